What follows belongs to an exercise in optimizing a design on an open flow for small area; a production flow would make more cautious choices.
In this exercise RTL edits were held to simulation tests only and were not proved equivalent to the original.
Order is by start time. A run may have started before the one above it ended, and the first run may already hold edits.
Not every run is shown, and edits may drop behaviour that the tests do not exercise.
Power and IR drop assume default switching activity.

==> flow/design.v <==
module kr_scanner (
    input  wire        clk,
    input  wire        rst_n,
    input  wire [7:0]  col_n,
    input  wire        hs_valid,
    input  wire [31:0] hs_data,
    input  wire        wfull,
    output reg  [6:0]  row_n,
    output wire        push,
    output wire [7:0]  push_data,
    output wire        hs_done,
    output wire        halted,
    output wire [1:0]  fatal,
    output wire [2:0]  row_idx,
    output wire [7:0]  lost_byte
);
    localparam [2:0] WAIT_HS = 3'd0,
                     STROBE  = 3'd1,
                     SETTLE  = 3'd2,
                     SAMPLE  = 3'd3,
                     RELEASE = 3'd4,
                     HALTED  = 3'd5;
    localparam [1:0] FATAL_NONE     = 2'd0,
                     FATAL_OVERFLOW = 2'd1,
                     FATAL_INIT     = 2'd2;
    localparam COL_SYNC_STAGES = 2;
    reg [2:0]  sphase;
    reg [2:0]  row;
    reg [2:0]  col;
    reg [15:0] cnt;
    reg [15:0] settle;
    reg [48:0] snap;
    reg [1:0]  sfatal;
    reg [7:0]  lost;
    reg [7:0]  col_s1, col_s2;
    always @(posedge clk) begin
        if (!rst_n) begin
            col_s1 <= 8'hff;
            col_s2 <= 8'hff;
        end else begin
            col_s1 <= col_n;
            col_s2 <= col_s1;
        end
    end
    wire [32:0] hs_round   = {1'b0, hs_data} + 33'd999999;
    wire [32:0] hs_quot    = hs_round / 33'd1000000;
    wire [15:0] settle_new = hs_quot[15:0] + COL_SYNC_STAGES;
    wire [5:0] raw    = {row, col};
    wire       is_key = (raw >= 6'd4) && (raw <= 6'd52);
    wire [5:0] key    = raw - 6'd4;
    wire       pressed = ~col_s2[col];
    wire       edge_seen = is_key && (pressed != snap[key]);
    wire [7:0] evt    = {pressed, 1'b0, key};
    always @(posedge clk) begin
        if (!rst_n) begin
            sphase    <= WAIT_HS;
            row       <= 3'd0;
            col       <= 3'd0;
            cnt       <= 16'd0;
            settle    <= 16'd0;
            snap      <= 49'd0;
            sfatal    <= FATAL_NONE;
            lost      <= 8'd0;
            row_n     <= 7'h7f;
        end else begin
            case (sphase)
                WAIT_HS: begin
                    if (hs_valid) begin
                        if (hs_data == 32'd0) begin
                            sfatal <= FATAL_INIT;
                            row_n  <= 7'h7f;
                            sphase <= HALTED;
                        end else begin
                            settle <= settle_new;
                            row    <= 3'd0;
                            sphase <= STROBE;
                        end
                    end
                end
                STROBE: begin
                    row_n  <= ~(7'd1 << row);
                    col    <= 3'd0;
                    cnt    <= settle;
                    sphase <= SETTLE;
                end
                SETTLE: begin
                    if (cnt <= 16'd1)
                        sphase <= SAMPLE;
                    else
                        cnt <= cnt - 16'd1;
                end
                SAMPLE: begin
                    if (edge_seen) begin
                        snap[key] <= pressed;
                    end
                    if (edge_seen && wfull) begin
                        lost   <= evt;
                        sfatal <= FATAL_OVERFLOW;
                        row_n  <= 7'h7f;
                        sphase <= HALTED;
                    end else begin
                        if (col == 3'd7) begin
                            sphase <= RELEASE;
                        end else begin
                            col    <= col + 3'd1;
                            cnt    <= settle;
                            sphase <= SETTLE;
                        end
                    end
                end
                RELEASE: begin
                    row_n  <= 7'h7f;
                    row    <= (row == 3'd6) ? 3'd0 : row + 3'd1;
                    sphase <= STROBE;
                end
                default: begin
                end
            endcase
        end
    end
    assign push      = (sphase == SAMPLE) && edge_seen && !wfull;
    assign push_data = evt;
    assign hs_done   = (sphase != WAIT_HS);
    assign halted    = (sphase == HALTED);
    assign fatal     = sfatal;
    assign row_idx   = row;
    assign lost_byte = lost;
endmodule
module kr_queue (
    input  wire       clk,
    input  wire       rst_n,
    input  wire       push,
    input  wire [7:0] push_data,
    output wire       wfull,
    output wire [7:0] wlevel,
    input  wire       pop,
    output wire       rempty,
    output wire [7:0] rlevel,
    output wire [7:0] head
);
    reg [7:0] mem [0:127];
    reg [7:0] wbin, wgray;
    reg [7:0] rbin, rgray;
    reg [7:0] wq1_rgray, wq2_rgray;
    reg [7:0] rq1_wgray, rq2_wgray;
    function [7:0] bin2gray(input [7:0] b);
        bin2gray = b ^ (b >> 1);
    endfunction
    function [7:0] gray2bin(input [7:0] g);
        integer i;
        begin
            gray2bin[7] = g[7];
            for (i = 6; i >= 0; i = i - 1)
                gray2bin[i] = gray2bin[i+1] ^ g[i];
        end
    endfunction
    wire [7:0] wbin_next = wbin + 8'd1;
    wire [7:0] rbin_next = rbin + 8'd1;
    always @(posedge clk) begin
        if (push)
            mem[wbin[6:0]] <= push_data;
    end
    assign head = mem[rbin[6:0]];
    always @(posedge clk) begin
        if (!rst_n) begin
            wbin  <= 8'd0;
            wgray <= 8'd0;
        end else if (push) begin
            wbin  <= wbin_next;
            wgray <= bin2gray(wbin_next);
        end
    end
    always @(posedge clk) begin
        if (!rst_n) begin
            rbin  <= 8'd0;
            rgray <= 8'd0;
        end else if (pop) begin
            rbin  <= rbin_next;
            rgray <= bin2gray(rbin_next);
        end
    end
    always @(posedge clk) begin
        if (!rst_n) begin
            wq1_rgray <= 8'd0;
            wq2_rgray <= 8'd0;
            rq1_wgray <= 8'd0;
            rq2_wgray <= 8'd0;
        end else begin
            wq1_rgray <= rgray;
            wq2_rgray <= wq1_rgray;
            rq1_wgray <= wgray;
            rq2_wgray <= rq1_wgray;
        end
    end
    assign wlevel = wbin - gray2bin(wq2_rgray);
    assign rlevel = gray2bin(rq2_wgray) - rbin;
    assign wfull  = (wlevel == 8'd128);
    assign rempty = (rgray == rq2_wgray);
endmodule
module kr_transmitter (
    input  wire       clk,
    input  wire       rst_n,
    output wire       svc_req,
    input  wire       svc_done,
    output wire       tx_req,
    output wire [7:0] tx_p0,
    output wire [7:0] tx_p1,
    output wire [7:0] tx_p2,
    output wire [7:0] tx_p3,
    input  wire       tx_done,
    input  wire       tx_ok,
    output reg        diag_valid,
    output reg  [1:0] diag_code,
    output reg  [7:0] diag_byte,
    input  wire       rempty,
    input  wire [7:0] head,
    output wire       pop,
    output wire       halted,
    output wire       fatal_decode,
    output wire       in_flight,
    output wire [7:0] bad_byte
);
    localparam [1:0] SERVICE = 2'd0,
                     PEEK    = 2'd1,
                     ATTEMPT = 2'd2,
                     HALTED  = 2'd3;
    localparam [1:0] DIAG_SENT         = 2'd0,
                     DIAG_SEND_FAIL    = 2'd1,
                     DIAG_FATAL_DECODE = 2'd2;
    localparam NKEYS = 49;
    localparam [3:0] CABLE   = 4'h0;
    localparam [3:0] CH      = 4'h0;
    localparam [6:0] VEL     = 7'h7f;
    localparam [3:0] CIN_ON  = 4'h9;
    localparam [3:0] CIN_OFF = 4'h8;
    localparam [3:0] ST_ON   = 4'h9;
    localparam [3:0] ST_OFF  = 4'h8;
    localparam [6:0] NOTE_BASE = 7'd36;
    function [6:0] keymap(input [6:0] k);
        keymap = NOTE_BASE + k;
    endfunction
    reg [1:0] tphase;
    reg [7:0] hold;
    reg [7:0] pkt0, pkt1, pkt2, pkt3;
    reg       tfatal;
    reg [7:0] bad;
    wire [6:0] head_key   = head[6:0];
    wire       head_valid = (head_key < NKEYS);
    wire       head_on    = head[7];
    always @(posedge clk) begin
        if (!rst_n) begin
            tphase     <= SERVICE;
            hold       <= 8'd0;
            pkt0       <= 8'd0;
            pkt1       <= 8'd0;
            pkt2       <= 8'd0;
            pkt3       <= 8'd0;
            tfatal     <= 1'b0;
            bad        <= 8'd0;
            diag_valid <= 1'b0;
            diag_code  <= 2'd0;
            diag_byte  <= 8'd0;
        end else begin
            diag_valid <= 1'b0;
            case (tphase)
                SERVICE: begin
                    if (svc_done)
                        tphase <= PEEK;
                end
                PEEK: begin
                    if (rempty) begin
                        tphase <= SERVICE;
                    end else if (!head_valid) begin
                        bad        <= head;
                        diag_valid <= 1'b1;
                        diag_code  <= DIAG_FATAL_DECODE;
                        diag_byte  <= head;
                        tfatal     <= 1'b1;
                        tphase     <= HALTED;
                    end else begin
                        if (head_on) begin
                            pkt0 <= {CABLE, CIN_ON};
                            pkt1 <= {ST_ON, CH};
                        end else begin
                            pkt0 <= {CABLE, CIN_OFF};
                            pkt1 <= {ST_OFF, CH};
                        end
                        pkt2   <= {1'b0, keymap(head_key)};
                        pkt3   <= {1'b0, VEL};
                        hold   <= head;
                        tphase <= ATTEMPT;
                    end
                end
                ATTEMPT: begin
                    if (tx_done) begin
                        diag_valid <= 1'b1;
                        diag_code  <= tx_ok ? DIAG_SENT : DIAG_SEND_FAIL;
                        diag_byte  <= hold;
                        tphase     <= SERVICE;
                    end
                end
                default: begin
                end
            endcase
        end
    end
    assign pop          = (tphase == ATTEMPT) && tx_done && tx_ok;
    assign svc_req      = (tphase == SERVICE);
    assign tx_req       = (tphase == ATTEMPT);
    assign tx_p0        = pkt0;
    assign tx_p1        = pkt1;
    assign tx_p2        = pkt2;
    assign tx_p3        = pkt3;
    assign halted       = (tphase == HALTED);
    assign fatal_decode = tfatal;
    assign in_flight    = (tphase == ATTEMPT);
    assign bad_byte     = bad;
endmodule
module kr_block (
    input  wire        clk,
    input  wire        rst_n,
    output wire [6:0]  row_n,
    input  wire [7:0]  col_n,
    input  wire        hs_valid,
    input  wire [31:0] hs_data,
    output wire [23:0] scan_status,
    output wire        svc_req,
    input  wire        svc_done,
    output wire        tx_req,
    output wire [7:0]  tx_p0,
    output wire [7:0]  tx_p1,
    output wire [7:0]  tx_p2,
    output wire [7:0]  tx_p3,
    input  wire        tx_done,
    input  wire        tx_ok,
    output wire        diag_valid,
    output wire [1:0]  diag_code,
    output wire [7:0]  diag_byte,
    output wire [23:0] tx_status
);
    wire       push, pop, wfull, rempty;
    wire [7:0] push_data, head, wlevel, rlevel;
    wire       s_hs_done, s_halted;
    wire [1:0] s_fatal;
    wire [2:0] s_row;
    wire [7:0] s_lost;
    wire       t_halted, t_fatal, t_in_flight;
    wire [7:0] t_bad;
    kr_scanner u_scanner (
        .clk       (clk),
        .rst_n     (rst_n),
        .col_n     (col_n),
        .hs_valid  (hs_valid),
        .hs_data   (hs_data),
        .wfull     (wfull),
        .row_n     (row_n),
        .push      (push),
        .push_data (push_data),
        .hs_done   (s_hs_done),
        .halted    (s_halted),
        .fatal     (s_fatal),
        .row_idx   (s_row),
        .lost_byte (s_lost)
    );
    kr_queue u_queue (
        .clk       (clk),
        .rst_n     (rst_n),
        .push      (push),
        .push_data (push_data),
        .wfull     (wfull),
        .wlevel    (wlevel),
        .pop       (pop),
        .rempty    (rempty),
        .rlevel    (rlevel),
        .head      (head)
    );
    kr_transmitter u_tx (
        .clk          (clk),
        .rst_n        (rst_n),
        .svc_req      (svc_req),
        .svc_done     (svc_done),
        .tx_req       (tx_req),
        .tx_p0        (tx_p0),
        .tx_p1        (tx_p1),
        .tx_p2        (tx_p2),
        .tx_p3        (tx_p3),
        .tx_done      (tx_done),
        .tx_ok        (tx_ok),
        .diag_valid   (diag_valid),
        .diag_code    (diag_code),
        .diag_byte    (diag_byte),
        .rempty       (rempty),
        .head         (head),
        .pop          (pop),
        .halted       (t_halted),
        .fatal_decode (t_fatal),
        .in_flight    (t_in_flight),
        .bad_byte     (t_bad)
    );
    assign scan_status = {s_lost, wlevel, s_row, wfull, s_fatal, s_halted, s_hs_done};
    assign tx_status   = {t_bad, rlevel, 4'b0000, t_in_flight, rempty, t_fatal, t_halted};
endmodule
==> flow/config.mk <==
export PLATFORM = sky130hd
export DESIGN_NAME = kr_block
export DESIGN_NICKNAME = kr_block
export VERILOG_FILES = /design/flow/design.v
export SDC_FILE = /design/flow/constraint.sdc
export NUM_CORES = 4
export LEC_CHECK = 0
export CAP_MARGIN = 20
export CORE_MARGIN = 2
export CORE_UTILIZATION = 40
export SLEW_MARGIN = 20
==> flow/run.sh <==
#!/bin/bash
# synth_recipe.tcl (not shown) runs the flow's synth.tcl, then flattens the netlist and writes it again
# the make line also repeats each setting of config.mk as NAME=value (left out here)
make -C /OpenROAD-flow-scripts/flow DESIGN_CONFIG=/design/flow/config.mk WORK_HOME=/design/flow/orfs CLKGATE_MAP_FILE= SYNTH_SCRIPT=/design/flow/synth_recipe.tcl finish
==> flow/constraint.sdc <==
create_clock -name core_clock -period 25.0 [get_ports {clk}]
set_input_delay 5.0000 -clock core_clock [delete_from_list [all_inputs] [get_ports {clk}]]
set_output_delay 5.0000 -clock core_clock [all_outputs]
set_load 0.01 [all_outputs]
==> impl_metrics.ini, run 1 <==
[drt]
antenna_left = 0
drc = 0
vias_per_cell = 5.80
drt_wl_total_mm = 135
via_count = 33900
wire_per_inst_um = 23.2
drtPass1Iterations = 7
first_iter_violations = 3566

[synthesis]
synth_top_area_share = 0.506
synth_fa_ha_area_frac = 0.0108
syn_area_mm2 = 0.0531
synth.area.top_cells = edfxtp_1, mux4_2, dfxtp_1
synth_edf_count = 896
syn_avg_cell_area_um2 = 13.6
yosysMostFrequentCell = edfxtp_1
synth_comb_area_leader = multiplexers
synth_top_area_cell = edfxtp_1
synth_compound_area_frac = 0.0954
async_flop_share = 0
synthDistinctLibCells = 127
netlist_top_cells_count = edfxtp_1, nor2_1, mux4_2
synth-main-ff-cell = edfxtp_1
synthXorXnorAreaFrac = 0.0344
synth-seq-cells = 1119
syn_inst = 3921
synthSimpleGateAreaFrac = 0.103
synthMuxAreaShare = 0.141
yosysSeqAreaShare = 0.590
synth_warnings = 3

[worst_setup_path]
crit_family = compound AO/OA/AOI/OAI gates
cp-start-kind = input pin
end_kind = register
slowest_delay_ps = 760
slowest_stage = o41ai_4
cp_common_cell = nand2_1
path_buf_inv = 5
cp.arrival_ps = 23850
cp_max_fo = 27
cp_data_required_time_ps = 25610
path_class = in -> reg
critPathLaunch = hs_data[5]

[timing]
finalSetupTns_ps = 0
period_minus_slack_ps = 23240
tightest_slew_ps = 1120
period_share = 0.930
rsz0062_at_grt = no
skew_ps = 39.6
relSlewSlack = 0.253
drv_slew = 0
fin_ws_ps = 1760
hold_viol_final = 0
setup_viol = 0
holdWs_ps = 405
fmax_mhz = 43.0

[die]
placeableCoreArea_mm2 = 0.132
pin_count = 146
row_count = 133
die_x_um = 368
dieArea_mm2 = 0.136
start_util = 0.404
die_y_um = 368

[finish]
drive_above_1_share = 0.153
area_growth_pct = 12.1
fin_area_mm2 = 0.0596
final_cells = 5840
nets = 4077
final_util = 0.453

[cts]
cts_tree = done
cts_buffers = 110
post_cts_resized = 0
clk_pin_slew_ps = 60
ctsHoldBuffers = 0
root_buffer = clkbuf_16
post_cts_buffers = 0
htreeDepth = 3
clock_sinks = 1119
cts_buffer_depth = 3
insertion_delay_ps = 700

[grt]
grt_pass1_vias = 32600
use_met3 = 0.0273
grtUsageMet2 = 0.308
grt_pass1_wl_mm = 205
track_usage = 0.195
antenna_found_initial = 3
use_met1 = 0.285
gr-total-overflow = 0
grt_max_degree = 102
grt_busiest_layer = met2

[pwr]
p_per_area_mw_per_mm2 = 116
vdd_drop_max_uv = 282
p_leak_nw = 18.4
total_power_mw = 6.93

[hold_path]
hold_class = reg -> reg
hold_start = u_scanner.col_s1[7]

[placement]
place_congestion = 0.875
hpwlAfterDp_mm = 88.5
placed_area_mm2 = 0.0560
place_ws_ps = 1310
io_buffers = 124
placedCellCount = 5634

[outcome]
outcome = timing/DRC/antenna clean

[job]
maxCapViolCount = 0
-- worst paths after layout --
| check | end | slack (ps) | cells past startpoint |
|---|---|---|---|
| max | u_scanner.settle[7] | 1760 | 55 |
| min | u_scanner.col_s2[7] | 410 | 1 |
| max reg2reg | u_tx.diag_byte[2] | 17420 | 17 |
| min reg2reg | u_scanner.col_s2[7] | 410 | 1 |
-- final cells by class --
| class | count | area, um^2 |
|---|---|---|
| fillers | 11600 | 72100 |
| flip-flops and latches | 1119 | 31400 |
| multi-input cells | 2524 | 20600 |
| clock buffers | 131 | 2910 |
| well taps | 1755 | 2200 |
| repair buffers | 169 | 1600 |
| clock inverters | 73 | 593 |
| inverters | 68 | 263 |
| diodes | 1 | 2.50 |
-- sequential cells by signal, summed over array words and instances (netlist names), 8 cells and up, named ones only --
signal and flops:
u_queue.wq2_rgray 8, u_scanner.settle 15, u_scanner.col_s1 8, u_queue.rgray 8, u_queue.wgray 8, u_queue.mem 896
u_scanner.cnt 16, u_queue.wq1_rgray 8, u_queue.rq1_wgray 8, u_queue.rq2_wgray 8, u_scanner.col_s2 8, u_scanner.snap 49
-- kinds of logic (layout without fill, tap and decap cells) --
logic type	count (synthesis)	count (layout)
adders and majority gates	46	46
other	1	22
muxes	371	371
buffers and inverters	298	441
and+or+nand+nor	1173	1173
xor gates and xnor gates	207	207
AOI/OAI and AO/OA	706	706
DFF	1119	1119
-- cells in the final DEF, fill, tap and decap left out, types with 71 or more instances in the layout --
cell type        synthesis  routed
edfxtp_1               896     896
nor2_1                 437     435
mux4_2                 302     302
nand2_1                299     299
dfxtp_1                223     217
a21oi_1                170     170
xnor2_1                134     132
clkdlybuf4s50_1          0     123
clkbuf_16                0     112
o21ai_0                108     108
nand3_1                 79      77
nor3_1                  71      71
-- worst reg2reg max path, stage by stage, from the launching register on --
cell	delay, ps
dfxtp_4	650
buf_4	720
buf_12	530
buf_4	850
mux4_2	670
mux4_2	570
mux4_2	490
mux2i_1	750
inv_1	180
nor4_1	310
nor3_1	120
nand2_1	640
o21ai_0	200
inv_1	130
nor2_1	190
buf_4	230
mux2i_1	150
nor2_1	50
-- power by group --
| group | leakage [nW] | switching, mW | internal (mW) |
|---|---|---|---|
| Sequential | 9.81 | 0.0184 | 2.01 |
| Combinational | 6.84 | 2.17 | 1.12 |
| Clock | 1.73 | 0.708 | 0.905 |
| Total | 18.4 | 2.89 | 4.03 |
-- routing by layer --
layer | vias to the layer above | share of wire
met5 | - | 0.00026
met4 | 4 | 0.024
met3 | 216 | 0.064
met2 | 1181 | 0.46
met1 | 17100 | 0.45
li1 | 15300 | -
==> inputs of run 2 (changes only) <==
==> flow/design.v (replaced) <==
module kr_scanner (
    input  wire        clk,
    input  wire        rst_n,
    input  wire [7:0]  col_n,
    input  wire        hs_valid,
    input  wire [31:0] hs_data,
    input  wire        wfull,
    output wire [6:0]  row_n,
    output wire        push,
    output wire [5:0]  push_pos,
    output wire        hs_done,
    output wire        halted,
    output wire [1:0]  fatal,
    output wire [2:0]  row_idx,
    output wire [7:0]  lost_byte
);
    localparam [2:0] WAIT_HS   = 3'd0,
                     STROBE    = 3'd1,
                     SETTLE    = 3'd2,
                     SAMPLE    = 3'd3,
                     RELEASE   = 3'd4,
                     HALT_OVF  = 3'd5,
                     HALT_INIT = 3'd6;
    localparam [13:0] STEP = 14'd15625;    
    reg [2:0]  sphase;
    reg [2:0]  row;
    reg [2:0]  col;
    reg [25:0] acc;      
    reg [12:0] sq;       
    reg        first;    
    reg        frac;     
    reg [48:0] snap;
    reg        cs1, cs2;  
    always @(posedge clk) begin
        cs1 <= col_n[col];
        cs2 <= cs1;
    end
    wire       in_settle = (sphase == SETTLE);
    wire       in_sample = (sphase == SAMPLE);
    wire [5:0] raw       = {row, col};
    wire       is_key    = (raw >= 6'd4) && (raw <= 6'd52);
    wire       pressed   = ~cs2;
    wire       edge_seen = is_key && (pressed != snap[0]);
    wire [25:0] acc_sub  = acc - {12'd0, first ? STEP : 14'd1};
    wire        borrow   = (acc < {12'd0, STEP}) ;
    wire        last     = (acc < {12'd0, STEP}) || (!frac && acc == {12'd0, STEP});
    wire        cnt_done = acc[13];
    always @(posedge clk) begin
        if (sphase == WAIT_HS) begin
            acc   <= hs_data[31:6];
            frac  <= |hs_data[5:0];
            sq    <= 13'd0;
            first <= 1'b1;
        end else if ((sphase == STROBE || in_sample) && !first) begin
            acc[13:0] <= {1'b0, sq};
        end else if (in_settle) begin
            if (first) begin
                sq <= sq + 13'd1;
                if (last) begin
                    first     <= 1'b0;
                    acc[13:0] <= 14'd0;
                end else
                    acc <= acc_sub;
            end else
                acc <= acc_sub;
        end
    end
    always @(posedge clk) begin
        if (!rst_n) begin
            sphase <= WAIT_HS;
            row    <= 3'd0;
            snap   <= 49'd0;
        end else begin
            case (sphase)
                WAIT_HS: begin
                    if (hs_valid)
                        sphase <= (hs_data == 32'd0) ? HALT_INIT : STROBE;
                end
                STROBE: begin
                    col    <= 3'd0;
                    sphase <= SETTLE;
                end
                SETTLE: begin
                    if (!first && cnt_done)
                        sphase <= SAMPLE;
                end
                SAMPLE: begin
                    if (is_key)
                        snap <= {pressed, snap[48:1]};
                    if (edge_seen && wfull)
                        sphase <= HALT_OVF;
                    else if (col == 3'd7)
                        sphase <= RELEASE;
                    else begin
                        col    <= col + 3'd1;
                        sphase <= SETTLE;
                    end
                end
                RELEASE: begin
                    row    <= (row == 3'd6) ? 3'd0 : row + 3'd1;
                    sphase <= STROBE;
                end
                default: ;
            endcase
        end
    end
    wire strobing = (sphase == SETTLE) || in_sample || (sphase == RELEASE);
    assign row_n     = strobing ? ~(7'd1 << row) : 7'h7f;
    assign push      = in_sample && edge_seen && !wfull;
    assign push_pos  = raw;
    assign hs_done   = (sphase != WAIT_HS);
    assign halted    = (sphase == HALT_OVF) || (sphase == HALT_INIT);
    assign fatal     = {sphase == HALT_INIT, sphase == HALT_OVF};
    assign row_idx   = row;
    wire [5:0] key   = raw - 6'd4;
    assign lost_byte = (sphase == HALT_OVF) ? {snap[48], 1'b0, key} : 8'd0;
endmodule
module kr_queue (
    input  wire       clk,
    input  wire       rst_n,
    input  wire       push,
    input  wire [5:0] push_pos,
    output wire       wfull,
    output wire [7:0] wlevel,
    input  wire       pop,
    input  wire       popped,    
    output wire       rempty,
    output wire [7:0] rlevel,
    output wire [5:0] head,      
    output reg  [5:0] last       
);
    reg [5:0] ring [0:127];
    reg [6:0] wplace;    
    reg [6:0] rplace;    
    reg [5:0] pend;
    reg       pend_v;
    reg [5:0] hreg;
    reg       hreg_v;
    reg [7:0] n;
    reg       p1, p2, q2;
    integer i;
    wire       wr    = (pend_v || push) && (wplace[1:0] == 2'd0);
    wire [5:0] wdata = pend_v ? pend : push_pos;
    always @(posedge clk) begin
        for (i = 0; i < 128; i = i + 1)
            if (i % 4 == 0 && wr && wplace[6:2] == i / 4)
                ring[i] <= wdata;
            else
                ring[i] <= ring[(i + 127) % 128];
    end
    always @(posedge clk)
        if (push)
            pend <= push_pos;
    wire [6:0] rnext   = rplace + {6'd0, !pop};
    wire [5:0] rd_data = ring[{rnext[6:2], 2'b00}];
    wire       at_w    = (rnext == wplace);    
    always @(posedge clk) begin
        if (!hreg_v || pop) begin
            if (at_w) begin
                hreg <= wdata;
            end else begin
                hreg <= rd_data;
            end
        end
    end
    always @(posedge clk) begin
        if (!rst_n) begin
            wplace <= 7'd1;
            rplace <= 7'd0;
            pend_v <= 1'b0;
            hreg_v <= 1'b0;
            n      <= 8'd0;
            p1     <= 1'b0;
            p2     <= 1'b0;
            q2     <= 1'b0;
        end else begin
            wplace <= wplace + {6'd0, !wr};
            rplace <= rnext;
            pend_v <= (pend_v || push) && !wr;
            if (!hreg_v || pop)
                hreg_v <= at_w ? wr : (rnext[1:0] == 2'd1);
            n      <= n + {7'd0, push} - {7'd0, pop};
            p1     <= push;
            p2     <= p1;
            q2     <= popped;
        end
    end
    assign head = hreg_v ? hreg : rd_data;
    always @(posedge clk)
        last <= head;
    assign wlevel = n + {7'd0, popped | q2};
    assign rlevel = n - {7'd0, p1 | p2};
    assign wfull  = wlevel[7];
    assign rempty = (rlevel == 8'd0);
endmodule
module kr_transmitter (
    input  wire       clk,
    input  wire       rst_n,
    output wire       svc_req,
    input  wire       svc_done,
    output wire       tx_req,
    output wire [7:0] tx_p0,
    output wire [7:0] tx_p1,
    output wire [7:0] tx_p2,
    output wire [7:0] tx_p3,
    input  wire       tx_done,
    input  wire       tx_ok,
    output reg        diag_valid,
    output wire [1:0] diag_code,
    output wire [7:0] diag_byte,
    input  wire       rempty,
    input  wire [5:0] head,
    input  wire [5:0] last,
    output wire       pop,
    output wire       popped,
    output wire       halted,
    output wire       fatal_decode,
    output wire       in_flight,
    output wire [7:0] bad_byte
);
    localparam [1:0] SERVICE = 2'd0,
                     PEEK    = 2'd1,
                     ATTEMPT = 2'd2;
    reg [1:0]  tphase;
    reg        fail;
    reg [52:4] sent;     
    wire [5:0] pos   = diag_valid ? last : tx_req ? head : 6'd4;
    wire       on    = ~sent[pos];
    wire [5:0] key   = pos - 6'd4;
    always @(posedge clk) begin
        if (!rst_n) begin
            tphase     <= SERVICE;
            diag_valid <= 1'b0;
        end else begin
            diag_valid <= 1'b0;
            case (tphase)
                SERVICE: if (svc_done) tphase <= PEEK;
                PEEK:    tphase <= rempty ? SERVICE : ATTEMPT;
                default: if (tx_done) begin
                    diag_valid <= 1'b1;
                    tphase     <= SERVICE;
                end
            endcase
        end
    end
    always @(posedge clk)
        if (tx_req && tx_done)
            fail <= !tx_ok;
    always @(posedge clk) begin
        if (!rst_n)
            sent <= 49'd0;
        else if (popped)
            sent[pos] <= on;
    end
    assign popped       = diag_valid && !fail;
    assign pop          = tx_req && tx_done && tx_ok;
    assign svc_req      = (tphase == SERVICE);
    assign tx_req       = (tphase == ATTEMPT);
    assign tx_p0        = {7'b0000100, on};
    assign tx_p1        = {3'b100, on, 4'h0};
    assign tx_p2        = {1'b0, pos[5], ~pos[5], pos[4:0]};
    assign tx_p3        = 8'h7f;
    assign diag_code    = {1'b0, fail};
    assign diag_byte    = {on, 1'b0, key};
    assign halted       = 1'b0;
    assign fatal_decode = 1'b0;
    assign in_flight    = tx_req;
    assign bad_byte     = 8'd0;
endmodule
module kr_block (
    input  wire        clk,
    input  wire        rst_n,
    output wire [6:0]  row_n,
    input  wire [7:0]  col_n,
    input  wire        hs_valid,
    input  wire [31:0] hs_data,
    output wire [23:0] scan_status,
    output wire        svc_req,
    input  wire        svc_done,
    output wire        tx_req,
    output wire [7:0]  tx_p0,
    output wire [7:0]  tx_p1,
    output wire [7:0]  tx_p2,
    output wire [7:0]  tx_p3,
    input  wire        tx_done,
    input  wire        tx_ok,
    output wire        diag_valid,
    output wire [1:0]  diag_code,
    output wire [7:0]  diag_byte,
    output wire [23:0] tx_status
);
    wire       push, pop, popped, wfull, rempty;
    wire [5:0] push_pos, head, last;
    wire [7:0] wlevel, rlevel;
    wire       s_hs_done, s_halted;
    wire [1:0] s_fatal;
    wire [2:0] s_row;
    wire [7:0] s_lost;
    wire       t_halted, t_fatal, t_in_flight;
    wire [7:0] t_bad;
    kr_scanner u_scanner (
        .clk       (clk),
        .rst_n     (rst_n),
        .col_n     (col_n),
        .hs_valid  (hs_valid),
        .hs_data   (hs_data),
        .wfull     (wfull),
        .row_n     (row_n),
        .push      (push),
        .push_pos  (push_pos),
        .hs_done   (s_hs_done),
        .halted    (s_halted),
        .fatal     (s_fatal),
        .row_idx   (s_row),
        .lost_byte (s_lost)
    );
    kr_queue u_queue (
        .clk       (clk),
        .rst_n     (rst_n),
        .push      (push),
        .push_pos  (push_pos),
        .wfull     (wfull),
        .wlevel    (wlevel),
        .pop       (pop),
        .popped    (popped),
        .rempty    (rempty),
        .rlevel    (rlevel),
        .head      (head),
        .last      (last)
    );
    kr_transmitter u_tx (
        .clk          (clk),
        .rst_n        (rst_n),
        .svc_req      (svc_req),
        .svc_done     (svc_done),
        .tx_req       (tx_req),
        .tx_p0        (tx_p0),
        .tx_p1        (tx_p1),
        .tx_p2        (tx_p2),
        .tx_p3        (tx_p3),
        .tx_done      (tx_done),
        .tx_ok        (tx_ok),
        .diag_valid   (diag_valid),
        .diag_code    (diag_code),
        .diag_byte    (diag_byte),
        .rempty       (rempty),
        .head         (head),
        .last         (last),
        .pop          (pop),
        .popped       (popped),
        .halted       (t_halted),
        .fatal_decode (t_fatal),
        .in_flight    (t_in_flight),
        .bad_byte     (t_bad)
    );
    assign scan_status = {s_lost, wlevel, s_row, wfull, s_fatal, s_halted, s_hs_done};
    assign tx_status   = {t_bad, rlevel, 4'b0000, t_in_flight, rempty, t_fatal, t_halted};
endmodule
==> run 2 against run 1 <==
- still clean
- sequential power decreased by 17%
- critical path depth is 32 lower
- design area fell by 38%
- global-route usage is 2.2 points higher
- maximum frequency increased by 30%
- die area down 40%
- largest cell class unchanged
- register-to-register slack got worse by 2700 ps
- setup slack gained 5400 ps
- cell count down 28%
==> impl_metrics.ini, run 2 <==
[timing]
finalSetupTns_ps = 0
hold_viol_final = 0
relSlewSlack = 0.238
period_share = 0.715
period_minus_slack_ps = 17880
fin_ws_ps = 7120
drv_slew = 0
setup_viol = 0
tightest_slew_ps = 1130
skew_ps = 23.4
fmax_mhz = 55.9
rsz0062_at_grt = no

[synthesis]
async_flop_share = 0
synth-seq-cells = 967
syn_inst = 3032
netlist_top_cells_count = dfxtp_1, nand2_1, a21oi_1
synth_edf_count = 43
synth_top_area_cell = dfxtp_1
synthDistinctLibCells = 104
synth-main-ff-cell = dfxtp_1
syn_area_mm2 = 0.0319
syn_avg_cell_area_um2 = 10.5
synth_warnings = 4
synth_top_area_share = 0.580
yosysSeqAreaShare = 0.621
yosysMostFrequentCell = dfxtp_1
synth.area.top_cells = dfxtp_1, edfxtp_1, nand2_1

[cts]
post_cts_buffers = 0
cts_buffers = 93
cts_buffer_depth = 3
cts_tree = done
insertion_delay_ps = 650
root_buffer = clkbuf_16
post_cts_resized = 0
clock_sinks = 967
ctsHoldBuffers = 0
clk_pin_slew_ps = 60
htreeDepth = 3

[drt]
first_iter_violations = 1756
met1_length_mm = 42.4
highest_layer = met4
drtPass1Iterations = 6
wire_per_inst_um = 21.6
vias_per_cell = 5.25
drt_wl_total_mm = 91.1
met2_wirelength_mm = 40.0
routed-wl-met3_mm = 4.85
via_count = 22200
drc = 0
antenna_left = 0

[worst_setup_path]
path_class = in -> out
cp.arrival_ps = 12880
end_kind = output pin
slowest_stage = nor4_1
slowest_delay_ps = 800
cp-start-kind = input pin
cp_max_fo = 33
worstPathCellList = clkdlybuf4s50_1 > inv_1 > nor2_1 > nand2_1 > ha_1 > ha_1 > buf_4 > nand3_2 > or3_1 > nand2_1 > nor4_1 > a22o_1 > or4_1 > nor4_1 > o31a_1 > ha_1 > nor4_4 > and3_1 > nor4_4 > nor3_4 > buf_4 > nand2_1 > clkdlybuf4s50_1
cp_data_required_time_ps = 20000

[finish]
multi_input_area_mm2 = 0.0109
mostFrequentLayoutCell = dfxtp_1
drive_above_1_share = 0.0911
nets = 3202
final_util = 0.469
nFillCells = 7205
final_cell_mix = dfxtp_1, nand2_1, a21oi_1
area_growth_pct = 16.2
final_cells = 4225
largest_reg_flops = 768
seqCellArea_mm2 = 0.0198

[pwr]
p_per_area_mw_per_mm2 = 101
p_leak_nw = 13.8
vdd_drop_max_uv = 65.4
p_seq_frac = 0.451
intPower_mw = 2.71
clkPwrFrac = 0.391
p_comb_frac = 0.158
total_power_mw = 3.73
switching_share = 0.272
p_sw_mw = 1.01

[placement]
place_congestion = 1.01
place_ws_ps = 7340
hpwlAfterDp_mm = 64.6
io_buffers = 105
placedCellCount = 4050

[die]
row_count = 103
placeableCoreArea_mm2 = 0.0790
start_util = 0.404
dieArea_mm2 = 0.0820
die_y_um = 286
die_x_um = 286
pin_count = 146

[job]
maxCapViolCount = 0

[grt]
track_usage = 0.218
antenna_found_initial = 2
gr-total-overflow = 0
grt_pass1_wl_mm = 134
grt_pass1_vias = 20500
grt_max_degree = 64

[hold_path]
hold_class = reg -> reg

[outcome]
outcome = timing/DRC/antenna clean
run 2: worst max-delay path, delay by kind of cell:
kind,cells,cell delay (ps)
compound gates,2,520
fa+ha+maj,3,1080
buf+inv,5,1770
simple gates,13,4450
run 2: final timing paths:
path,from,end,slack (ps),cells after the start
worst max-delay path,tx_done,tx_p1[4],7120,23
worst min-delay path,u_queue.ring[61][3],u_queue.ring[62][3],310,0
worst max register to register,u_tx.tphase[0],u_tx.sent[15],14770,29
worst min register to register,u_queue.ring[61][3],u_queue.ring[62][3],310,0
run 2: layout make-up:
| type | count | area share |
|---|---|---|
| sequential | 967 | 0.534 |
| tap | 1050 | 0.0355 |
| multi-input combinational | 1813 | 0.294 |
| clock buffer | 133 | 0.0776 |
| antenna | 1 | 0.0000675 |
| clock inverter | 39 | 0.0118 |
| inverter | 62 | 0.00631 |
| timing repair buffer | 160 | 0.0404 |
run 2: metrics by stage:
step                area, um^2  hold slack (ps)
global route             37100              321
finish                   37100              309
CTS                      37000              314
detailed placement       33700              312
floorplan                32000              310
global placement         33700              309
run 2: power by group through the flow:
stage | logic (mW) | registers, mW | clock network, mW
after floorplan | 0.423 | 1.68 | 0
after global placement | 0.582 | 1.71 | 0
after detailed placement | 0.583 | 1.71 | 0
after CTS | 0.588 | 1.68 | 1.49
after global routing | 0.649 | 1.68 | 1.55
final | 0.589 | 1.68 | 1.46
run 2: cell families after synthesis:
kind of cell	count (synthesis)	share of synthesized area
xor+xnor	74	0.0210
fa+ha+maj	59	0.0234
buf+inv	290	0.0447
other cells	2	0.000236
flops	967	0.621
compound gates	692	0.134
mux	71	0.0234
simple gates	877	0.132
run 2: layer usage:
metal / vias to the layer above / track usage
met5: - / 0
met4: 0 / 0.0910
met3: 181 / 0.0328
met2: 692 / 0.335
met1: 10700 / 0.306
li1: 10600 / -
==> inputs of run 3 (changes only) <==
--- a/flow/config.mk
+++ b/flow/config.mk
@@ -5,7 +5,8 @@
 export SDC_FILE = /design/flow/constraint.sdc
 export NUM_CORES = 4
 export LEC_CHECK = 0
+export ABC_AREA = 1
 export CAP_MARGIN = 20
 export CORE_MARGIN = 2
-export CORE_UTILIZATION = 40
+export CORE_UTILIZATION = 65
 export SLEW_MARGIN = 20
==> run 3 against run 2 <==
- still clean on timing, DRC and antenna
- critical path depth rose by 8
- die area shrank 39%
- core utilization up 28 points
- via count unchanged
- critical path type unchanged
==> impl_metrics.ini, run 3 <==
[drt]
drc = 0
drt_wl_total_mm = 74.3
vias_per_cell = 5.40
via_count = 22200
first_iter_violations = 1708
drtPass1Iterations = 6
antenna_left = 0
wire_per_inst_um = 18.1

[finish]
area_growth_pct = 14.0
mostFrequentLayoutCell = dfxtp_1
drive_above_1_share = 0.0748
final_cell_mix = dfxtp_1, nand2_1, nor2_1
final_util = 0.747
nets = 3520
final_cells = 4105
largest_reg_flops = 768
fin_area_mm2 = 0.0355

[timing]
fin_ws_ps = 9170
skew_ps = 27.3
period_minus_slack_ps = 15830
finalSetupTns_ps = 0
setup_viol = 0
period_share = 0.633
tightest_slew_ps = 1140
holdWs_ps = 308
fmax_mhz = 63.2
relSlewSlack = 0.236
rsz0062_at_grt = no
hold_viol_final = 0
drv_slew = 0

[grt]
track_usage = 0.301
grt_max_degree = 67
antenna_found_initial = 3
grt_pass1_wl_mm = 117
gr-total-overflow = 0
grt_pass1_vias = 21600

[cts]
clock_sinks = 967
root_buffer = clkbuf_16
clk_pin_slew_ps = 70
cts_tree = done
ctsHoldBuffers = 0
insertion_delay_ps = 650
post_cts_resized = 0
cts_buffer_depth = 3
cts_buffers = 89
htreeDepth = 3
post_cts_buffers = 0

[pwr]
vdd_drop_max_uv = 71.4
total_power_mw = 3.79
p_leak_nw = 14.6
p_per_area_mw_per_mm2 = 107

[synthesis]
synth-seq-cells = 967
synthDistinctLibCells = 58
syn_area_mm2 = 0.0311
synth_warnings = 4
synth.area.top_cells = dfxtp_1, nand2_1, nor2_1
syn_inst = 3333
synth_top_area_share = 0.595
synth_top_area_cell = dfxtp_1
synth_edf_count = 43
synth-main-ff-cell = dfxtp_1
yosysMostFrequentCell = dfxtp_1
syn_avg_cell_area_um2 = 9.33
netlist_top_cells_count = dfxtp_1, nand2_1, nor2_1
async_flop_share = 0
yosysSeqAreaShare = 0.636

[die]
placeableCoreArea_mm2 = 0.0474
row_count = 80
pin_count = 146
die_y_um = 223
die_x_um = 223
dieArea_mm2 = 0.0496
start_util = 0.656

[worst_setup_path]
cp_common_cell = nand2_1
cp-start-kind = input pin
slowest_delay_ps = 710
cp.arrival_ps = 10830
path_class = in -> out
slowest_stage = nor2_1
end_kind = output pin
cp_data_required_time_ps = 20000
cp_max_fo = 41

[placement]
place_ws_ps = 9290
placedCellCount = 3939
place_congestion = 1.03
io_buffers = 105
placed_area_mm2 = 0.0323
hpwlAfterDp_mm = 50.6

[job]
maxCapViolCount = 0

[outcome]
outcome = timing/DRC/antenna clean

[hold_path]
hold_class = reg -> reg
## run 3: cell types whose count changed after synthesis, moves of 35 or more
cell / previous run / this run
nand2_1: 333 / 762
nor2_1: 208 / 448
a21oi_1: 241 / 45
inv_1: 56 / 176
o21ai_0: 191 / 294
nand3_1: 67 / 140
mux2i_1: 61 / 0
xnor2_1: 47 / 12
## run 3: final timing paths
kind                        from                   to  slack (ps)  cells past startpoint
min          u_queue.ring[54][0]  u_queue.ring[55][0]         310                      0
max                      tx_done         diag_byte[7]        9170                     31
min reg2reg  u_queue.ring[54][0]  u_queue.ring[55][0]         310                      0
max reg2reg       u_tx.tphase[1]        u_tx.sent[42]       17190                     38
## run 3: per-layer routing
layer | up-vias | part of all wire | track usage
met5 | - | 0 | 0
li1 | 10800 | - | -
met2 | 743 | 0.47 | 0.493
met1 | 10400 | 0.44 | 0.401
met3 | 188 | 0.062 | 0.0532
met4 | 0 | 0.035 | 0.113
## run 3: logic make-up after synthesis
family | after synthesis | synth area share
AO/OA/AOI/OAI | 404 | 0.0710
AND/OR/NAND/NOR | 1503 | 0.205
adder cells (fa/ha/maj) | 59 | 0.0240
flip-flops | 967 | 0.636
other | 2 | 0.000241
buffers and inverters | 360 | 0.0529
XOR/XNOR | 38 | 0.0107
## run 3: final cells by class
cell class                      instances  area [um^2]
Clock inverter                         45          623
Sequential cell                       967        19800
Tap cell                              615          769
Multi-Input combinational cell       2044         9820
Antenna cell                            2         5.00
Timing Repair Buffer                  122         1180
Clock buffer                          119         2550
Inverter                              191          719
Fill cell                            3439        12000
## run 3: worst max-delay path: cells and delay by family
| family | cells | cell delay (ps) |
|---|---|---|
| simple gates | 24 | 3380 |
| buf+inv | 5 | 1880 |
| fa+ha+maj | 2 | 550 |
## run 3: report_power, final
group / internal, mW / total [mW] / switching, mW
Clock: 0.849 / 1.44 / 0.589
Combinational: 0.228 / 0.668 / 0.440
Sequential: 1.63 / 1.68 / 0.0495
Total: 2.71 / 3.79 / 1.08
==> inputs of run 4 (changes only) <==
--- a/flow/config.mk
+++ b/flow/config.mk
@@ -9,4 +9,5 @@
 export CAP_MARGIN = 20
 export CORE_MARGIN = 2
 export CORE_UTILIZATION = 65
+export CTS_BUF_LIST = sky130_fd_sc_hd__clkbuf_4
 export SLEW_MARGIN = 20
==> run 4 against run 3 <==
- non-clock buffer count unchanged
- critical endpoint is now tx_p1[4]
- clock power fell by 17%
- largest cell class unchanged
- global-route usage shrank 0.27 points
- design area shrank 1.3%
- cell count is 5.1% higher
- clock-buffer cell count up 210
- register-to-register slack improved by 150 ps
- flip-flop and latch count is the same
- still clean
- highest routed layer unchanged
- first-iteration DRC count increased by 4.6%
- sequential share of layout area rose by 0.72 points
- clock skew grew 60 ps
==> impl_metrics.ini, run 4 <==
[job]
maxCapViolCount = 0

[pwr]
p_leak_nw = 14.6
switching_share = 0.300
p_per_area_mw_per_mm2 = 101
clkPwrFrac = 0.337
p_sw_mw = 1.06
p_comb_frac = 0.188
p_seq_frac = 0.475
intPower_mw = 2.48
vdd_drop_max_uv = 81.9

[finish]
drive_above_1_share = 0.122
area_growth_pct = 12.5
fin_area_mm2 = 0.0350
largest_reg_flops = 768
nets = 3648
mostFrequentLayoutCell = dfxtp_1
final_cell_mix = dfxtp_1, nand2_1, nor2_1

[synthesis]
syn_area_mm2 = 0.0311
synth_top_area_share = 0.595
synth-seq-cells = 967
async_flop_share = 0
synth_warnings = 4
yosysMostFrequentCell = dfxtp_1
synth_top_area_cell = dfxtp_1
synth_edf_count = 43
synth-main-ff-cell = dfxtp_1
netlist_top_cells_count = dfxtp_1, nand2_1, nor2_1
synthDistinctLibCells = 58
syn_inst = 3333
yosysSeqAreaShare = 0.636
synth.area.top_cells = dfxtp_1, nand2_1, nor2_1
syn_avg_cell_area_um2 = 9.33

[worst_setup_path]
slowest_stage = nor2_1
cp_common_cell = nand2_1
slowest_delay_ps = 700
critPathLaunch = tx_done
cp.arrival_ps = 10790
crit_family = simple AND/OR/NAND/NOR gates
cp-start-kind = input pin
r2r_cells = 38
cp.depth = 31
path_buf_inv = 5
reg2reg_from = u_tx.tphase[1]
cp_max_fo = 41
end_kind = output pin
path_class = in -> out
cp_data_required_time_ps = 20000

[timing]
finalSetupTns_ps = 0
rsz0062_at_grt = no
skew_ps = 86.8
setup_viol = 0
tightest_slew_ps = 1130
hold_viol_final = 0
period_share = 0.631
drv_slew = 0
fmax_mhz = 63.3
relSlewSlack = 0.245
period_minus_slack_ps = 15790

[placement]
hpwlAfterDp_mm = 50.6
io_buffers = 105
placed_area_mm2 = 0.0323
place_congestion = 1.03

[drt]
drc = 0
wire_per_inst_um = 16.9
drt_wl_total_mm = 72.9
via_count = 22700
first_iter_violations = 1787
drtPass1Iterations = 9
antenna_left = 0
vias_per_cell = 5.26

[die]
dieArea_mm2 = 0.0496
placeableCoreArea_mm2 = 0.0474
row_count = 80
start_util = 0.656
pin_count = 146
die_y_um = 223
die_x_um = 223

[grt]
grt_pass1_vias = 22000
grt_max_degree = 67
antenna_found_initial = 3
gr-total-overflow = 0
grt_pass1_wl_mm = 115
track_usage = 0.298

[cts]
post_cts_resized = 0
htreeDepth = 4
clk_pin_slew_ps = 70
post_cts_buffers = 0
cts_buffers = 217
clock_sinks = 967
insertion_delay_ps = 1040
ctsHoldBuffers = 0
cts_buffer_depth = 3
cts_tree = done
root_buffer = clkbuf_4

[hold_path]
hold_start = u_queue.ring[6][2]
whs_path_depth = 0
hold_class = reg -> reg

[outcome]
outcome = timing/DRC/antenna clean
## run 4: cell count changes in the layout (fill, tap and decap cells not counted), sizes merged
cell | before | now
bufinv | 12 | 2
clkbuf | 119 | 329
clkinv | 27 | 36
clkinvlp | 3 | 1
diode | 2 | 4
## run 4: final timing paths
check        slack (ps)                  to
max                9210            tx_p1[4]
min reg2reg         260  u_queue.ring[7][2]
max reg2reg       17340       u_tx.sent[47]
min                 260  u_queue.ring[7][2]
## run 4: stage by stage
step	setup slack [ps]	std cells	power, mW	hold WS (ps)	utilization
floorplan	11190	3371	2.17	310	-
finish	9210	4314	3.54	259	0.738
global route	8700	4311	3.73	249	0.738
CTS	9290	4310	3.56	256	0.738
detailed placement	9290	3939	2.38	312	0.680
global placement	9520	3939	2.35	310	0.680
## run 4: cells by family after synthesis
group           Yosys count  share of synthesized area
fa+ha+maj                59                     0.0240
other cells               2                   0.000241
flops                   967                      0.636
compound gates          404                     0.0710
xor+xnor                 38                     0.0107
simple gates           1503                      0.205
buf+inv                 360                     0.0529
## run 4: layout make-up
type	instances	area (um^2)
Sequential cell	967	19800
Fill cell	3627	12400
Multi-Input combinational cell	2044	9820
Clock buffer	329	2470
Timing Repair Buffer	122	1180
Tap cell	615	769
Inverter	191	719
Clock inverter	42	249
Antenna cell	4	10.0
## run 4: metal layers
metal	part of all wire	GRT usage	vias up
li1	-	-	11200
met1	0.45	0.395	10600
met2	0.46	0.473	792
met3	0.064	0.0645	160
met4	0.030	0.132	0
met5	0	0	-
## run 4: power by group through the flow
stage	clock network, mW	registers (mW)	logic (mW)
after floorplan	0	1.70	0.473
after global placement	0	1.71	0.643
after detailed placement	0	1.71	0.662
after CTS	1.22	1.68	0.666
after global routing	1.30	1.69	0.740
final	1.19	1.68	0.666
==> inputs of run 5 (changes only) <==
--- a/flow/design.v
+++ b/flow/design.v
@@ -30,6 +30,7 @@
     reg        first;    
     reg        frac;     
     reg [48:0] snap;
+    reg        fresh;    
     reg        cs1, cs2;  
     always @(posedge clk) begin
         cs1 <= col_n[col];
@@ -40,36 +41,43 @@
     wire [5:0] raw       = {row, col};
     wire       is_key    = (raw >= 6'd4) && (raw <= 6'd52);
     wire       pressed   = ~cs2;
-    wire       edge_seen = is_key && (pressed != snap[0]);
-    wire [25:0] acc_sub  = acc - {12'd0, first ? STEP : 14'd1};
-    wire        borrow   = (acc < {12'd0, STEP}) ;
+    wire       snap_cur  = snap[0] && !fresh;
+    wire       edge_seen = is_key && (pressed != snap_cur);
+    localparam [12:0] SEED = 13'h0001;
+    function [12:0] lfsr_fwd(input [12:0] v);
+        lfsr_fwd = {v[11:0], v[12] ^ v[3] ^ v[2] ^ v[0]};
+    endfunction
+    function [12:0] lfsr_back(input [12:0] v);
+        lfsr_back = {v[0] ^ v[4] ^ v[3] ^ v[1], v[12:1]};
+    endfunction
+    wire [25:0] acc_sub  = acc - {12'd0, STEP};
     wire        last     = (acc < {12'd0, STEP}) || (!frac && acc == {12'd0, STEP});
-    wire        cnt_done = acc[13];
+    wire        cnt_done = (acc[12:0] == lfsr_back(SEED));
     always @(posedge clk) begin
         if (sphase == WAIT_HS) begin
             acc   <= hs_data[31:6];
             frac  <= |hs_data[5:0];
-            sq    <= 13'd0;
+            sq    <= SEED;
             first <= 1'b1;
         end else if ((sphase == STROBE || in_sample) && !first) begin
-            acc[13:0] <= {1'b0, sq};
+            acc[12:0] <= sq;
         end else if (in_settle) begin
             if (first) begin
-                sq <= sq + 13'd1;
+                sq <= lfsr_fwd(sq);
                 if (last) begin
                     first     <= 1'b0;
-                    acc[13:0] <= 14'd0;
+                    acc[12:0] <= SEED;
                 end else
                     acc <= acc_sub;
             end else
-                acc <= acc_sub;
+                acc[12:0] <= lfsr_back(acc[12:0]);
         end
     end
     always @(posedge clk) begin
         if (!rst_n) begin
             sphase <= WAIT_HS;
             row    <= 3'd0;
-            snap   <= 49'd0;
+            fresh  <= 1'b1;
         end else begin
             case (sphase)
                 WAIT_HS: begin
@@ -85,8 +93,6 @@
                         sphase <= SAMPLE;
                 end
                 SAMPLE: begin
-                    if (is_key)
-                        snap <= {pressed, snap[48:1]};
                     if (edge_seen && wfull)
                         sphase <= HALT_OVF;
                     else if (col == 3'd7)
@@ -97,6 +103,8 @@
                     end
                 end
                 RELEASE: begin
+                    if (row == 3'd6)
+                        fresh <= 1'b0;
                     row    <= (row == 3'd6) ? 3'd0 : row + 3'd1;
                     sphase <= STROBE;
                 end
@@ -104,6 +112,9 @@
             endcase
         end
     end
+    always @(posedge clk)
+        if (in_sample && is_key)
+            snap <= {pressed, snap[48:1]};
     wire strobing = (sphase == SETTLE) || in_sample || (sphase == RELEASE);
     assign row_n     = strobing ? ~(7'd1 << row) : 7'h7f;
     assign push      = in_sample && edge_seen && !wfull;
@@ -141,9 +152,11 @@
     integer i;
     wire       wr    = (pend_v || push) && (wplace[1:0] == 2'd0);
     wire [5:0] wdata = pend_v ? pend : push_pos;
+    wire [3:0] ws_hi = {4{wr}} & (4'd1 << wplace[6:5]);
+    wire [7:0] ws_lo = 8'd1 << wplace[4:2];
     always @(posedge clk) begin
         for (i = 0; i < 128; i = i + 1)
-            if (i % 4 == 0 && wr && wplace[6:2] == i / 4)
+            if (i % 4 == 0 && ws_hi[i / 32] && ws_lo[(i / 4) % 8])
                 ring[i] <= wdata;
             else
                 ring[i] <= ring[(i + 127) % 128];
@@ -152,7 +165,15 @@
         if (push)
             pend <= push_pos;
     wire [6:0] rnext   = rplace + {6'd0, !pop};
-    wire [5:0] rd_data = ring[{rnext[6:2], 2'b00}];
+    wire [3:0]  rs_hi = 4'd1 << rnext[6:5];
+    wire [7:0]  rs_lo = 8'd1 << rnext[4:2];
+    reg  [5:0]  rd_data;
+    integer k;
+    always @(*) begin
+        rd_data = 6'd0;
+        for (k = 0; k < 32; k = k + 1)
+            rd_data = rd_data | (ring[4 * k] & {6{rs_hi[k / 8] & rs_lo[k % 8]}});
+    end
     wire       at_w    = (rnext == wplace);    
     always @(posedge clk) begin
         if (!hreg_v || pop) begin
@@ -225,7 +246,16 @@
     reg        fail;
     reg [52:4] sent;     
     wire [5:0] pos   = diag_valid ? last : tx_req ? head : 6'd4;
-    wire       on    = ~sent[pos];
+    wire [7:0] row_sel = 8'd1 << pos[5:3];
+    wire [7:0] col_sel = 8'd1 << pos[2:0];
+    wire [52:4] sel;
+    genvar g;
+    generate
+        for (g = 4; g <= 52; g = g + 1) begin : g_sel
+            assign sel[g] = row_sel[g / 8] & col_sel[g % 8];
+        end
+    endgenerate
+    wire       on    = ~|(sent & sel);
     wire [5:0] key   = pos - 6'd4;
     always @(posedge clk) begin
         if (!rst_n) begin
@@ -249,8 +279,8 @@
     always @(posedge clk) begin
         if (!rst_n)
             sent <= 49'd0;
-        else if (popped)
-            sent[pos] <= on;
+        else
+            sent <= sent ^ (sel & {49{popped}});
     end
     assign popped       = diag_valid && !fail;
     assign pop          = tx_req && tx_done && tx_ok;
--- a/flow/config.mk
+++ b/flow/config.mk
@@ -9,5 +9,7 @@
 export CAP_MARGIN = 20
 export CORE_MARGIN = 2
 export CORE_UTILIZATION = 65
-export CTS_BUF_LIST = sky130_fd_sc_hd__clkbuf_4
+export CTS_BUF_LIST = sky130_fd_sc_hd__clkbuf_16
+export CTS_CLUSTER_DIAMETER = 60
+export CTS_CLUSTER_SIZE = 30
 export SLEW_MARGIN = 20
==> run 5 against run 4 <==
- clock power down about 20%
- critical endpoint unchanged
- clock-buffer cell count down 280
- critical path type unchanged
- global-route usage down 2.6 points
- register-to-register slack better by 2800 ps
- sequential share of layout area up 4.8 points
- synthesized area down 3.1%
- critical path depth down 2
- hold slack better by 57 ps
==> impl_metrics.ini, run 5 <==
[outcome]
outcome = timing/DRC/antenna clean

[die]
pin_count = 146
die_x_um = 219
die_y_um = 219
placeableCoreArea_mm2 = 0.0456
start_util = 0.662
row_count = 78
dieArea_mm2 = 0.0481

[grt]
track_usage = 0.272
grt_pass1_vias = 18700
antenna_found_initial = 0
gr-total-overflow = 0
grt_pass1_wl_mm = 101
grt_max_degree = 67

[finish]
diodes = 0
multi_input_area_mm2 = 0.00854
area_growth_pct = 9.71
final_cell_mix = dfxtp_1, nand2_1, nand3_1
seqCellArea_mm2 = 0.0203
nFillCells = 3301
mostFrequentLayoutCell = dfxtp_1
final_util = 0.726
drive_above_1_share = 0.0592
nets = 3077
largest_reg_flops = 768

[timing]
drv_slew = 0
hold_viol_final = 0
fmax_mhz = 65.0
tightest_slew_ps = 1210
skew_ps = 41.8
finalSetupTns_ps = 0
rsz0062_at_grt = no
relSlewSlack = 0.190
setup_viol = 0
period_minus_slack_ps = 15390
period_share = 0.616

[placement]
hpwlAfterDp_mm = 44.0
place_congestion = 0.888
io_buffers = 105

[cts]
root_buffer = clkbuf_16
insertion_delay_ps = 630
post_cts_resized = 0
htreeDepth = 2
clk_pin_slew_ps = 110
post_cts_buffers = 0
ctsHoldBuffers = 0
cts_tree = done
clock_sinks = 968
cts_buffer_depth = 3
cts_buffers = 48

[worst_setup_path]
crit_family = simple AND/OR/NAND/NOR gates
end_kind = output pin
slowest_delay_ps = 700
cp_common_cell = nand2_1
cp.arrival_ps = 10390
path_class = in -> out
cp_data_required_time_ps = 20000
slowest_stage = nor2_4
path_buf_inv = 3
cp_max_fo = 24
cp-start-kind = input pin

[synthesis]
synth.area.top_cells = dfxtp_1, edfxtp_1, nand2_1
synth_warnings = 4
synth_edf_count = 92
syn_inst = 2961
synth_top_area_share = 0.582
async_flop_share = 0
netlist_top_cells_count = dfxtp_1, nand2_1, nand3_1
synth-main-ff-cell = dfxtp_1
yosysMostFrequentCell = dfxtp_1
yosysSeqAreaShare = 0.673
synthDistinctLibCells = 47
synth-seq-cells = 968
synth_top_area_cell = dfxtp_1
syn_avg_cell_area_um2 = 10.2
syn_area_mm2 = 0.0301

[pwr]
p_per_area_mw_per_mm2 = 93.9
p_leak_nw = 13.4
vdd_drop_max_uv = 86.3

[drt]
drtPass1Iterations = 5
wire_per_inst_um = 18.2
first_iter_violations = 1546
antenna_left = 0
via_count = 19700
vias_per_cell = 5.44
drc = 0
drt_wl_total_mm = 66.0

[hold_path]
hold_class = reg -> reg

[job]
maxCapViolCount = 0
[run 5: changes by cell type in the layout (fill, tap and decap cells not counted), sizes merged, moves of 48 or more]
cell	change
nand3	+129
clkbuf	-280
nand2	-213
edfxtp	+49
nor2	-232
dfxtp	-48
[run 5: worst reg2reg max path: cells and delay by family (launching register included)]
kind | cells | cell delay (ps)
xor gates and xnor gates | 1 | 190
DFF | 1 | 380
adders and majority gates | 2 | 500
and+or+nand+nor | 19 | 3600
buffers and inverters | 1 | 60
[run 5: metal layers]
layer	up-vias	global-route usage	share of wire	wire length, um
li1	9614	-	-	-
met1	9380	0.378	0.45	29700
met2	592	0.437	0.46	30500
met3	127	0.0327	0.053	3520
met4	0	0.104	0.035	2300
met5	-	0	0	0
[run 5: through the flow]
stage	cell area [um^2]	hold slack, ps	std cells	total power [mW]	setup slack (ps)
detailed placement	31300	312	3543	2.19	9220
CTS	33100	325	3626	3.12	9260
finish	33100	316	3626	3.11	9610
global route	33100	324	3626	3.24	9100
global placement	31300	310	3543	2.18	9540
floorplan	30300	310	2999	2.03	11860
[run 5: path summary, 6_finish.rpt]
path                            slack (ps)  cells past startpoint                 start                   end
worst max-delay path                  9610                     29               tx_done              tx_p1[4]
worst min-delay path                   320                      0  u_queue.ring[118][4]  u_queue.ring[119][4]
worst max register to register       20160                     23        u_tx.tphase[1]         u_tx.sent[13]
worst min register to register         320                      0  u_queue.ring[118][4]  u_queue.ring[119][4]
[run 5: logic make-up after synthesis]
logic type | Yosys count | synth area share
buffers and inverters | 329 | 0.0521
AOI/OAI and AO/OA | 359 | 0.0634
and+or+nand+nor | 1193 | 0.174
DFF | 968 | 0.673
other | 2 | 0.000249
adders and majority gates | 38 | 0.0160
xor gates and xnor gates | 72 | 0.0209
[run 5: power by group]
group	internal, mW	leakage, nW	switching, mW
clock network	0.422	0.852	0.528
logic	0.159	4.61	0.302
registers	1.65	7.93	0.0517
[run 5: area by class of cell]
class | instances | share of cell area
Sequential cell | 968 | 0.614
Multi-Input combinational cell | 1702 | 0.258
Clock buffer | 49 | 0.0371
Clock inverter | 34 | 0.0155
Timing Repair Buffer | 123 | 0.0359
Inverter | 150 | 0.0171
Tap cell | 600 | 0.0227
==> inputs of run 6 (changes only) <==
--- a/flow/config.mk
+++ b/flow/config.mk
@@ -9,7 +9,7 @@
 export CAP_MARGIN = 20
 export CORE_MARGIN = 2
 export CORE_UTILIZATION = 65
-export CTS_BUF_LIST = sky130_fd_sc_hd__clkbuf_16
-export CTS_CLUSTER_DIAMETER = 60
-export CTS_CLUSTER_SIZE = 30
+export CTS_BUF_LIST = sky130_fd_sc_hd__clkbuf_8
+export CTS_CLUSTER_DIAMETER = 80
+export CTS_CLUSTER_SIZE = 16
 export SLEW_MARGIN = 20
==> run 6 against run 5 <==
- still clean
- setup slack worse by 9.4 ps
- first-iteration DRC count up 2.3%
- core utilization down 1.3 points
- die area unchanged
- cell count up 0.33%
- via count about the same
- design area down 1.8%
- clock power down 22%
- power down 6.9%
- critical path type unchanged
- critical endpoint unchanged
- largest power group unchanged
- highest routed layer unchanged
==> impl_metrics.ini, run 6 <==
[cts]
clock_sinks = 968
post_cts_resized = 0
cts_buffer_depth = 3
clk_pin_slew_ps = 90
insertion_delay_ps = 690
htreeDepth = 3
cts_tree = done
post_cts_buffers = 0
cts_buffers = 70
root_buffer = clkbuf_8
ctsHoldBuffers = 0

[outcome]
outcome = timing/DRC/antenna clean

[pwr]
p_per_area_mw_per_mm2 = 89.1
switching_share = 0.281
p_seq_frac = 0.586
vdd_drop_max_uv = 79.7
p_leak_nw = 13.2
p_sw_mw = 0.812
intPower_mw = 2.08
total_power_mw = 2.89
clkPwrFrac = 0.256
p_comb_frac = 0.158

[placement]
placedCellCount = 3543
place_congestion = 0.888
io_buffers = 105
hpwlAfterDp_mm = 44.0
placed_area_mm2 = 0.0313
place_ws_ps = 9220

[finish]
final_cell_mix = dfxtp_1, nand2_1, nand3_1
mostFrequentLayoutCell = dfxtp_1
largest_reg_flops = 768
diodes = 0
area_growth_pct = 7.69
fin_area_mm2 = 0.0325
drive_above_1_share = 0.0599
nFillCells = 3413
final_cells = 3638
final_util = 0.712
nets = 3099

[synthesis]
netlist_top_cells_count = dfxtp_1, nand2_1, nand3_1
synth_top_area_share = 0.582
synth_warnings = 4
synth_comb_area_leader = simple AND/OR/NAND/NOR gates
synth_fa_ha_area_frac = 0.0160
synthMuxAreaShare = 0
synth-main-ff-cell = dfxtp_1
yosysMostFrequentCell = dfxtp_1
async_flop_share = 0
yosysSeqAreaShare = 0.673
syn_inst = 2961
synthDistinctLibCells = 47
synth_edf_count = 92
synth_top_area_cell = dfxtp_1
synth-seq-cells = 968
synthSimpleGateAreaFrac = 0.174
synth.area.top_cells = dfxtp_1, edfxtp_1, nand2_1
syn_avg_cell_area_um2 = 10.2
synth_compound_area_frac = 0.0634
synthXorXnorAreaFrac = 0.0209
syn_area_mm2 = 0.0301

[timing]
fmax_mhz = 64.9
fin_ws_ps = 9600
drv_slew = 0
setup_viol = 0
period_minus_slack_ps = 15400
hold_viol_final = 0
holdWs_ps = 310
relSlewSlack = 0.240
tightest_slew_ps = 1130
skew_ps = 38.7
period_share = 0.616
rsz0062_at_grt = no
finalSetupTns_ps = 0

[drt]
drtPass1Iterations = 5
first_iter_violations = 1581
via_count = 19700
antenna_left = 0
wire_per_inst_um = 18.1
drt_wl_total_mm = 65.8
vias_per_cell = 5.42
drc = 0

[grt]
antenna_found_initial = 0
grt_max_degree = 67
gr-total-overflow = 0
grt_pass1_vias = 18700
grt_pass1_wl_mm = 101
track_usage = 0.273

[die]
start_util = 0.662
pin_count = 146
die_x_um = 219
dieArea_mm2 = 0.0481
placeableCoreArea_mm2 = 0.0456
die_y_um = 219
row_count = 78

[worst_setup_path]
cp-start-kind = input pin
slowest_delay_ps = 700
cp_common_cell = nand2_1
slowest_stage = nor2_4
end_kind = output pin
cp.arrival_ps = 10400
cp_data_required_time_ps = 20000
crit_family = simple AND/OR/NAND/NOR gates
path_class = in -> out
path_buf_inv = 3
cp_max_fo = 24

[job]
maxCapViolCount = 0

[hold_path]
hold_class = reg -> reg
[run 6: cell counts after synthesis]
Identical to the previous run, type by type.
[run 6: cell families after synthesis]
kind of cell,Yosys count
AOI/OAI and AO/OA,359
adders and majority gates,38
and+or+nand+nor,1193
DFF,968
buffers and inverters,329
other,2
xor gates and xnor gates,72
[run 6: area by class of cell]
type                            count  area, um^2  area share
Sequential cell                   968       20300       0.625
Multi-Input combinational cell   1702        8540       0.263
Timing Repair Buffer              123        1190      0.0365
Clock buffer                       73        1000      0.0309
Tap cell                          600         751      0.0231
Inverter                          150         566      0.0174
Clock inverter                     22         125     0.00385
[run 6: path summary, 6_finish.rpt]
path	startpoint	to	slack (ps)	cells past startpoint
setup reg to reg	u_tx.tphase[1]	u_tx.sent[23]	20110	23
hold reg to reg	u_queue.ring[82][5]	u_queue.ring[83][5]	310	0
hold / removal	u_queue.ring[82][5]	u_queue.ring[83][5]	310	0
setup / recovery	tx_done	tx_p1[4]	9600	29
[run 6: routing by layer]
metal | part of all wire | global-route usage | vias up
li1 | - | - | 9631
met1 | 0.45 | 0.381 | 9403
met2 | 0.46 | 0.436 | 538
met3 | 0.053 | 0.0405 | 128
met4 | 0.033 | 0.0975 | 0
met5 | 0 | 0 | -
[run 6: power groups by stage]
stage / clock, mW / sequential (mW) / combinational, mW
2_1_floorplan: 0 / 1.71 / 0.313
6_report: 0.741 / 1.70 / 0.458
3_3_place_gp: 0 / 1.73 / 0.448
4_1_cts: 0.755 / 1.70 / 0.459
5_1_grt: 0.813 / 1.70 / 0.509
3_5_place_dp: 0 / 1.73 / 0.457
[run 6: worst register-to-register path, stage by stage (launching register included)]
cell	delay [ps]
dfxtp_1	390
nand2_1	100
nor2_1	160
nand2_1	130
ha_1	250
ha_1	250
nand2_2	120
inv_2	60
nor2_2	140
nand3_1	210
nor2_4	700
nand3_1	160
nand2_1	140
nor2_1	70
nand2_1	140
nor2_1	120
nand3_1	130
nand3_1	100
nand2_2	240
nand2_1	90
nor2_1	590
nand3_1	200
xor2_1	190
nor2_1	50
==> inputs of run 7 (changes only) <==
==> flow/flow/run.sh (new file) <==
#!/bin/bash
# The standard layout, with the port buffers made of the smallest
# buffer cell instead of the one the resizer picks by default.
set -euo pipefail
export BUFFER_PORTS_ARGS="-buffer_cell sky130_fd_sc_hd__buf_1"
bash standard.sh > standard.log 2>&1
==> flow/standard.sh (new file) <==
#!/bin/bash
# synth_recipe.tcl (not shown) runs the flow's synth.tcl, then flattens the netlist and writes it again
# the make line also repeats each setting of config.mk as NAME=value (left out here)
make -C /OpenROAD-flow-scripts/flow DESIGN_CONFIG=/design/flow/config.mk WORK_HOME=/design/flow/orfs CLKGATE_MAP_FILE= SYNTH_SCRIPT=/design/flow/synth_recipe.tcl "${@:-finish}"
--- a/flow/config.mk
+++ b/flow/config.mk
@@ -6,10 +6,10 @@
 export NUM_CORES = 4
 export LEC_CHECK = 0
 export ABC_AREA = 1
-export CAP_MARGIN = 20
+export CAP_MARGIN = 0
 export CORE_MARGIN = 2
-export CORE_UTILIZATION = 65
+export CORE_UTILIZATION = 75
 export CTS_BUF_LIST = sky130_fd_sc_hd__clkbuf_8
 export CTS_CLUSTER_DIAMETER = 80
 export CTS_CLUSTER_SIZE = 16
-export SLEW_MARGIN = 20
+export SLEW_MARGIN = 0
removed: flow/run.sh
==> run 7 against run 6 <==
- still clean on timing, DRC and antenna
- hold slack improved by 7.5 ps
- first-iteration DRC count rose by 26%
- clock skew barely moved
- combinational power fell by 6.8%
- sequential share of layout area rose by 1.6 points
==> impl_metrics.ini, run 7 <==
[outcome]
outcome = timing/DRC/antenna clean

[grt]
gr-total-overflow = 0
grt_max_degree = 67
track_usage = 0.321
grt_pass1_wl_mm = 104
antenna_found_initial = 1
grt_pass1_vias = 19500

[worst_setup_path]
slowest_delay_ps = 1040
slowest_stage = nor2_2
cp_common_cell = nand2_1
end_kind = output pin
cp-start-kind = input pin
cp_data_required_time_ps = 20000
r2r_setup_slack_ps = 19770
reg2reg_from = u_tx.tphase[1]
path_buf_inv = 3
cp_max_fo = 24
path_class = in -> out
timing.rr.end = u_tx.sent[23]
r2r_cells = 23
crit_family = simple AND/OR/NAND/NOR gates
cp.arrival_ps = 9990

[drt]
wire_per_inst_um = 18.7
drtPass1Iterations = 6
antenna_left = 0
first_iter_violations = 1985
drc = 0
via_count = 20300
vias_per_cell = 5.70
drt_wl_total_mm = 66.5

[hold_path]
hold_start = u_queue.ring[2][4]
whs_path_depth = 0
hold_class = reg -> reg
worst_hold_path.endpoint = u_queue.ring[3][4]

[finish]
area_growth_pct = 4.96
fin_area_mm2 = 0.0316
drive_above_1_share = 0.0580
nets = 3097
final_cell_mix = dfxtp_1, nand2_1, nand3_1
largest_reg_flops = 768
mostFrequentLayoutCell = dfxtp_1

[job]
maxCapViolCount = 0

[placement]
io_buffers = 105
place_ws_ps = 10170
hpwlAfterDp_mm = 44.1
placed_area_mm2 = 0.0305
place_congestion = 0.898

[die]
die_y_um = 204
row_count = 73
placeableCoreArea_mm2 = 0.0397
start_util = 0.759
die_x_um = 204
dieArea_mm2 = 0.0418
pin_count = 146

[timing]
drv_slew = 0
fmax_mhz = 66.7
holdWs_ps = 318
tightest_slew_ps = 1340
hold_viol_final = 0
setup_viol = 0
finalSetupTns_ps = 0
fin_ws_ps = 10010
rsz0062_at_grt = no
skew_ps = 39.0
period_share = 0.600
relSlewSlack = 0.107
period_minus_slack_ps = 14990

[cts]
clock_sinks = 968
insertion_delay_ps = 670
clk_pin_slew_ps = 100
post_cts_resized = 0
root_buffer = clkbuf_8
post_cts_buffers = 0
cts_buffers = 70
cts_tree = done
htreeDepth = 3
cts_buffer_depth = 3
ctsHoldBuffers = 0

[synthesis]
synth.area.top_cells = dfxtp_1, edfxtp_1, nand2_1
syn_avg_cell_area_um2 = 10.2
synth_edf_count = 92
synth_warnings = 4
yosysSeqAreaShare = 0.673
syn_area_mm2 = 0.0301
synth_top_area_cell = dfxtp_1
netlist_top_cells_count = dfxtp_1, nand2_1, nand3_1
syn_inst = 2961
yosysMostFrequentCell = dfxtp_1
async_flop_share = 0
synthDistinctLibCells = 47
synth-main-ff-cell = dfxtp_1
synth_top_area_share = 0.582
synth-seq-cells = 968

[pwr]
p_per_area_mw_per_mm2 = 90.2
vdd_drop_max_uv = 73.2
p_leak_nw = 12.9
total_power_mw = 2.85
-- run 7: changes by cell type in the layout (fill, tap and decap cells not counted), sizes merged --
cell,before,now
bufinv,1,0
clkinvlp,3,1
inv,166,169
diode,0,1
buf,18,121
clkdlybuf4s50,105,0
-- run 7: worst max path at each step --
stage,end,from,cells past startpoint
final,diag_byte[7],tx_done,29
after global routing,diag_byte[7],tx_done,29
after CTS,diag_byte[7],tx_done,29
after detailed placement,diag_byte[7],tx_done,29
after global placement,tx_p0[0],tx_done,29
after floorplan,diag_byte[7],tx_done,31
-- run 7: worst reg2reg max path: cells and delay by family, from the launching register on --
kind	cells	cell delay [ps]
adders and majority gates	2	500
and+or+nand+nor	18	3840
xor gates and xnor gates	1	210
DFF	1	390
buffers and inverters	2	130
-- run 7: cell families (layout without fill, tap and decap cells) --
kind of cell | Yosys count | count (layout) | synth area share
adder cells (fa/ha/maj) | 38 | 38 | 0.0160
flip-flops | 968 | 968 | 0.673
XOR/XNOR | 72 | 72 | 0.0209
AO/OA/AOI/OAI | 359 | 359 | 0.0634
buffers and inverters | 329 | 366 | 0.0521
other | 2 | 41 | 0.000249
AND/OR/NAND/NOR | 1193 | 1193 | 0.174
-- run 7: where the power goes --
group / internal, mW / total, mW / switching, mW
Sequential: 1.65 / 1.70 / 0.0521
Combinational: 0.127 / 0.427 / 0.301
Clock: 0.269 / 0.730 / 0.461
-- run 7: layer usage --
| metal | wire (um) | track usage | vias up |
|---|---|---|---|
| met3 | 4720 | 0.0511 | 153 |
| li1 | - | - | 9652 |
| met1 | 28700 | 0.448 | 9720 |
| met4 | 2330 | 0.125 | 0 |
| met2 | 30700 | 0.508 | 763 |
| met5 | 0 | 0 | - |
-- run 7: final cells by class --
cell class                      count  area, um^2
Antenna cell                        1        2.50
Clock buffer                       73        1000
Clock inverter                     22         101
Fill cell                        2495        8090
Inverter                          150         566
Multi-Input combinational cell   1702        8500
Sequential cell                   968       20300
Tap cell                          525         657
Timing Repair Buffer              121         514
-- run 7: through the flow --
step,std cells,utilization
floorplan,2999,-
global placement,3466,0.769
detailed placement,3466,0.769
CTS,3561,0.796
global route,3561,0.796
finish,3562,0.796
==> inputs of run 8 (changes only) <==
--- a/flow/config.mk
+++ b/flow/config.mk
@@ -6,10 +6,10 @@
 export NUM_CORES = 4
 export LEC_CHECK = 0
 export ABC_AREA = 1
-export CAP_MARGIN = 0
+export CAP_MARGIN = 20
 export CORE_MARGIN = 2
-export CORE_UTILIZATION = 75
+export CORE_UTILIZATION = 65
 export CTS_BUF_LIST = sky130_fd_sc_hd__clkbuf_8
 export CTS_CLUSTER_DIAMETER = 80
 export CTS_CLUSTER_SIZE = 16
-export SLEW_MARGIN = 0
+export SLEW_MARGIN = 20
==> run 8 against run 7 <==
- still clean on timing, DRC and antenna
- design area rose by 0.40%
- synthesized cell count did not move
- via count fell by 3.3%
- die area rose by 15%
- register-to-register slack improved by 350 ps
- combinational power barely moved
- synthesized area did not move
- power fell by 0.12%
==> impl_metrics.ini, run 8 <==
[die]
pin_count = 146
die_y_um = 219
placeableCoreArea_mm2 = 0.0456
row_count = 78
dieArea_mm2 = 0.0481
start_util = 0.662
die_x_um = 219

[synthesis]
synthDistinctLibCells = 47
syn_area_mm2 = 0.0301
synthMuxAreaShare = 0
synthXorXnorAreaFrac = 0.0209
synth-seq-cells = 968
async_flop_share = 0
syn_inst = 2961
synth_comb_area_leader = simple AND/OR/NAND/NOR gates
synth_top_area_cell = dfxtp_1
yosysSeqAreaShare = 0.673
synth-main-ff-cell = dfxtp_1
synthSimpleGateAreaFrac = 0.174
syn_avg_cell_area_um2 = 10.2
netlist_top_cells_count = dfxtp_1, nand2_1, nand3_1
synth_fa_ha_area_frac = 0.0160
synth_compound_area_frac = 0.0634
synth_top_area_share = 0.582
synth_warnings = 4
synth.area.top_cells = dfxtp_1, edfxtp_1, nand2_1
synth_edf_count = 92
yosysMostFrequentCell = dfxtp_1

[finish]
drive_above_1_share = 0.0593
mostFrequentLayoutCell = dfxtp_1
nets = 3098
largest_reg_flops = 768
fin_area_mm2 = 0.0318
area_growth_pct = 5.39
final_cells = 3637
diodes = 0
final_cell_mix = dfxtp_1, nand2_1, nand3_1

[worst_setup_path]
slowest_delay_ps = 750
cp-start-kind = input pin
cp_data_required_time_ps = 20000
end_kind = output pin
slowest_stage = nor2_1
cp.arrival_ps = 9660
cp_common_cell = nand2_1
cp_max_fo = 12
path_class = in -> out

[timing]
holdWs_ps = 313
drv_slew = 0
hold_viol_final = 0
setup_viol = 0
rsz0062_at_grt = no
finalSetupTns_ps = 0
fmax_mhz = 68.2
skew_ps = 35.2
period_share = 0.586
period_minus_slack_ps = 14660
relSlewSlack = 0.221
tightest_slew_ps = 1160

[pwr]
p_per_area_mw_per_mm2 = 89.7
p_leak_nw = 12.9
vdd_drop_max_uv = 73.6
total_power_mw = 2.85

[outcome]
outcome = timing/DRC/antenna clean

[grt]
antenna_found_initial = 0
gr-total-overflow = 0
grt_pass1_wl_mm = 102
track_usage = 0.275
grt_max_degree = 66
grt_pass1_vias = 18700

[cts]
cts_buffer_depth = 3
post_cts_resized = 0
insertion_delay_ps = 700
cts_tree = done
cts_buffers = 70
root_buffer = clkbuf_8
post_cts_buffers = 0
clock_sinks = 968
htreeDepth = 3
ctsHoldBuffers = 0
clk_pin_slew_ps = 100

[drt]
via_count = 19600
first_iter_violations = 1543
drt_wl_total_mm = 65.8
antenna_left = 0
wire_per_inst_um = 18.1
drc = 0
drtPass1Iterations = 6
vias_per_cell = 5.39

[job]
maxCapViolCount = 0

[placement]
place_congestion = 0.910
placedCellCount = 3542
io_buffers = 105
placed_area_mm2 = 0.0306
hpwlAfterDp_mm = 44.1

[hold_path]
hold_class = reg -> reg
==> run 8: cell counts after synthesis <==
No cell type changed its count.
==> run 8: cell families (layout without fill, tap and decap cells) <==
| group | Yosys count | after routing |
|---|---|---|
| adders and majority gates | 38 | 38 |
| other | 2 | 40 |
| xor gates and xnor gates | 72 | 72 |
| DFF | 968 | 968 |
| buffers and inverters | 329 | 367 |
| AOI/OAI and AO/OA | 359 | 359 |
| and+or+nand+nor | 1193 | 1193 |
==> run 8: worst paths after layout <==
kind | from | endpoint | slack [ps] | depth (start not counted)
min reg2reg | u_queue.ring[2][4] | u_queue.ring[3][4] | 310 | 0
max | tx_done | diag_byte[7] | 10340 | 29
min | u_queue.ring[2][4] | u_queue.ring[3][4] | 310 | 0
max reg2reg | u_tx.tphase[1] | u_tx.sent[31] | 20120 | 23
==> run 8: cell type report <==
type | count | area [um^2]
Timing Repair Buffer | 122 | 522
Clock buffer | 71 | 977
Multi-Input combinational cell | 1702 | 8530
Fill cell | 3509 | 13800
Clock inverter | 24 | 128
Tap cell | 600 | 751
Sequential cell | 968 | 20300
Inverter | 150 | 567
==> run 8: per-stage QoR <==
| step | utilization | setup WS (ps) |
|---|---|---|
| after global routing | 0.697 | 9900 |
| after detailed placement | 0.672 | 10080 |
| after global placement | 0.672 | 10280 |
| after CTS | 0.697 | 10070 |
| after floorplan | - | 11860 |
| final | 0.697 | 10340 |
==> run 8: metal layers <==
layer / vias up / share of wire / GRT usage
met5: - / 0 / 0
met4: 0 / 0.034 / 0.105
met3: 141 / 0.051 / 0.0399
met2: 568 / 0.46 / 0.437
met1: 9279 / 0.46 / 0.382
li1: 9628 / - / -
==> run 8: worst max-delay path: cells and delay by family <==
family | cells | cell delay, ps
buffers and inverters | 3 | 310
adder cells (fa/ha/maj) | 2 | 490
AND/OR/NAND/NOR | 24 | 3830
==> run 8: where the power goes <==
group | internal [mW] | total (mW) | switching, mW | leakage [nW]
Sequential | 1.64 | 1.70 | 0.0523 | 7.93
Combinational | 0.127 | 0.426 | 0.299 | 4.33
Clock | 0.265 | 0.728 | 0.463 | 0.627
==> inputs of run 9 (changes only) <==
--- a/flow/design.v
+++ b/flow/design.v
@@ -276,12 +276,11 @@
     always @(posedge clk)
         if (tx_req && tx_done)
             fail <= !tx_ok;
-    always @(posedge clk) begin
-        if (!rst_n)
-            sent <= 49'd0;
-        else
-            sent <= sent ^ (sel & {49{popped}});
-    end
+    integer j;
+    always @(posedge clk)
+        for (j = 4; j <= 52; j = j + 1)
+            if (!rst_n || (popped && sel[j]))
+                sent[j] <= on && rst_n;
     assign popped       = diag_valid && !fail;
     assign pop          = tx_req && tx_done && tx_ok;
     assign svc_req      = (tphase == SERVICE);
==> run 9 against run 8 <==
- still clean
- setup slack worse by 82 ps
- clock-buffer cell count is 2 higher
- non-clock buffer count is 3 higher
- critical path type unchanged
==> impl_metrics.ini, run 9 <==
[outcome]
outcome = timing/DRC/antenna clean

[finish]
nets = 3028
nFillCells = 3484
final_cell_mix = dfxtp_1, nand2_1, o21ai_0
area_growth_pct = 5.53
diodes = 0
mostFrequentLayoutCell = dfxtp_1
largest_reg_flops = 768
drive_above_1_share = 0.0593
fin_area_mm2 = 0.0318

[die]
start_util = 0.661
row_count = 78
placeableCoreArea_mm2 = 0.0456
dieArea_mm2 = 0.0481
pin_count = 146
die_y_um = 219
die_x_um = 219

[cts]
clock_sinks = 968
cts_buffers = 70
post_cts_resized = 0
root_buffer = clkbuf_8
insertion_delay_ps = 690
cts_tree = done
post_cts_buffers = 0
htreeDepth = 3
ctsHoldBuffers = 0
clk_pin_slew_ps = 90
cts_buffer_depth = 3

[pwr]
p_per_area_mw_per_mm2 = 92.4
vdd_drop_max_uv = 73.7
p_leak_nw = 12.8

[timing]
rsz0062_at_grt = no
period_minus_slack_ps = 14740
fin_ws_ps = 10260
period_share = 0.590
setup_viol = 0
skew_ps = 46.6
tightest_slew_ps = 1200
relSlewSlack = 0.197
hold_viol_final = 0
drv_slew = 0
finalSetupTns_ps = 0
fmax_mhz = 67.8

[worst_setup_path]
path_class = in -> out
cp.arrival_ps = 9740
cp_data_required_time_ps = 20000
cp_common_cell = nand2_1
slowest_delay_ps = 610
slowest_stage = nor2_4
cp-start-kind = input pin
cp_max_fo = 24
end_kind = output pin

[synthesis]
synth-main-ff-cell = dfxtp_1
yosysMostFrequentCell = dfxtp_1
syn_avg_cell_area_um2 = 10.4
synth_top_area_share = 0.549
synthDistinctLibCells = 44
synth_compound_area_frac = 0.0686
synthSimpleGateAreaFrac = 0.160
netlist_top_cells_count = dfxtp_1, nand2_1, o21ai_0
synthXorXnorAreaFrac = 0.0131
syn_inst = 2886
synth_comb_area_leader = simple AND/OR/NAND/NOR gates
synth-seq-cells = 968
syn_area_mm2 = 0.0301
yosysSeqAreaShare = 0.690
synth_edf_count = 141
async_flop_share = 0
synth_warnings = 4
synth.area.top_cells = dfxtp_1, edfxtp_1, nand2_1
synth_top_area_cell = dfxtp_1
synthMuxAreaShare = 0
synth_fa_ha_area_frac = 0.0169

[grt]
grt_pass1_vias = 18400
track_usage = 0.281
grt_max_degree = 71
antenna_found_initial = 0
grt_pass1_wl_mm = 103
gr-total-overflow = 0

[drt]
via_count = 19300
drt_wl_total_mm = 67.4
first_iter_violations = 1689
drtPass1Iterations = 6
drc = 0
vias_per_cell = 5.42
antenna_left = 0
wire_per_inst_um = 18.9

[placement]
place_ws_ps = 10290
place_congestion = 0.907
io_buffers = 105
placed_area_mm2 = 0.0307
hpwlAfterDp_mm = 45.2

[job]
maxCapViolCount = 0

[hold_path]
hold_class = reg -> reg
## run 9: cell types whose count changed after synthesis, sizes merged, moves of 27 or more
| cell | change |
|---|---|
| nand2 | +29 |
| dfxtp | -49 |
| xor2 | -27 |
| o21ai | +37 |
| nor2 | -49 |
| edfxtp | +49 |
## run 9: cells by family (layout without fill, tap and decap cells)
group,Yosys count,after routing
xor+xnor,45,45
flops,968,968
compound gates,387,387
simple gates,1118,1118
other cells,2,40
fa+ha+maj,40,40
buf+inv,326,370
## run 9: layout make-up
type,count,area (um^2),area share
Sequential cell,968,20800,0.654
Multi-Input combinational cell,1630,8050,0.253
Clock buffer,73,1000,0.0316
Tap cell,600,751,0.0236
Inverter,147,557,0.0175
Timing Repair Buffer,125,546,0.0171
Clock inverter,25,114,0.00358
## run 9: stage by stage
| stage | hold slack, ps | util | power (mW) | std cells |
|---|---|---|---|---|
| after floorplan | 310 | - | 2.10 | 2924 |
| after CTS | 313 | 0.698 | 2.95 | 3568 |
| after global routing | 325 | 0.698 | 3.07 | 3568 |
| after global placement | 310 | 0.672 | 2.23 | 3468 |
| final | 313 | 0.698 | 2.94 | 3568 |
| after detailed placement | 312 | 0.673 | 2.24 | 3470 |
## run 9: worst max-delay path: cells and delay by family
kind	cells	cell delay, ps
fa+ha+maj	2	530
buf+inv	5	430
simple gates	24	3750
## run 9: report_power, final
part           internal [mW]  total (mW)  switching (mW)
Sequential              1.68        1.74          0.0564
Combinational          0.137       0.465           0.327
Clock                  0.269       0.734           0.464
## run 9: final timing paths
path                  startpoint                   to  slack (ps)  cells past startpoint
min reg2reg  u_queue.ring[78][2]  u_queue.ring[79][2]         310                      0
min          u_queue.ring[78][2]  u_queue.ring[79][2]         310                      0
max reg2reg       u_tx.tphase[1]        u_tx.sent[27]       19340                     30
max                      tx_done             tx_p1[4]       10260                     31
## run 9: routing by layer
layer	part of all wire	routed length (um)	up-vias	GRT usage
met4	0.032	2160	0	0.101
li1	-	-	9432	-
met3	0.061	4130	128	0.0445
met5	0	0	-	0
met1	0.46	30700	9165	0.404
met2	0.45	30400	611	0.434
==> inputs of run 10 (changes only) <==
--- a/flow/config.mk
+++ b/flow/config.mk
@@ -10,6 +10,6 @@
 export CORE_MARGIN = 2
 export CORE_UTILIZATION = 65
 export CTS_BUF_LIST = sky130_fd_sc_hd__clkbuf_8
-export CTS_CLUSTER_DIAMETER = 80
-export CTS_CLUSTER_SIZE = 16
+export CTS_CLUSTER_DIAMETER = 50
+export CTS_CLUSTER_SIZE = 18
 export SLEW_MARGIN = 20
==> run 10 against run 9 <==
- cell count up 0.42%
- critical path depth unchanged
- non-clock buffer count up 1
- wire length up 0.47%
- setup slack better by 9.6 ps
- maximum frequency about the same
- highest routed layer unchanged
- combinational power about the same
- die area unchanged
- synthesized cell count unchanged
- register-to-register slack about the same
- still clean
==> impl_metrics.ini, run 10 <==
[synthesis]
yosysMostFrequentCell = dfxtp_1
netlist_top_cells_count = dfxtp_1, nand2_1, o21ai_0
syn_avg_cell_area_um2 = 10.4
yosysSeqAreaShare = 0.690
syn_inst = 2886
synth_edf_count = 141
synth.area.top_cells = dfxtp_1, edfxtp_1, nand2_1
synth-seq-cells = 968
synth_warnings = 4
synthDistinctLibCells = 44
synth_top_area_cell = dfxtp_1
synth-main-ff-cell = dfxtp_1
syn_area_mm2 = 0.0301
async_flop_share = 0
synth_top_area_share = 0.549

[cts]
ctsHoldBuffers = 0
cts_buffers = 72
post_cts_buffers = 0
clock_sinks = 968
post_cts_resized = 0
clk_pin_slew_ps = 110
cts_buffer_depth = 3
insertion_delay_ps = 690
htreeDepth = 3
cts_tree = done
root_buffer = clkbuf_8

[finish]
mostFrequentLayoutCell = dfxtp_1
nets = 3031
nFillCells = 3455
diodes = 0
fin_area_mm2 = 0.0320
largest_reg_flops = 768
final_cell_mix = dfxtp_1, nand2_1, o21ai_0
area_growth_pct = 6.28
drive_above_1_share = 0.0667

[timing]
relSlewSlack = 0.216
rsz0062_at_grt = no
tightest_slew_ps = 1170
period_minus_slack_ps = 14730
period_share = 0.589
drv_slew = 0
skew_ps = 29.7
finalSetupTns_ps = 0
fmax_mhz = 67.9
holdWs_ps = 323
setup_viol = 0
hold_viol_final = 0

[worst_setup_path]
cp_max_fo = 24
critPathLaunch = tx_done
slowest_stage = nor2_4
end_kind = output pin
timing.rr.end = u_tx.sent[26]
r2r_cells = 30
cp_data_required_time_ps = 20000
path_class = in -> out
cp_common_cell = nand2_1
r2r_setup_slack_ps = 19350
cp.arrival_ps = 9730
reg2reg_from = u_tx.tphase[1]
setup.worst_path.end = tx_p1[4]
cp-start-kind = input pin
slowest_delay_ps = 610

[pwr]
p_per_area_mw_per_mm2 = 93.9
vdd_drop_max_uv = 63.8
p_leak_nw = 12.9

[drt]
wire_per_inst_um = 18.9
drtPass1Iterations = 5
drt_wl_total_mm = 67.7
via_count = 19500
vias_per_cell = 5.44
first_iter_violations = 1816
antenna_left = 0
drc = 0

[die]
dieArea_mm2 = 0.0481
placeableCoreArea_mm2 = 0.0456
die_x_um = 219
pin_count = 146
row_count = 78
start_util = 0.661
die_y_um = 219

[grt]
track_usage = 0.283
grt_max_degree = 71
gr-total-overflow = 0
grt_pass1_vias = 18500
grt_pass1_wl_mm = 104
antenna_found_initial = 0

[outcome]
outcome = timing/DRC/antenna clean

[hold_path]
hold_class = reg -> reg

[job]
maxCapViolCount = 0

[placement]
placed_area_mm2 = 0.0307
io_buffers = 105
place_congestion = 0.907
hpwlAfterDp_mm = 45.2
==> run 10: cell counts after synthesis <==
Identical to the previous run, type by type.
==> run 10: logic make-up after synthesis <==
logic type,Yosys count,synth area share
AOI/OAI and AO/OA,387,0.0686
xor gates and xnor gates,45,0.0131
adders and majority gates,40,0.0169
buffers and inverters,326,0.0517
DFF,968,0.690
other,2,0.000249
and+or+nand+nor,1118,0.160
==> run 10: worst min path at each step <==
| stage | start | end | cells after the start |
|---|---|---|---|
| 3_3_place_gp | u_queue.ring[78][5] | u_queue.ring[79][5] | 0 |
| 3_5_place_dp | u_queue.ring[61][1] | u_queue.ring[62][1] | 0 |
| 6_report | u_queue.ring[117][1] | u_queue.ring[118][1] | 0 |
| 5_1_grt | u_queue.ring[10][0] | u_queue.ring[11][0] | 0 |
| 2_1_floorplan | u_queue.ring[101][0] | u_queue.ring[102][0] | 0 |
| 4_1_cts | u_queue.ring[105][4] | u_queue.ring[106][4] | 0 |
==> run 10: layout make-up <==
| cell class | instances | area [um^2] | area share |
|---|---|---|---|
| clock buffer | 75 | 1030 | 0.0322 |
| clock inverter | 37 | 307 | 0.00957 |
| inverter | 147 | 557 | 0.0174 |
| multi-input combinational | 1630 | 8050 | 0.251 |
| sequential | 968 | 20800 | 0.649 |
| tap | 600 | 751 | 0.0234 |
| timing repair buffer | 126 | 551 | 0.0172 |
==> run 10: metrics by stage <==
step	setup WS [ps]	util	total power, mW	cells
floorplan	11780	-	2.10	2924
global placement	10030	0.672	2.23	3468
detailed placement	10290	0.673	2.24	3470
CTS	10270	0.703	3.02	3582
global route	9780	0.703	3.15	3583
finish	10270	0.703	3.01	3583
==> run 10: power breakdown <==
group          leakage (nW)  internal, mW  switching [mW]  total [mW]
logic                  4.10         0.138           0.329       0.466
registers              8.03          1.69          0.0567        1.74
clock network         0.725         0.297           0.505       0.802
total                  12.9          2.12           0.891        3.01
==> run 10: layer usage <==
metal  vias to the layer above  GRT usage  wire length [um]
met4                         0      0.102              2150
met1                      9295      0.401             31000
met2                       595      0.440             30800
li1                       9453          -                 -
met3                       154     0.0457              3760
met5                         -          0                 0
==> run 10: critical path: cells and delay by family <==
family                   cells  cell delay [ps]
AND/OR/NAND/NOR             23             3670
adder cells (fa/ha/maj)      2              540
buffers and inverters        6              500

-- re-timing with driven ports --
How much do the figures lean on ideal ports? The routed layouts below were timed once more, with nothing changed but the port constraints.
Step 1 assumes that a clkbuf_16 drives the clock port and a buf_2 every other input.
Step 2, shift: input delay + t, output delay - t, t = (earliest + latest rising clock arrival at the registers) / 2. This alone moves slack from input paths to output paths.
Three values: ideal ports, drivers, drivers and shift; two values: the first two.
run | shift t [ns] | setup slack, ns | worst setup path after step 2 | worst register clock-pin slew, ns | worst data-port slew with drivers (ns)
run 1 | 0.757 | 1.757 / 1.811 / 1.054 | input to register | 0.07 / 0.07 | 0.05
run 2 | 0.706 | 7.117 / 7.095 / 7.095 | input to output | 0.08 / 0.08 | 0.04
run 3 | 0.696 | 9.167 / 9.136 / 9.136 | input to output | 0.07 / 0.07 | 0.04
run 4 | 1.051 | 9.213 / 9.180 / 9.180 | input to output | 0.08 / 0.08 | 0.04
run 5 | 0.667 | 9.606 / 9.582 / 9.582 | input to output | 0.11 / 0.11 | 0.04
run 6 | 0.730 | 9.597 / 9.572 / 9.572 | input to output | 0.12 / 0.12 | 0.04
run 7 | 0.710 | 10.009 / 9.983 / 9.983 | input to output | 0.12 / 0.12 | 0.04
run 8 | 0.742 | 10.338 / 10.311 / 10.311 | input to output | 0.12 / 0.12 | 0.04
run 9 | 0.722 | 10.256 / 10.234 / 10.234 | input to output | 0.12 / 0.12 | 0.04
run 10 | 0.736 | 10.266 / 10.243 / 10.243 | input to output | 0.11 / 0.11 | 0.04
After both steps every run listed still meets setup and hold. The setup slack of run 1, which loses most, moves by +0.054 ns with the drivers and by -0.703 ns with both steps.
